This design comes from an exercise in tuning for small area on the open sky130 flow, not from production work.
Only simulation tests tie the RTL to the original design; equivalence was not proved.
Order is by start time. A run may have started before the one above it ended, and the first run may already hold edits.
The series may have gaps, and a smaller design here may also do less where the tests do not look.

==> flow/design.v <==
module z70_core (
    input  wire       clk,
    input  wire       rst,
    input  wire [8:0] pend,
    output reg  [7:0] mem_addr,
    output wire       mem_we,
    output wire [7:0] mem_wdata,
    input  wire [7:0] mem_rdata,
    output wire       halted,
    output wire       faulted,
    output reg  [1:0] fault_cause,
    output reg  [7:0] fault_pc,
    output reg  [8:0] fault_info,
    output wire [7:0] reg_a,
    output wire [7:0] reg_b,
    output wire [7:0] reg_i,
    output wire [8:0] pc,
    output wire [4:0] flags
);
    localparam S_FETCH  = 3'd0;   
    localparam S_DECODE = 3'd1;   
    localparam S_EXTRA  = 3'd2;   
    localparam S_MEMRD  = 3'd3;   
    localparam S_MEMLAT = 3'd4;   
    localparam S_EXEC   = 3'd5;   
    localparam S_HALT   = 3'd6;
    localparam S_FAULT  = 3'd7;
    localparam C_FETCH_PAST_END = 2'd1;
    localparam C_ILLEGAL_OPCODE = 2'd2;
    localparam C_ILLEGAL_MODE   = 2'd3;
    localparam K_A   = 3'd0;
    localparam K_B   = 3'd1;
    localparam K_I   = 3'd2;
    localparam K_IMM = 3'd4;
    reg [2:0] state;
    reg [8:0] pc_r;
    reg [7:0] ra, rb, ri;
    reg       f_of, f_cf, f_zf, f_pf, f_sf;
    reg [7:0] ir;
    reg [7:0] ext;
    reg [7:0] mval;
    assign reg_a   = ra;
    assign reg_b   = rb;
    assign reg_i   = ri;
    assign pc      = pc_r;
    assign flags   = {f_of, f_cf, f_zf, f_pf, f_sf};
    assign halted  = (state == S_HALT);
    assign faulted = (state == S_FAULT);
    wire       n_nop, n_jump, n_binary, n_unary, n_ill_op, n_ill_md;
    wire       n_extra, n_dst_mem, n_src_mem, n_needs_read, n_mem_is_ind;
    wire [2:0] n_dkind, n_skind;
    z70_decode u_dec_new (
        .ins(mem_rdata), .is_nop(n_nop), .is_jump(n_jump), .is_binary(n_binary),
        .is_unary(n_unary), .is_ill_op(n_ill_op), .is_ill_md(n_ill_md),
        .dkind(n_dkind), .skind(n_skind), .has_extra(n_extra), .dst_mem(n_dst_mem),
        .src_mem(n_src_mem), .needs_read(n_needs_read), .mem_is_ind(n_mem_is_ind)
    );
    wire       is_nop, is_jump, is_binary, is_unary, is_ill_op, is_ill_md;
    wire       has_extra, dst_mem, src_mem, needs_read, mem_is_ind;
    wire [2:0] dkind, skind;
    z70_decode u_dec_ir (
        .ins(ir), .is_nop(is_nop), .is_jump(is_jump), .is_binary(is_binary),
        .is_unary(is_unary), .is_ill_op(is_ill_op), .is_ill_md(is_ill_md),
        .dkind(dkind), .skind(skind), .has_extra(has_extra), .dst_mem(dst_mem),
        .src_mem(src_mem), .needs_read(needs_read), .mem_is_ind(mem_is_ind)
    );
    wire [3:0] op    = ir[7:4];
    wire [3:0] mode  = ir[3:0];
    wire [7:0] maddr = mem_is_ind ? ri : ext;
    wire [8:0] pc_p1 = pc_r + 9'd1;
    wire [8:0] pc_p2 = pc_r + 9'd2;
    reg taken;
    always @(*) begin
        case (mode[2:0])
            3'd0: taken = 1'b1;
            3'd1: taken = f_zf;
            3'd2: taken = f_sf;
            3'd3: taken = f_cf;
            3'd4: taken = f_of;
            default: taken = f_pf;
        endcase
    end
    reg [7:0] dval, sval;
    always @(*) begin
        case (dkind)
            K_A: dval = ra;
            K_B: dval = rb;
            K_I: dval = ri;
            default: dval = mval;
        endcase
        case (skind)
            K_A: sval = ra;
            K_B: sval = rb;
            K_I: sval = ri;
            K_IMM: sval = ext;
            default: sval = mval;
        endcase
    end
    reg [7:0] res;
    reg       wen, fwen, logical, carry, ovf;
    reg [8:0] sum;
    always @(*) begin
        res     = 8'h00;
        wen     = 1'b1;
        fwen    = 1'b1;
        logical = 1'b0;
        carry   = 1'b0;
        ovf     = 1'b0;
        sum     = 9'd0;
        case (op)
            4'h1: begin  
                sum   = {1'b0, dval} + {1'b0, sval};
                res   = sum[7:0];
                carry = sum[8];
                ovf   = (dval[7] == sval[7]) && (res[7] != dval[7]);
            end
            4'h2, 4'h3: begin  
                sum   = {1'b0, dval} - {1'b0, sval};
                res   = sum[7:0];
                carry = (dval < sval);
                ovf   = (dval[7] != sval[7]) && (res[7] != dval[7]);
                wen   = (op == 4'h2);
            end
            4'h4: begin  
                res     = dval & sval;
                logical = 1'b1;
            end
            4'h5: begin  
                res     = dval | sval;
                logical = 1'b1;
            end
            4'h6: begin  
                res  = sval;
                fwen = 1'b0;
            end
            4'h7: begin  
                res   = dval + 8'd1;
                carry = f_cf;
                ovf   = (dval == 8'h7F);
            end
            4'h8: begin  
                res   = dval - 8'd1;
                carry = f_cf;
                ovf   = (dval == 8'h80);
            end
            4'h9: begin  
                res  = ~dval;
                fwen = 1'b0;
            end
            4'hA: begin  
                res   = {1'b0, dval[7:1]};
                carry = dval[0];
                ovf   = dval[7];
            end
            4'hB: begin  
                res   = {dval[6:0], 1'b0};
                carry = dval[7];
                ovf   = dval[7] ^ dval[6];
            end
            default: begin
                wen  = 1'b0;
                fwen = 1'b0;
            end
        endcase
    end
    wire [8:0] next_pc = has_extra ? pc_p2 : pc_p1;
    assign mem_we    = (state == S_EXEC) && dst_mem && wen;
    assign mem_wdata = res;
    always @(*) begin
        case (state)
            S_FETCH:  mem_addr = pc_r[7:0];
            S_DECODE: mem_addr = pc_p1[7:0];
            S_MEMRD:  mem_addr = maddr;
            S_EXEC:   mem_addr = maddr;
            default:  mem_addr = 8'h00;
        endcase
    end
    always @(posedge clk) begin
        if (rst) begin
            state       <= S_FETCH;
            pc_r        <= 9'd0;
            ra          <= 8'h00;
            rb          <= 8'h00;
            ri          <= 8'h00;
            f_of        <= 1'b0;
            f_cf        <= 1'b0;
            f_zf        <= 1'b0;
            f_pf        <= 1'b0;
            f_sf        <= 1'b0;
            ir          <= 8'h00;
            ext         <= 8'h00;
            mval        <= 8'h00;
            fault_cause <= 2'd0;
            fault_pc    <= 8'h00;
            fault_info  <= 9'd0;
        end else begin
            case (state)
                S_FETCH: begin
                    if (pc_r >= pend)
                        state <= S_HALT;
                    else
                        state <= S_DECODE;
                end
                S_DECODE: begin
                    ir <= mem_rdata;
                    if (n_ill_op || n_ill_md) begin
                        fault_cause <= n_ill_op ? C_ILLEGAL_OPCODE : C_ILLEGAL_MODE;
                        fault_pc    <= pc_r[7:0];
                        fault_info  <= {1'b0, mem_rdata};
                        state       <= S_FAULT;
                    end else if (n_nop) begin
                        pc_r  <= pc_p1;
                        state <= S_FETCH;
                    end else if (n_extra) begin
                        if (pc_p1 >= pend) begin
                            fault_cause <= C_FETCH_PAST_END;
                            fault_pc    <= pc_r[7:0];
                            fault_info  <= pc_p1;
                            state       <= S_FAULT;
                        end else begin
                            state <= S_EXTRA;
                        end
                    end else if (n_needs_read) begin
                        state <= S_MEMRD;
                    end else begin
                        state <= S_EXEC;
                    end
                end
                S_EXTRA: begin
                    ext <= mem_rdata;
                    if (is_jump) begin
                        pc_r  <= taken ? {1'b0, mem_rdata} : pc_p2;
                        state <= S_FETCH;
                    end else if (needs_read) begin
                        state <= S_MEMRD;
                    end else begin
                        state <= S_EXEC;
                    end
                end
                S_MEMRD: begin
                    state <= S_MEMLAT;
                end
                S_MEMLAT: begin
                    mval  <= mem_rdata;
                    state <= S_EXEC;
                end
                S_EXEC: begin
                    if (wen && !dst_mem) begin
                        case (dkind)
                            K_A: ra <= res;
                            K_B: rb <= res;
                            default: ri <= res;
                        endcase
                    end
                    if (fwen) begin
                        f_zf <= (res == 8'h00);
                        f_sf <= res[7];
                        f_pf <= ~^res;
                        f_cf <= logical ? 1'b0 : carry;
                        f_of <= logical ? 1'b0 : ovf;
                    end
                    pc_r  <= next_pc;
                    state <= S_FETCH;
                end
                default: state <= state;  
            endcase
        end
    end
endmodule
module z70_decode (
    input  wire [7:0] ins,
    output wire       is_nop,
    output wire       is_jump,
    output wire       is_binary,
    output wire       is_unary,
    output wire       is_ill_op,
    output wire       is_ill_md,
    output reg  [2:0] dkind,
    output reg  [2:0] skind,
    output wire       has_extra,
    output wire       dst_mem,
    output wire       src_mem,
    output wire       needs_read,
    output wire       mem_is_ind
);
    localparam K_A   = 3'd0;
    localparam K_B   = 3'd1;
    localparam K_I   = 3'd2;
    localparam K_IND = 3'd3;
    localparam K_IMM = 3'd4;
    localparam K_DIR = 3'd5;
    wire [3:0] op   = ins[7:4];
    wire [3:0] mode = ins[3:0];
    assign is_nop    = (ins == 8'hFF);
    assign is_jump   = (op == 4'hF) && (mode <= 4'd5);
    assign is_binary = (op >= 4'h1) && (op <= 4'h6);
    wire   is_unop   = (op >= 4'h7) && (op <= 4'hB);
    assign is_unary  = is_unop && (mode <= 4'd3);
    assign is_ill_md = is_unop && (mode > 4'd3);
    assign is_ill_op = !is_nop && !is_jump && !is_binary && !is_unop;
    always @(*) begin
        dkind = K_A;
        skind = K_A;
        if (is_binary) begin
            case (mode)
                4'h0: begin dkind = K_A;   skind = K_B;   end
                4'h1: begin dkind = K_A;   skind = K_I;   end
                4'h2: begin dkind = K_A;   skind = K_IND; end
                4'h3: begin dkind = K_A;   skind = K_IMM; end
                4'h4: begin dkind = K_A;   skind = K_DIR; end
                4'h5: begin dkind = K_B;   skind = K_A;   end
                4'h6: begin dkind = K_B;   skind = K_I;   end
                4'h7: begin dkind = K_B;   skind = K_IND; end
                4'h8: begin dkind = K_B;   skind = K_IMM; end
                4'h9: begin dkind = K_B;   skind = K_DIR; end
                4'hA: begin dkind = K_I;   skind = K_A;   end
                4'hB: begin dkind = K_I;   skind = K_B;   end
                4'hC: begin dkind = K_I;   skind = K_IMM; end
                4'hD: begin dkind = K_IND; skind = K_A;   end
                4'hE: begin dkind = K_IND; skind = K_B;   end
                default: begin dkind = K_DIR; skind = K_A; end
            endcase
        end else begin
            case (mode[1:0])
                2'd0: dkind = K_A;
                2'd1: dkind = K_B;
                2'd2: dkind = K_I;
                default: dkind = K_IND;
            endcase
        end
    end
    wire   is_mov     = (op == 4'h6);
    assign has_extra  = is_jump || (is_binary && (skind == K_IMM || skind == K_DIR || dkind == K_DIR));
    assign dst_mem    = (dkind == K_IND) || (dkind == K_DIR);
    assign src_mem    = is_binary && ((skind == K_IND) || (skind == K_DIR));
    assign needs_read = src_mem || (dst_mem && !is_mov);
    assign mem_is_ind = (dkind == K_IND) || (is_binary && skind == K_IND);
endmodule
==> flow/run.sh <==
#!/bin/bash
# synth_recipe.tcl (not shown) runs the flow's synth.tcl, then flattens the netlist and writes it again
# the make line also repeats each setting of config.mk as NAME=value (left out here)
make -C /OpenROAD-flow-scripts/flow DESIGN_CONFIG=/design/flow/config.mk WORK_HOME=/design/flow/orfs CLKGATE_MAP_FILE= SYNTH_SCRIPT=/design/flow/synth_recipe.tcl finish
==> flow/config.mk <==
export PLATFORM = sky130hd
export DESIGN_NAME = z70_core
export DESIGN_NICKNAME = z70_core
export VERILOG_FILES = /design/flow/design.v
export SDC_FILE = /design/flow/constraint.sdc
export NUM_CORES = 4
export LEC_CHECK = 0
export CAP_MARGIN = 20
export CORE_MARGIN = 2
export CORE_UTILIZATION = 40
export SLEW_MARGIN = 20
==> flow/constraint.sdc <==
create_clock -name core_clock -period 8.5 [get_ports {clk}]
set_input_delay 1.7000 -clock core_clock [delete_from_list [all_inputs] [get_ports {clk}]]
set_output_delay 1.7000 -clock core_clock [all_outputs]
set_load 0.01 [all_outputs]
==> results of run 1 <==
-- state kept, by name, summed over array words and instances, names as in the netlist, named ones only --
name and cells:
fault_info 9, pc_r 9, ext 8, fault_pc 8, ir 8, mval 8, ra 8, rb 8
ri 8, state 3, fault_cause 2, f_cf 1, f_of 1, f_pf 1, f_sf 1, f_zf 1
-- worst min-delay path by stage --
stage                     end  slack (ps)  depth (start not counted)
2_1_floorplan          ext[0]         450                          2
3_3_place_gp   fault_cause[1]         460                          2
3_5_place_dp   fault_cause[1]         460                          2
4_1_cts        fault_cause[1]         470                          2
5_1_grt                ext[0]         510                          2
6_report       fault_cause[1]         470                          2
-- metrics by stage --
stage | hold WS, ps | cells | instance area (µm²)
CTS | 473.8 | 1393 | 9404
global placement | 455.8 | 1377 | 9109
floorplan | 448.7 | 1076 | 8069
global route | 505.2 | 1393 | 9419
detailed placement | 459.1 | 1377 | 9109
finish | 473.0 | 1393 | 9419
-- critical path: cells and delay by family, from the launching register on --
kind            cells  cell delay, ps
compound gates      7            2130
simple gates        6            1890
fa+ha+maj           1             370
flops               1             550
buf+inv             3             800
-- cell usage after synthesis (4+ instances only) --
| cell | count |
|---|---|
| sky130_fd_sc_hd__nand2b_1 | 20 |
| sky130_fd_sc_hd__a21o_1 | 10 |
| sky130_fd_sc_hd__a32oi_1 | 4 |
| sky130_fd_sc_hd__a22oi_1 | 6 |
| sky130_fd_sc_hd__nand3_1 | 13 |
| sky130_fd_sc_hd__o21ai_0 | 56 |
| sky130_fd_sc_hd__a211oi_2 | 7 |
| sky130_fd_sc_hd__clkbuf_1 | 46 |
| sky130_fd_sc_hd__nor3b_1 | 9 |
| sky130_fd_sc_hd__o21bai_1 | 5 |
| sky130_fd_sc_hd__xor2_1 | 11 |
| sky130_fd_sc_hd__a211oi_1 | 33 |
| sky130_fd_sc_hd__or3_1 | 9 |
| sky130_fd_sc_hd__buf_4 | 9 |
| sky130_fd_sc_hd__nand4_1 | 5 |
| sky130_fd_sc_hd__nor2b_1 | 13 |
| sky130_fd_sc_hd__inv_2 | 9 |
| sky130_fd_sc_hd__buf_1 | 5 |
| sky130_fd_sc_hd__a2bb2oi_1 | 4 |
| sky130_fd_sc_hd__inv_1 | 53 |
| sky130_fd_sc_hd__ha_1 | 64 |
| sky130_fd_sc_hd__a221o_1 | 6 |
| sky130_fd_sc_hd__o221ai_1 | 14 |
| sky130_fd_sc_hd__a31oi_1 | 8 |
| sky130_fd_sc_hd__a21oi_1 | 80 |
| sky130_fd_sc_hd__nand2_1 | 136 |
| sky130_fd_sc_hd__o21ai_1 | 7 |
| sky130_fd_sc_hd__mux2i_1 | 40 |
| sky130_fd_sc_hd__buf_2 | 6 |
| sky130_fd_sc_hd__and2_1 | 8 |
| sky130_fd_sc_hd__and3_1 | 8 |
| sky130_fd_sc_hd__nor2_1 | 126 |
| sky130_fd_sc_hd__a221oi_1 | 8 |
| sky130_fd_sc_hd__a22o_1 | 4 |
| sky130_fd_sc_hd__dfxtp_1 | 90 |
| sky130_fd_sc_hd__o22ai_1 | 13 |
| sky130_fd_sc_hd__o21a_1 | 9 |
| sky130_fd_sc_hd__xnor2_1 | 18 |
| sky130_fd_sc_hd__nor3_1 | 26 |
-- logic make-up (layout without fill, tap and decap cells) --
kind of cell / count (synthesis) / in the layout / synth area share (%)
AO/OA/AOI/OAI: 323 / 323 / 29.12
buffers and inverters: 129 / 181 / 6.606
adder cells (fa/ha/maj): 67 / 67 / 10.67
flip-flops: 90 / 90 / 22.33
AND/OR/NAND/NOR: 395 / 395 / 22.75
multiplexers: 43 / 43 / 5.381
XOR/XNOR: 29 / 29 / 3.148
-- routing by layer --
layer  vias up  global-route usage, %  share of wire [%]
met3        43                  5.406                6.8
met4         0                  8.835                2.8
li1       3959                      -                  -
met1      3858                  38.13                 47
met2       307                  41.51                 43
met5         -                      0                  0
-- cell type report --
cell class / count / area, µm²
fill: 2045 / 10230
clock buffer: 11 / 232.7
clock inverter: 5 / 62.56
inverter: 62 / 232.7
sequential: 90 / 1802
timing repair buffer: 103 / 1003
multi-input combinational: 857 / 5754
tap: 265 / 331.6
==> impl_metrics.env, run 1 <==
export IMPL_first_pass_grt_wire_length_um=45390
export IMPL_syn_nets=1162
export IMPL_yosysTopAreaCell="sky130_fd_sc_hd__dfxtp_1"
export IMPL_number_of_global_route_vias_before_repair=7590
export IMPL_initial_core_util_pct=41.06
export IMPL_postSynth_topFlopCell="sky130_fd_sc_hd__dfxtp_1"
export IMPL_worst_endpoint_arrival_ps=6090
export IMPL_drt_total_wl_um=28940
export IMPL_r2r_start="ir[6]"
export IMPL_cts_sink_count=90
export IMPL_r2r_cells=20
export IMPL_drt_initial_drc_count=773
export IMPL_grt_start_max_net_pins=79
export IMPL_share_of_post_route_cells_with_drive_strength_above_1_pct=7.181
export IMPL_ioPinCount=95
export IMPL_drt_pass1_iter_count=5
export IMPL_timing_critical_path_slowest_stage_cell="sky130_fd_sc_hd__and2_1"
export IMPL_post_cts_setup_buffers=0
export IMPL_place_hpwl_um=22190
export IMPL_number_of_synthesized_flops_with_an_enable_pin=0
export IMPL_achievable_freq_mhz=128.4
export IMPL_number_of_levels_the_h_tree_was_split_into=3
export IMPL_grt_setup_unrepaired="no"
export IMPL_grt_antenna_before_repair=0
export IMPL_clk_pin_slew_worst_paths_ps=70
export IMPL_crit_chain="and3_1, nor3_4, and2_1, a21oi_2, o22ai_1, inv_1, ha_1, a21oi_1, o21ai_0, a2111oi_0, nor3_1, nor3b_1, a221o_1, nor2_1, o211a_4, inv_2, clkdlybuf4s50_1"
export IMPL_finalSetupViolCount=0
export IMPL_fp_dieArea_um2=21320
export IMPL_hold_buffers=0
export IMPL_final_critical_path_setup_slack_ps=709.0
export IMPL_post_drt_via_cell_ratio=5.863
export IMPL_portBuffers=94
export IMPL_die_y_um=146.0
export IMPL_regToRegSetupSlack_ps=2160
export IMPL_min_period_over_period_pct=91.66
export IMPL_status="timing/DRC/antenna clean"
export IMPL_clock_tree_from_tritoncts="done"
export IMPL_place_worst_setup_slack_ps=1168
export IMPL_fin_setup_tns_ps=0
export IMPL_synthesized_instance_count=1076
export IMPL_critical_path_max_stage_delay_ps=560
export IMPL_worst_ep_required_time_ps=6800
export IMPL_insertedDiodeCount=0
export IMPL_worstSkewPairLatency_ps=360
export IMPL_average_wire_length_per_cell_after_detail_routing_um=20.78
export IMPL_ys_top_cells_by_area="sky130_fd_sc_hd__dfxtp_1 (22%), sky130_fd_sc_hd__ha_1 (9.9%), sky130_fd_sc_hd__nand2_1 (6.3%), sky130_fd_sc_hd__nor2_1 (5.9%), sky130_fd_sc_hd__a21oi_1 (5.0%)"
export IMPL_period_minus_slack_ps=7791
export IMPL_cts_made_buffers=9
export IMPL_gpl_final_weighted_congestion=0.9420
export IMPL_nNetsFinal=1209
export IMPL_seq_area_frac_synth_pct=22.33
export IMPL_global_route_overflow_total=0
export IMPL_synthDistinctLibCells=84
export IMPL_timing_critical_path_from="ir[6]"
export IMPL_worst_hold_startpoint="fault_cause[1]"
export IMPL_postLayoutCoreUtil_pct=47.92
export IMPL_globalRouteTotalUtil_pct=27.08
export IMPL_biggest_fanout_along_the_worst_timing_path=23
export IMPL_fp_coreArea_um2=19650
export IMPL_worst_hold_path_type="reg2reg"
export IMPL_ys_warn_count=2
export IMPL_timing_worst_slew_pin_value_ps=1016
export IMPL_route_antenna_remaining_nets=0
export IMPL_netlist_area_leader_share_pct=22.33
export IMPL_route_vias_total=8167
export IMPL_chipWidth_um=146.0
export IMPL_postSynth_asyncResetShare_pct=0
export IMPL_critical_path_class="reg2out"
export IMPL_layout_cells_most_common="sky130_fd_sc_hd__nand2_1"
export IMPL_report_final_slew_viol_count=0
export IMPL_post_synth_instance_area_um2=8069
export IMPL_root_buffer="sky130_fd_sc_hd__clkbuf_16"
export IMPL_postSynthAreaPerCell_um2=7.499
export IMPL_ctsLongestPathBuffers=2
export IMPL_worst_r2r_endpoint="f_pf"
export IMPL_remaining_drc_errors=0
export IMPL_post_cts_gate_resize_count=0
export IMPL_relSlewSlack_pct=31.97
export IMPL_synth_ff_latch_count=90
export IMPL_final_hold_viol_count=0
export IMPL_most_common_layout_cells="sky130_fd_sc_hd__nand2_1 (136), sky130_fd_sc_hd__nor2_1 (124), sky130_fd_sc_hd__clkdlybuf4s50_1 (93)"
export IMPL_final_setup_skew_ps=10.99
export IMPL_syn2layout_area_growth_pct=16.73
export IMPL_worstSetupEndpoint="mem_wdata[7]"
export IMPL_rows=51
export IMPL_drv_cap=0
export IMPL_worstSetupStartpointType="flop"
export IMPL_crit_path_end_kind="primary output"
Power of run 1 is not shown: the default activity estimate is doubtful for this run.
==> run 2, diff against run 1 <==
==> flow/design.v (replaced) <==
module z70_core (
    input  wire       clk,
    input  wire       rst,
    input  wire [8:0] pend,
    output reg  [7:0] mem_addr,
    output wire       mem_we,
    output wire [7:0] mem_wdata,
    input  wire [7:0] mem_rdata,
    output wire       halted,
    output wire       faulted,
    output wire [1:0] fault_cause,
    output wire [7:0] fault_pc,
    output wire [8:0] fault_info,
    output wire [7:0] reg_a,
    output wire [7:0] reg_b,
    output wire [7:0] reg_i,
    output wire [8:0] pc,
    output wire [4:0] flags
);
    localparam S_INIT  = 4'd0;    
    localparam S_FETCH = 4'd1;    
    localparam S_DEC   = 4'd2;    
    localparam S_DEC2  = 4'd3;    
    localparam S_INC1  = 4'd4;    
    localparam S_CHK   = 4'd5;    
    localparam S_UNDO  = 4'd6;    
    localparam S_B2    = 4'd7;    
    localparam S_MEM   = 4'd8;    
    localparam S_PASS  = 4'd9;    
    localparam S_WA    = 4'd10;   
    localparam S_W     = 4'd11;   
    localparam S_INC2  = 4'd12;   
    localparam S_HALT  = 4'd13;
    localparam S_FAULT = 4'd14;
    reg [3:0] st;
    reg [2:0] cnt;
    reg [7:0] ra, rb, ri, md, ir, pcl;
    reg       pc8, c;
    reg       f_of, f_cf, f_zf, f_pf, f_sf;
    wire first = (cnt == 3'd0);
    wire last  = (cnt == 3'd7);
    wire [3:0] op = ir[7:4];
    wire [3:0] m  = ir[3:0];
    wire is_bin = (op >= 4'h1) && (op <= 4'h6);
    wire is_uop = (op >= 4'h7) && (op <= 4'hB);
    wire is_un  = is_uop && (m[3:2] == 2'b00);
    wire is_jmp = (op == 4'hF) && (m <= 4'd5);
    wire is_nop = (ir == 8'hFF);
    wire legal  = is_bin || is_un || is_jmp || is_nop;
    wire extra  = is_jmp || (is_bin && (m == 4'h3 || m == 4'h4 || m == 4'h8 ||
                                        m == 4'h9 || m == 4'hC || m == 4'hF));
    wire ind    = is_bin ? (m == 4'h2 || m == 4'h7 || m == 4'hD || m == 4'hE)
                         : (is_un && m[1:0] == 2'd3);
    wire direct = is_bin && (m == 4'h4 || m == 4'h9 || m == 4'hF);
    reg [1:0] dsel, ssel;
    always @(*) begin
        if (is_bin) begin
            dsel = (m <= 4'h4) ? 2'd0 : (m <= 4'h9) ? 2'd1 : (m <= 4'hC) ? 2'd2 : 2'd3;
            case (m)
                4'h0, 4'hB, 4'hE: ssel = 2'd1;
                4'h1, 4'h6:       ssel = 2'd2;
                4'h5, 4'hA, 4'hD, 4'hF: ssel = 2'd0;
                default:          ssel = 2'd3;
            endcase
        end else begin
            dsel = m[1:0];
            ssel = 2'd0;
        end
    end
    wire o_add = (op == 4'h1);
    wire o_sub = (op == 4'h2) || (op == 4'h3);
    wire o_cmp = (op == 4'h3);
    wire o_lgc = (op == 4'h4) || (op == 4'h5);
    wire o_mov = (op == 4'h6);
    wire o_inc = (op == 4'h7);
    wire o_dec = (op == 4'h8);
    wire o_not = (op == 4'h9);
    wire o_shr = (op == 4'hA);
    wire o_shl = (op == 4'hB);
    wire wen   = (is_bin && !o_cmp) || is_un;
    wire fwen  = (is_bin && !o_mov) || (is_un && !o_not);
    wire memdst = (is_bin || is_un) && (dsel == 2'd3);
    reg d, s, dtap;
    always @(*) begin
        case (dsel)
            2'd0: begin d = ra[0]; dtap = ra[1]; end
            2'd1: begin d = rb[0]; dtap = rb[1]; end
            2'd2: begin d = ri[0]; dtap = ri[1]; end
            default: begin d = md[0]; dtap = md[1]; end
        endcase
        case (ssel)
            2'd0: s = ra[0];
            2'd1: s = rb[0];
            2'd2: s = ri[0];
            default: s = md[0];
        endcase
    end
    wire is_pcpass = (st == S_INC1) || (st == S_UNDO) || (st == S_INC2);
    wire cin0 = is_pcpass || o_sub || o_inc;
    wire ci   = first ? cin0 : c;
    wire sx   = o_sub ? ~s : o_inc ? 1'b0 : o_dec ? 1'b1 : s;
    wire sum  = d ^ sx ^ ci;
    wire cout = (d & sx) | (d & ci) | (sx & ci);
    reg r, cn;
    always @(*) begin
        r  = sum;
        cn = cout;
        case (op)
            4'h4: r = d & s;
            4'h5: r = d | s;
            4'h6: r = s;
            4'h9: r = ~d;
            4'hA: begin r = dtap & ~last; cn = r; end
            4'hB: begin r = ci; cn = d; end
            default: ;
        endcase
    end
    reg taken;
    always @(*) begin
        case (m[2:0])
            3'd0: taken = 1'b1;
            3'd1: taken = f_zf;
            3'd2: taken = f_sf;
            3'd3: taken = f_cf;
            3'd4: taken = f_of;
            default: taken = f_pf;
        endcase
    end
    wire load_pc = (st == S_INC2) && is_jmp && taken;
    wire pc_in   = (st == S_INIT) ? 1'b0 : load_pc ? md[0] : (pcl[0] ^ ci);
    wire pc_cn   = ci & (pcl[0] ^ (st == S_UNDO));
    wire pc_ge = ({pc8, pcl} >= pend);
    assign reg_a   = ra;
    assign reg_b   = rb;
    assign reg_i   = ri;
    assign pc      = {pc8, pcl};
    assign flags   = {f_of, f_cf, f_zf, f_pf, f_sf};
    assign halted  = (st == S_HALT);
    assign faulted = (st == S_FAULT);
    assign fault_cause = legal ? 2'd1 : is_uop ? 2'd3 : 2'd2;
    assign fault_pc    = pcl;
    assign fault_info  = legal ? pend : {1'b0, ir};
    assign mem_we    = (st == S_W) && wen;
    assign mem_wdata = md;
    always @(*) begin
        case (st)
            S_B2:    mem_addr = mem_rdata;
            S_W:     mem_addr = ind ? ri : mem_rdata;
            S_CHK:   mem_addr = ind ? ri : pcl;
            default: mem_addr = pcl;
        endcase
    end
    wire init = (st == S_INIT);
    wire pass = (st == S_PASS);
    wire sh   = init || pass;
    wire pcsh = init || is_pcpass;
    wire wa   = pass && wen && (dsel == 2'd0);
    wire wb   = pass && wen && (dsel == 2'd1);
    wire wi   = pass && wen && (dsel == 2'd2);
    wire wm   = pass && wen && (dsel == 2'd3);
    always @(posedge clk) begin
        if (sh) begin
            ra <= {~init & (wa ? r : ra[0]), ra[7:1]};
            rb <= {~init & (wb ? r : rb[0]), rb[7:1]};
            ri <= {~init & (wi ? r : ri[0]), ri[7:1]};
        end
        if (pcsh)
            pcl <= {pc_in, pcl[7:1]};
        if (st == S_B2 || st == S_MEM)
            md <= mem_rdata;
        else if (pass || st == S_INC2)
            md <= {wm ? r : md[0], md[7:1]};
        if (st == S_DEC)
            ir <= mem_rdata;
        c <= is_pcpass ? pc_cn : cn;
    end
    always @(posedge clk) begin
        if (rst) begin
            pc8  <= 1'b0;
            f_of <= 1'b0;
            f_cf <= 1'b0;
            f_zf <= 1'b0;
            f_pf <= 1'b0;
            f_sf <= 1'b0;
        end else begin
            if (is_pcpass && last)
                pc8 <= load_pc ? 1'b0 : pc8 ^ pc_cn;
            if (pass && fwen) begin
                f_zf <= (first | f_zf) & ~r;
                f_pf <= (first | f_pf) ^ r;
                f_sf <= r;
                f_of <= ~o_lgc & (ci ^ cn);
                if (o_add || o_shl)
                    f_cf <= cn;
                else if (o_sub)
                    f_cf <= ~cn;
                else if (o_lgc)
                    f_cf <= 1'b0;
                else if (o_shr && first)
                    f_cf <= d;
            end
        end
    end
    always @(posedge clk) begin
        if (rst) begin
            st  <= S_INIT;
            cnt <= 3'd0;
        end else begin
            if (st == S_INIT || st == S_INC1 || st == S_UNDO || st == S_PASS || st == S_INC2)
                cnt <= cnt + 3'd1;
            case (st)
                S_INIT:  if (last) st <= S_FETCH;
                S_FETCH: st <= pc_ge ? S_HALT : S_DEC;
                S_DEC:   st <= S_DEC2;
                S_DEC2:  st <= legal ? S_INC1 : S_FAULT;
                S_INC1:  if (last) st <= S_CHK;
                S_CHK:   st <= extra ? (pc_ge ? S_UNDO : S_B2) : ind ? S_MEM : S_PASS;
                S_UNDO:  if (last) st <= S_FAULT;
                S_B2:    st <= is_jmp ? S_INC2 : direct ? S_MEM : S_PASS;
                S_MEM:   st <= S_PASS;
                S_PASS:  if (last) st <= memdst ? S_WA : extra ? S_INC2 : S_FETCH;
                S_WA:    st <= S_W;
                S_W:     st <= extra ? S_INC2 : S_FETCH;
                S_INC2:  if (last) st <= S_FETCH;
                default: st <= st;
            endcase
        end
    end
endmodule
==> run 2 against run 1 <==
Via count decreased by 52%. Final cell count decreased by 51%. Sequential cell count decreased by 26. Global-route usage decreased by 5.0 points. Still clean on timing, DRC and antenna. Routed wire length decreased by 56%.
==> impl_metrics.env, run 2 <==
export IMPL_status="timing/DRC/antenna clean"
export IMPL_global_route_overflow_total=0
export IMPL_portBuffers=94
export IMPL_post_cts_setup_buffers=0
export IMPL_worst_r2r_endpoint="md[7]"
export IMPL_cts_made_buffers=9
export IMPL_drt_total_wl_um=12640
export IMPL_ioPinCount=95
export IMPL_number_of_global_route_vias_before_repair=3845
export IMPL_fp_coreArea_um2=10790
export IMPL_yosysMostFrequentCell="sky130_fd_sc_hd__edfxtp_1"
export IMPL_post_synth_instance_area_um2=4387
export IMPL_nNetsFinal=570
export IMPL_chipWidth_um=108.7
export IMPL_netlist_area_leader_share_pct=32.86
export IMPL_gpl_final_weighted_congestion=0.8636
export IMPL_drt_pass1_iter_count=5
export IMPL_worst_ep_required_time_ps=6800
export IMPL_layout_cells_most_common="sky130_fd_sc_hd__clkdlybuf4s50_1"
export IMPL_achievable_freq_mhz=167.3
export IMPL_ys_top_cells_by_area="sky130_fd_sc_hd__edfxtp_1 (33%), sky130_fd_sc_hd__dfxtp_1 (7.3%), sky130_fd_sc_hd__ha_1 (4.8%), sky130_fd_sc_hd__nor2_1 (3.9%), sky130_fd_sc_hd__nand2_1 (3.3%)"
export IMPL_min_period_over_period_pct=70.31
export IMPL_clk_pin_slew_worst_paths_ps=80
export IMPL_worst_hold_path_type="reg2reg"
export IMPL_regToRegSetupSlack_ps=3700
export IMPL_synthesized_instance_count=472
export IMPL_seq_area_frac_synth_pct=40.16
export IMPL_worstSkewPairLatency_ps=350
export IMPL_hold_buffers=0
export IMPL_placed_cells=663
export IMPL_fin_cells=679
export IMPL_clock_tree_from_tritoncts="done"
export IMPL_drv_cap=0
export IMPL_critical_path_class="reg2out"
export IMPL_r2r_cells=13
export IMPL_syn2layout_area_growth_pct=24.70
export IMPL_grt_setup_unrepaired="no"
export IMPL_remaining_drc_errors=0
export IMPL_detailed_place_area_um2=5276
export IMPL_worstSetupStartpointType="flop"
export IMPL_postSynth_asyncResetShare_pct=0
export IMPL_yosysTopAreaCell="sky130_fd_sc_hd__edfxtp_1"
export IMPL_post_drt_via_cell_ratio=5.748
export IMPL_period_minus_slack_ps=5976
export IMPL_number_of_synthesized_flops_with_an_enable_pin=48
export IMPL_die_y_um=108.7
export IMPL_most_common_layout_cells="sky130_fd_sc_hd__clkdlybuf4s50_1 (94), sky130_fd_sc_hd__edfxtp_1 (48), sky130_fd_sc_hd__nor2_1 (46)"
export IMPL_first_pass_grt_wire_length_um=20040
export IMPL_biggest_fanout_along_the_worst_timing_path=19
export IMPL_route_vias_total=3903
export IMPL_design_area_um2=5470
export IMPL_route_antenna_remaining_nets=0
export IMPL_finalSetupViolCount=0
export IMPL_share_of_post_route_cells_with_drive_strength_above_1_pct=7.050
export IMPL_rows=38
export IMPL_synth_ff_latch_count=64
export IMPL_final_setup_skew_ps=15.15
export IMPL_grt_start_max_net_pins=26
export IMPL_postLayoutCoreUtil_pct=50.68
export IMPL_root_buffer="sky130_fd_sc_hd__clkbuf_8"
export IMPL_timing_hold_worst_endpoint="ra[4]"
export IMPL_final_hold_viol_count=0
export IMPL_syn_nets=508
export IMPL_drt_initial_drc_count=205
export IMPL_globalRouteTotalUtil_pct=22.11
export IMPL_fin_setup_tns_ps=0
export IMPL_worstHoldPathCells=0
export IMPL_post_cts_gate_resize_count=0
export IMPL_average_wire_length_per_cell_after_detail_routing_um=18.62
export IMPL_initial_core_util_pct=40.64
export IMPL_postSynthAreaPerCell_um2=9.294
export IMPL_ctsLongestPathBuffers=2
export IMPL_r2r_start="ir[4]"
export IMPL_report_final_slew_viol_count=0
export IMPL_number_of_levels_the_h_tree_was_split_into=3
export IMPL_grt_antenna_before_repair=0
export IMPL_synth_common_cells="sky130_fd_sc_hd__edfxtp_1 (48), sky130_fd_sc_hd__nor2_1 (46), sky130_fd_sc_hd__nand2_1 (39)"
export IMPL_ys_warn_count=1
export IMPL_fp_dieArea_um2=11820
export IMPL_postSynth_topFlopCell="sky130_fd_sc_hd__edfxtp_1"
export IMPL_timing_worst_slew_pin_value_ps=987.0
export IMPL_relSlewSlack_pct=33.80
export IMPL_worst_hold_startpoint="ra[5]"
export IMPL_crit_path_end_kind="primary output"
export IMPL_place_hpwl_um=9332
export IMPL_cts_sink_count=64
export IMPL_insertedDiodeCount=0
export IMPL_synthDistinctLibCells=65
export IMPL_worst_endpoint_arrival_ps=4280
==> run 2: kinds of logic (layout without fill, tap and decap cells) <==
logic type	after synthesis	after routing	share of synthesized area, %
multiplexers	26	26	6.902
flip-flops	64	64	40.16
AND/OR/NAND/NOR	166	166	18.83
adder cells (fa/ha/maj)	17	17	4.849
XOR/XNOR	5	5	0.9982
AO/OA/AOI/OAI	125	125	20.68
buffers and inverters	69	136	7.587
==> run 2: area by class of cell <==
| type | instances | area, µm² |
|---|---|---|
| clock buffers | 10 | 127.6 |
| clock inverters | 6 | 60.06 |
| fillers | 1021 | 5323 |
| inverters | 25 | 93.84 |
| multi-input cells | 339 | 2303 |
| flip-flops and latches | 64 | 1762 |
| well taps | 140 | 175.2 |
| repair buffers | 95 | 948.4 |
==> run 2: routing by layer <==
layer,global-route usage (%),part of all wire (%)
met1,28.89,45
met2,36.03,47
met3,5.439,5.8
met4,7.051,2.1
met5,0,0
==> run 2: worst max-delay path by stage <==
stage          start           to  slack, ps  cells past startpoint
2_1_floorplan  ir[4]  mem_addr[1]       4230                      9
3_3_place_gp   ir[4]  mem_addr[1]       3080                      9
3_5_place_dp   ir[4]  mem_addr[6]       2930                      9
4_1_cts        ir[4]  mem_addr[6]       2530                      9
5_1_grt        ir[4]  mem_addr[6]       2240                      9
6_report       ir[4]  mem_addr[6]       2520                      9
==> run 2: worst max-delay path, cell delays in order (launching register included) <==
cell                              delay [ps]
sky130_fd_sc_hd__edfxtp_1                660
sky130_fd_sc_hd__and3_1                  460
sky130_fd_sc_hd__or4_1                   530
sky130_fd_sc_hd__or3_1                   320
sky130_fd_sc_hd__a21oi_1                 310
sky130_fd_sc_hd__o21ai_0                 130
sky130_fd_sc_hd__a21boi_1                620
sky130_fd_sc_hd__nor2b_1                 120
sky130_fd_sc_hd__a221o_1                 290
sky130_fd_sc_hd__clkdlybuf4s50_1         480
==> run 2: stage by stage <==
stage          worst slack [ps]  hold slack, ps
3_3_place_gp               3080           429.6
3_5_place_dp               2934           436.1
2_1_floorplan              4230           456.8
5_1_grt                    2240           461.6
4_1_cts                    2529           453.1
6_report                   2524           450.1
Power of run 2 is not shown: the default activity estimate is doubtful for this run.
==> run 3, diff against run 2 <==
==> flow/flow/run.sh (new file) <==
#!/bin/bash
# Standard layout, with plain buf_1 port buffers and a smaller clock tree.
set -euo pipefail
bash standard.sh \
  "BUFFER_PORTS_ARGS=-buffer_cell sky130_fd_sc_hd__buf_1" \
  "CTS_ARGS=-sink_clustering_enable -repair_clock_nets -buf_list sky130_fd_sc_hd__clkbuf_8 -root_buf sky130_fd_sc_hd__clkbuf_8 -dont_use_dummy_load -sink_clustering_size 32" \
  finish > std_flow.log 2>&1
==> flow/standard.sh (new file) <==
#!/bin/bash
# synth_recipe.tcl (not shown) runs the flow's synth.tcl, then flattens the netlist and writes it again
# the make line also repeats each setting of config.mk as NAME=value (left out here)
make -C /OpenROAD-flow-scripts/flow DESIGN_CONFIG=/design/flow/config.mk WORK_HOME=/design/flow/orfs CLKGATE_MAP_FILE= SYNTH_SCRIPT=/design/flow/synth_recipe.tcl "${@:-finish}"
--- a/flow/config.mk
+++ b/flow/config.mk
@@ -8,4 +8,4 @@
 export CAP_MARGIN = 20
 export CORE_MARGIN = 2
-export CORE_UTILIZATION = 40
+export CORE_UTILIZATION = 65
 export SLEW_MARGIN = 20
removed: flow/run.sh
==> run 3 against run 2 <==
Still clean on timing, DRC and antenna. Die area decreased by 37%. Worst hold slack improved by 7.6 ps. Design area decreased by 13%. Core utilization increased by 23 points. Sequential share of layout area increased by 5.0 points. First-iteration DRC count increased by 71%. Synthesized area unchanged. Via count increased by 2.2%. Fmax increased by 6.3%. Count of clock-buffer cells in the layout decreased by 1. Synthesized cell count unchanged. Critical path type unchanged. Critical endpoint is now mem_addr[0].
==> impl_metrics.env, run 3 <==
export IMPL_status="timing/DRC/antenna clean"
export IMPL_period_minus_slack_ps=5620
export IMPL_first_pass_grt_wire_length_um=18570
export IMPL_cp_top_family="simple AND/OR/NAND/NOR gates"
export IMPL_remaining_drc_errors=0
export IMPL_share_of_post_route_cells_with_drive_strength_above_1_pct=6.015
export IMPL_gpl_final_weighted_congestion=0.9599
export IMPL_post_cts_gate_resize_count=0
export IMPL_min_period_over_period_pct=66.12
export IMPL_syn2layout_area_growth_pct=7.901
export IMPL_worstSetupStartpointType="flop"
export IMPL_global_route_overflow_total=0
export IMPL_globalRouteTotalUtil_pct=32.88
export IMPL_peak_usage_layer_in_the_global_routing_report="met2"
export IMPL_route_antenna_remaining_nets=0
export IMPL_post_cts_setup_buffers=0
export IMPL_grt_util_met3_pct=8.373
export IMPL_grt_antenna_before_repair=0
export IMPL_post_drt_via_cell_ratio=6.550
export IMPL_multi_input_area_um2=2297
export IMPL_synth_ff_latch_count=64
export IMPL_worst_hold_startpoint="ra[2]"
export IMPL_yosysMostFrequentCell="sky130_fd_sc_hd__edfxtp_1"
export IMPL_achievable_freq_mhz=177.9
export IMPL_relSlewSlack_pct=31.68
export IMPL_post_synth_instance_area_um2=4387
export IMPL_drt_total_wl_um=11950
export IMPL_postSynth_asyncResetShare_pct=0
export IMPL_cts_made_buffers=9
export IMPL_worstHoldPathCells=0
export IMPL_r2r_start="ir[4]"
export IMPL_grt_setup_unrepaired="no"
export IMPL_critical_path_class="reg2out"
export IMPL_yosysTopAreaCell="sky130_fd_sc_hd__edfxtp_1"
export IMPL_ys_warn_count=1
export IMPL_number_of_levels_the_h_tree_was_split_into=3
export IMPL_synthDistinctLibCells=65
export IMPL_syn_nets=508
export IMPL_synthesized_instance_count=472
export IMPL_postSynth_topFlopCell="sky130_fd_sc_hd__edfxtp_1"
export IMPL_worst_ep_required_time_ps=6800
export IMPL_worstSkewPairLatency_ps=360
export IMPL_num_fill_cells=492
export IMPL_final_hold_viol_count=0
export IMPL_sequential_cell_area_um2=1762
export IMPL_clk_pin_slew_worst_paths_ps=60
export IMPL_seq_area_frac_synth_pct=40.16
export IMPL_timing_critical_path_slowest_stage_cell="sky130_fd_sc_hd__edfxtp_1"
export IMPL_clock_tree_from_tritoncts="done"
export IMPL_final_setup_skew_ps=23.29
export IMPL_rows=29
export IMPL_critical_path_max_stage_delay_ps=640
export IMPL_crit_path_end_kind="primary output"
export IMPL_finalSetupViolCount=0
export IMPL_die_y_um=86.15
export IMPL_initial_core_util_pct=68.30
export IMPL_ioPinCount=95
export IMPL_drt_pass1_iter_count=5
export IMPL_timing_worst_slew_pin_value_ps=1024
export IMPL_postSynthAreaPerCell_um2=9.294
export IMPL_ctsLongestPathBuffers=2
export IMPL_timing_critical_path_from="ir[4]"
export IMPL_layout_cells_most_common="sky130_fd_sc_hd__buf_1"
export IMPL_critical_path_cell_count=9
export IMPL_number_of_global_route_vias_before_repair=3625
export IMPL_grt_util_met2_pct=52.15
export IMPL_cts_sink_count=64
export IMPL_place_hpwl_um=8790
export IMPL_most_common_layout_cells="sky130_fd_sc_hd__buf_1 (94), sky130_fd_sc_hd__edfxtp_1 (48), sky130_fd_sc_hd__nor2_1 (46)"
export IMPL_crit_chain="and3_1, or4_1, or3_1, a21oi_1, o21ai_0, a21boi_1, nor2_1, a221o_1, buf_1"
export IMPL_fp_coreArea_um2=6422
export IMPL_nNetsFinal=570
export IMPL_route_vias_total=3989
export IMPL_r2r_cells=13
export IMPL_hold_buffers=0
export IMPL_biggest_fanout_along_the_worst_timing_path=19
export IMPL_groute_layer_met1_usage_pct=43.49
export IMPL_drv_cap=0
export IMPL_root_buffer="sky130_fd_sc_hd__clkbuf_8"
export IMPL_chipWidth_um=86.15
export IMPL_synth_common_cells="sky130_fd_sc_hd__edfxtp_1 (48), sky130_fd_sc_hd__nor2_1 (46), sky130_fd_sc_hd__nand2_1 (39)"
export IMPL_average_wire_length_per_cell_after_detail_routing_um=19.62
export IMPL_fin_setup_tns_ps=0
export IMPL_netlist_area_leader_share_pct=32.86
export IMPL_fp_dieArea_um2=7422
export IMPL_worst_endpoint_arrival_ps=3920
export IMPL_portBuffers=94
export IMPL_drt_initial_drc_count=350
export IMPL_ys_top_cells_by_area="sky130_fd_sc_hd__edfxtp_1 (33%), sky130_fd_sc_hd__dfxtp_1 (7.3%), sky130_fd_sc_hd__ha_1 (4.8%), sky130_fd_sc_hd__nor2_1 (3.9%), sky130_fd_sc_hd__nand2_1 (3.3%)"
export IMPL_insertedDiodeCount=0
export IMPL_crit_buf_inv=1
export IMPL_worst_hold_path_type="reg2reg"
export IMPL_grt_start_max_net_pins=26
export IMPL_number_of_synthesized_flops_with_an_enable_pin=48
export IMPL_report_final_slew_viol_count=0
[run 3: layout make-up]
| class | instances | share of cell area, % |
|---|---|---|
| timing repair buffer | 95 | 7.613 |
| sequential | 64 | 37.22 |
| multi-input combinational | 339 | 48.53 |
| tap | 77 | 2.035 |
| inverter | 25 | 1.983 |
| clock buffer | 9 | 2.617 |
[run 3: kinds of logic after synthesis]
kind of cell / Yosys count / synth area share (%)
multiplexers: 26 / 6.902
buffers and inverters: 69 / 7.587
adder cells (fa/ha/maj): 17 / 4.849
AND/OR/NAND/NOR: 166 / 18.83
AO/OA/AOI/OAI: 125 / 20.68
flip-flops: 64 / 40.16
XOR/XNOR: 5 / 0.9982
[run 3: worst register-to-register path: cells and delay by family (launching register included)]
kind | cells | cell delay [ps]
AOI/OAI and AO/OA | 6 | 1710
and+or+nand+nor | 3 | 1020
muxes | 3 | 810
DFF | 1 | 640
adders and majority gates | 1 | 330
[run 3: metrics by stage]
step / cell area, µm² / utilization [%] / hold WS, ps / cells / setup slack, ps
floorplan: 4387 / - / 456.8 / 472 / 4230
global placement: 4609 / 71.77 / 425.4 / 600 / 3423
detailed placement: 4609 / 71.77 / 434.4 / 600 / 3254
CTS: 4733 / 73.70 / 461.0 / 609 / 2914
global route: 4733 / 73.70 / 474.0 / 609 / 2637
finish: 4733 / 73.70 / 457.7 / 609 / 2880
[run 3: per-layer routing]
metal	routed length, µm	vias to the layer above
li1	-	1860
met1	4772	1877
met2	5692	222
met3	1164	30
met4	320	0
met5	0	-
[run 3: final timing paths]
check                                    to  slack [ps]
worst max-delay path            mem_addr[0]        2880
worst min-delay path                  ra[1]         460
worst max register to register        md[7]        3760
worst min register to register        ra[1]         460
Power of run 3 is not shown: the default activity estimate is doubtful for this run.
==> run 4, diff against run 3 <==
==> flow/design.v (replaced) <==
module z70_core (
    input  wire       clk,
    input  wire       rst,
    input  wire [8:0] pend,
    output wire [7:0] mem_addr,
    output wire       mem_we,
    output wire [7:0] mem_wdata,
    input  wire [7:0] mem_rdata,
    output wire       halted,
    output wire       faulted,
    output wire [1:0] fault_cause,
    output wire [7:0] fault_pc,
    output wire [8:0] fault_info,
    output wire [7:0] reg_a,
    output wire [7:0] reg_b,
    output wire [7:0] reg_i,
    output wire [8:0] pc,
    output wire [4:0] flags
);
    reg [1:0] oct;
    reg [2:0] cnt;
    reg       init;    
    reg       flt;     
    reg [7:0] ra, rb, ri, md, ir, pcl;
    reg       pc8, c;
    reg       f_of, f_cf, f_zf, f_pf, f_sf;
    wire first = (cnt == 3'd0);
    wire last  = (cnt == 3'd7);
    wire o0 = (oct == 2'd0);
    wire o1 = (oct == 2'd1);
    wire o2 = (oct == 2'd2);
    wire o3 = (oct == 2'd3);
    wire [3:0] op = ir[7:4];
    wire [3:0] m  = ir[3:0];
    wire is_bin = (op >= 4'h1) && (op <= 4'h6);
    wire is_uop = (op >= 4'h7) && (op <= 4'hB);
    wire is_un  = is_uop && (m[3:2] == 2'b00);
    wire is_jmp = (op == 4'hF) && (m <= 4'd5);
    wire is_nop = (ir == 8'hFF);
    wire legal  = is_bin || is_un || is_jmp || is_nop;
    wire extra  = is_jmp || (is_bin && (m == 4'h3 || m == 4'h4 || m == 4'h8 ||
                                        m == 4'h9 || m == 4'hC || m == 4'hF));
    wire ind    = is_bin ? (m == 4'h2 || m == 4'h7 || m == 4'hD || m == 4'hE)
                         : (is_un && m[1:0] == 2'd3);
    wire direct = is_bin && (m == 4'h4 || m == 4'h9 || m == 4'hF);
    wire s_b = (m == 4'h0) || (m == 4'hB) || (m == 4'hE);
    wire s_i = (m == 4'h1) || (m == 4'h6);
    wire s_m = (m == 4'h2) || (m == 4'h3) || (m == 4'h4) || (m == 4'h7) ||
               (m == 4'h8) || (m == 4'h9) || (m == 4'hC);
    reg [1:0] dsel, ssel;
    always @(*) begin
        if (is_bin) begin
            dsel = (m <= 4'h4) ? 2'd0 : (m <= 4'h9) ? 2'd1 : (m <= 4'hC) ? 2'd2 : 2'd3;
            ssel[1] = s_i | s_m;
            ssel[0] = s_b | s_m;
        end else begin
            dsel = m[1:0];
            ssel = 2'd0;
        end
    end
    wire o_add = (op == 4'h1);
    wire o_sub = (op == 4'h2) || (op == 4'h3);
    wire o_cmp = (op == 4'h3);
    wire o_lgc = (op == 4'h4) || (op == 4'h5);
    wire o_mov = (op == 4'h6);
    wire o_inc = (op == 4'h7);
    wire o_dec = (op == 4'h8);
    wire o_not = (op == 4'h9);
    wire o_shr = (op == 4'hA);
    wire o_shl = (op == 4'hB);
    wire wen   = (is_bin && !o_cmp) || is_un;
    wire fwen  = (is_bin && !o_mov) || (is_un && !o_not);
    wire memdst = (is_bin || is_un) && (dsel == 2'd3);
    reg d, s, dtap;
    always @(*) begin
        case (dsel)
            2'd0: begin d = ra[0]; dtap = ra[1]; end
            2'd1: begin d = rb[0]; dtap = rb[1]; end
            2'd2: begin d = ri[0]; dtap = ri[1]; end
            default: begin d = md[0]; dtap = md[1]; end
        endcase
        case (ssel)
            2'd0: s = ra[0];
            2'd1: s = rb[0];
            2'd2: s = ri[0];
            default: s = md[0];
        endcase
    end
    wire cin0 = o2 ? (o_sub | o_inc) : o0 ? 1'b1 : (flt | extra);
    wire ci   = first ? cin0 : c;
    wire sx   = o_sub ? ~s : o_inc ? 1'b0 : o_dec ? 1'b1 : s;
    wire sum  = d ^ sx ^ ci;
    wire cout = (d & sx) | (d & ci) | (sx & ci);
    reg r, cn;
    always @(*) begin
        r  = sum;
        cn = cout;
        case (op)
            4'h4: r = d & s;
            4'h5: r = d | s;
            4'h6: r = s;
            4'h9: r = ~d;
            4'hA: begin r = dtap & ~last; cn = r; end
            4'hB: begin r = ci; cn = d; end
            default: ;
        endcase
    end
    reg taken;
    always @(*) begin
        case (m[2:0])
            3'd0: taken = 1'b1;
            3'd1: taken = f_zf;
            3'd2: taken = f_sf;
            3'd3: taken = f_cf;
            3'd4: taken = f_of;
            default: taken = f_pf;
        endcase
    end
    wire [8:0] pcx = {pc8, pcl};
    wire [9:0] geq;
    assign geq[0] = 1'b1;
    genvar gi;
    generate
        for (gi = 0; gi < 9; gi = gi + 1) begin : g_ge
            assign geq[gi+1] = (pcx[gi] & ~pend[gi]) | ((pcx[gi] | ~pend[gi]) & geq[gi]);
        end
    endgenerate
    wire pc_ge = geq[9];
    wire at0  = o0 && first;
    wire stop = at0 && (pc_ge || flt);
    wire load_pc = o3 && (init || (is_jmp && taken && !flt));
    wire undo    = o3 && flt;
    wire pc_in   = load_pc ? (md[0] & ~init) : (pcl[0] ^ ci);
    wire pc_cn   = ci & (pcl[0] ^ undo);
    wire pcsh    = (o0 && !stop) || o3;
    assign reg_a   = ra;
    assign reg_b   = rb;
    assign reg_i   = ri;
    assign pc      = {pc8, pcl};
    assign flags   = {f_of, f_cf, f_zf, f_pf, f_sf};
    assign halted  = at0 && pc_ge;
    assign faulted = at0 && flt;
    assign fault_cause = legal ? 2'd1 : is_uop ? 2'd3 : 2'd2;
    assign fault_pc    = pcl;
    assign fault_info  = {legal & pend[8], md};
    wire alt = (cnt == 3'd1);
    assign mem_addr  = (alt && ind) ? ri : (alt && direct) ? mem_rdata : pcl;
    assign mem_we    = o3 && alt && memdst && wen && !flt && !init;
    assign mem_wdata = md;
    wire pass = o2 && !flt;
    wire sh   = pass || (o3 && init);
    wire wa   = pass && wen && (dsel == 2'd0);
    wire wb   = pass && wen && (dsel == 2'd1);
    wire wi   = pass && wen && (dsel == 2'd2);
    wire wm   = pass && wen && (dsel == 2'd3);
    always @(posedge clk) begin
        if (sh) begin
            ra <= {~init & (wa ? r : ra[0]), ra[7:1]};
            rb <= {~init & (wb ? r : rb[0]), rb[7:1]};
            ri <= {~init & (wi ? r : ri[0]), ri[7:1]};
        end
        if (pcsh)
            pcl <= {pc_in, pcl[7:1]};
        if ((o0 && alt) || (o1 && cnt == 3'd2 && !flt))
            md <= mem_rdata;
        else if (pass || (o3 && legal && (is_jmp || flt)))
            md <= {o3 ? pcl[0] : wm ? r : md[0], md[7:1]};
        if (o0 && alt)
            ir <= mem_rdata;
        c <= o2 ? cn : pc_cn;
        if ((o0 || o3) && last)
            pc8 <= load_pc ? 1'b0 : pc8 ^ pc_cn;
    end
    always @(posedge clk) begin
        if (rst) begin
            f_of <= 1'b0;
            f_cf <= 1'b0;
            f_zf <= 1'b0;
            f_pf <= 1'b0;
            f_sf <= 1'b0;
        end else if (pass && fwen) begin
            f_zf <= (first | f_zf) & ~r;
            f_pf <= (first | f_pf) ^ r;
            f_sf <= r;
            f_of <= ~o_lgc & (ci ^ cn);
            if (o_add || o_shl)
                f_cf <= cn;
            else if (o_sub)
                f_cf <= ~cn;
            else if (o_lgc)
                f_cf <= 1'b0;
            else if (o_shr && first)
                f_cf <= d;
        end
    end
    always @(posedge clk) begin
        if (rst) begin
            oct  <= 2'd3;
            cnt  <= 3'd0;
            init <= 1'b1;
            flt  <= 1'b0;
        end else if (!stop) begin
            {oct, cnt} <= {oct, cnt} + 5'd1;
            if (o3 && last)
                init <= 1'b0;
            if (o1 && first)
                flt <= !legal || (extra && pc_ge);
        end
    end
endmodule
==> flow/flow/run.sh (replaced) <==
#!/bin/bash
# The standard layout with these changes:
#  - synthesis maps logic with an area-oriented ABC script (flow/abc_area.script)
#    and leaves adders to ABC; the rest of synthesis, including how registers
#    are inferred and named, is the standard one
#  - plain buf_1 cells as the port buffers
#  - a clock tree of clkbuf_4 cells without dummy loads
set -euo pipefail
cp -r "$FLOW_HOME/scripts" my_scripts
cp flow/abc_area.script my_scripts/abc_area.script
bash standard.sh "SCRIPTS_DIR=$PWD/my_scripts" ABC_AREA=1 ADDER_MAP_FILE= synth > synth_make.log 2>&1
bash standard.sh \
  "BUFFER_PORTS_ARGS=-buffer_cell sky130_fd_sc_hd__buf_1" \
  "CTS_ARGS=-sink_clustering_enable -repair_clock_nets -buf_list sky130_fd_sc_hd__clkbuf_4 -root_buf sky130_fd_sc_hd__clkbuf_4 -dont_use_dummy_load" \
  finish > layout_make.log 2>&1
==> flow/flow/abc_area.script (new file) <==
strash
balance
rewrite
refactor
balance
rewrite
rewrite -z
balance
refactor -z
rewrite -z
balance
&get -n
&deepsyn -T 20
&put
dch -f
amap
topo
--- a/flow/config.mk
+++ b/flow/config.mk
@@ -8,4 +8,4 @@
 export CAP_MARGIN = 20
 export CORE_MARGIN = 2
-export CORE_UTILIZATION = 65
+export CORE_UTILIZATION = 70
 export SLEW_MARGIN = 20
==> run 4 against run 3 <==
Still clean. Synthesized area fell by 27%. Non-clock buffer count rose by 1. Worst hold slack got worse by 3.6 ps. Routed wire length fell by 26%. Core utilization rose by 7.2 points. Die area fell by 31%. Register-to-register slack improved by 40 ps. Fmax rose by 0.13%. Clock skew rose by 8.8 ps. Via count fell by 23%. Sequential share of layout area rose by 12 points. Highest routed layer unchanged.
==> impl_metrics.env, run 4 <==
export IMPL_insertedDiodeCount=0
export IMPL_place_hpwl_um=6435
export IMPL_drt_total_wl_um=8826
export IMPL_fp_coreArea_um2=4384
export IMPL_placed_cells=465
export IMPL_worst_ep_required_time_ps=6800
export IMPL_cts_sink_count=62
export IMPL_root_buffer="sky130_fd_sc_hd__clkbuf_4"
export IMPL_synth_common_cells="sky130_fd_sc_hd__nor2_1 (56), sky130_fd_sc_hd__edfxtp_1 (49), sky130_fd_sc_hd__clkinv_1 (43)"
export IMPL_worstSkewPairLatency_ps=410
export IMPL_ctsLongestPathBuffers=2
export IMPL_ys_top_cells_by_area="sky130_fd_sc_hd__edfxtp_1 (46%), sky130_fd_sc_hd__dfxtp_1 (8.1%), sky130_fd_sc_hd__nor2_1 (6.6%), sky130_fd_sc_hd__buf_4 (5.2%), sky130_fd_sc_hd__clkinv_1 (5.1%)"
export IMPL_min_period_over_period_pct=66.04
export IMPL_grt_antenna_before_repair=0
export IMPL_number_of_global_route_vias_before_repair=2736
export IMPL_regToRegSetupSlack_ps=3800
export IMPL_finalSetupViolCount=0
export IMPL_fin_cells=474
export IMPL_postSynthAreaPerCell_um2=9.423
export IMPL_number_of_synthesized_flops_with_an_enable_pin=49
export IMPL_r2r_cells=15
export IMPL_average_wire_length_per_cell_after_detail_routing_um=18.62
export IMPL_grt_start_max_net_pins=26
export IMPL_worstHoldPathCells=0
export IMPL_worst_endpoint_arrival_ps=3910
export IMPL_fp_dieArea_um2=5119
export IMPL_globalRouteTotalUtil_pct=36.40
export IMPL_postSynth_asyncResetShare_pct=0
export IMPL_ioPinCount=95
export IMPL_syn2layout_area_growth_pct=11.08
export IMPL_final_setup_skew_ps=32.11
export IMPL_drv_cap=0
export IMPL_timing_worst_slew_pin_value_ps=932.3
export IMPL_status="timing/DRC/antenna clean"
export IMPL_final_hold_viol_count=0
export IMPL_layout_cells_most_common="sky130_fd_sc_hd__buf_1"
export IMPL_gpl_final_weighted_congestion=0.9304
export IMPL_chipWidth_um=71.55
export IMPL_relSlewSlack_pct=37.85
export IMPL_post_synth_instance_area_um2=3194
export IMPL_clk_pin_slew_worst_paths_ps=100
export IMPL_global_route_overflow_total=0
export IMPL_worst_r2r_endpoint="md[7]"
export IMPL_r2r_start="ir[5]"
export IMPL_drt_pass1_iter_count=5
export IMPL_worst_hold_startpoint="rb[6]"
export IMPL_worstSetupStartpointType="flop"
export IMPL_fin_setup_tns_ps=0
export IMPL_achievable_freq_mhz=178.2
export IMPL_syn_nets=358
export IMPL_yosysTopAreaCell="sky130_fd_sc_hd__edfxtp_1"
export IMPL_grt_setup_unrepaired="no"
export IMPL_route_antenna_remaining_nets=0
export IMPL_post_cts_gate_resize_count=0
export IMPL_synthesized_instance_count=339
export IMPL_share_of_post_route_cells_with_drive_strength_above_1_pct=3.081
export IMPL_rows=24
export IMPL_crit_path_end_kind="primary output"
export IMPL_netlist_area_leader_share_pct=46.06
export IMPL_remaining_drc_errors=0
export IMPL_ys_warn_count=1
export IMPL_synth_ff_latch_count=62
export IMPL_postSynth_topFlopCell="sky130_fd_sc_hd__edfxtp_1"
export IMPL_worst_hold_path_type="reg2reg"
export IMPL_route_vias_total=3061
export IMPL_synthDistinctLibCells=33
export IMPL_first_pass_grt_wire_length_um=14100
export IMPL_number_of_levels_the_h_tree_was_split_into=3
export IMPL_initial_core_util_pct=72.86
export IMPL_most_common_layout_cells="sky130_fd_sc_hd__buf_1 (94), sky130_fd_sc_hd__nor2_1 (56), sky130_fd_sc_hd__edfxtp_1 (49)"
export IMPL_cts_made_buffers=9
export IMPL_hold_buffers=0
export IMPL_seq_area_frac_synth_pct=54.21
export IMPL_critical_path_class="reg2out"
export IMPL_biggest_fanout_along_the_worst_timing_path=9
export IMPL_period_minus_slack_ps=5613
export IMPL_drt_initial_drc_count=403
export IMPL_post_cts_setup_buffers=0
export IMPL_nNetsFinal=443
export IMPL_timing_hold_worst_endpoint="rb[5]"
export IMPL_yosysMostFrequentCell="sky130_fd_sc_hd__nor2_1"
export IMPL_clock_tree_from_tritoncts="done"
export IMPL_die_y_um=71.55
export IMPL_post_drt_via_cell_ratio=6.458
export IMPL_portBuffers=94
export IMPL_report_final_slew_viol_count=0
## run 4: kinds of logic (layout without fill, tap and decap cells)
kind of cell / Yosys count / in the layout / share of synthesized area, %
AND/OR/NAND/NOR: 112 / 112 / 15.04
AO/OA/AOI/OAI: 100 / 100 / 20.53
buffers and inverters: 65 / 148 / 10.22
flip-flops: 62 / 62 / 54.21
## run 4: worst max-delay path, cell delays in order, from the launching register on
cell                       delay [ps]
sky130_fd_sc_hd__edfxtp_1         460
sky130_fd_sc_hd__clkinv_1         220
sky130_fd_sc_hd__nand2_1          140
sky130_fd_sc_hd__o22ai_1           90
sky130_fd_sc_hd__nor2_1           260
sky130_fd_sc_hd__clkinv_1         290
sky130_fd_sc_hd__o32ai_1          440
sky130_fd_sc_hd__clkinv_1         210
sky130_fd_sc_hd__nand2_1          180
sky130_fd_sc_hd__or3_1            160
sky130_fd_sc_hd__o32ai_2          180
sky130_fd_sc_hd__or2_0            380
sky130_fd_sc_hd__o21ai_0          280
sky130_fd_sc_hd__buf_1            220
## run 4: worst max-delay path by stage
stage	start	to	slack, ps	cells past startpoint
2_1_floorplan	pend[1]	halted	3750	10
3_3_place_gp	pend[1]	halted	3480	12
3_5_place_dp	ir[5]	mem_addr[2]	3420	14
4_1_cts	ir[5]	mem_addr[2]	2950	14
5_1_grt	ir[5]	mem_addr[2]	2550	13
6_report	ir[5]	mem_addr[2]	2890	13
## run 4: layout make-up
class | instances | area (µm²)
timing repair buffer | 96 | 367.9
tap | 52 | 65.06
fill | 277 | 835.8
sequential | 62 | 1732
clock buffer | 9 | 67.56
inverter | 43 | 161.4
multi-input combinational | 212 | 1155
## run 4: metrics by stage
| step | util [%] | worst slack [ps] | cell area [µm²] | hold slack [ps] |
|---|---|---|---|---|
| final | 80.94 | 2887 | 3548 | 454.1 |
| after floorplan | - | 3747 | 3194 | 472.5 |
| after detailed placement | 79.22 | 3416 | 3473 | 433.4 |
| after global placement | 79.05 | 3483 | 3466 | 425.9 |
| after global routing | 80.94 | 2547 | 3548 | 457.0 |
| after CTS | 80.76 | 2946 | 3541 | 449.0 |
## run 4: per-layer routing
metal	up-vias	share of wire (%)	track usage (%)
li1	1393	-	-
met3	23	11	7.736
met5	-	0	0
met4	0	1.5	9.015
met2	254	49	60.08
met1	1391	38	49.81
Power of run 4 is not shown: the default activity estimate is doubtful for this run.
==> run 5, diff against run 4 <==
--- a/flow/design.v
+++ b/flow/design.v
@@ -33,77 +33,49 @@
     wire [3:0] op = ir[7:4];
     wire [3:0] m  = ir[3:0];
-    wire is_bin = (op >= 4'h1) && (op <= 4'h6);
-    wire is_uop = (op >= 4'h7) && (op <= 4'hB);
-    wire is_un  = is_uop && (m[3:2] == 2'b00);
-    wire is_jmp = (op == 4'hF) && (m <= 4'd5);
+    wire m0 = ir[0], m1 = ir[1], m2 = ir[2], m3 = ir[3];
+    wire p0 = ir[4], p1 = ir[5], p2 = ir[6], p3 = ir[7];
+    wire legal = (p3 & ~p2 & ~m3 & ~m2) | (p1 & p0 & ~m3 & ~m2) | (p3 & p2 & p1 & p0 & ~m3 & ~m1) | (p3 & p2 & p1 & p0 & m3 & m2 & m1 & m0) | (~p3 & p1 & ~p0) | (~p3 & ~p1 & p0) | (~p3 & p2 & ~p0) | (~p3 & ~p2 & p1);
+    wire is_uop = (p3 & ~p2) | (~p3 & p1);
+    wire extra = (m2 & ~m1 & ~m0) | (m3 & ~m2 & ~m1) | (~p3 & ~p2 & ~m3 & ~m2 & m1 & m0) | (~p3 & m3 & m2 & m1 & m0) | (p3 & p2 & ~m3) | (p2 & ~p1 & ~m3 & ~m2 & m1 & m0) | (p2 & ~p0 & ~m3 & ~m2 & m1 & m0);
+    wire selI = (p3 & ~p2) | (~p3 & p2 & p1 & p0) | (~p3 & m1 & ~m0) | (~m3 & m2 & m1) | (~p3 & m2 & ~m1 & m0);
+    wire selR = (m3 & m1 & m0) | (m3 & ~m2 & m0) | (~p3 & ~m3 & ~m1);
+    wire dA = (~m3 & ~m1 & ~m0) | (~p3 & ~p2 & ~m3 & ~m2) | (~p3 & ~p0 & ~m3 & ~m2) | (~p3 & ~p1 & ~m3 & ~m2);
+    wire sA = (m2 & ~m1 & m0) | (m3 & ~m2 & m1 & ~m0) | (m3 & m2 & m0);
+    wire dB = (p3 & ~m1 & m0) | (~m3 & m2 & m0) | (~m3 & m2 & m1) | (m3 & ~m2 & ~m1) | (p2 & p1 & p0 & ~m1 & m0);
+    wire sB = (~m3 & ~m2 & ~m1 & ~m0) | (m3 & ~m2 & m1 & m0) | (m3 & m2 & m1 & ~m0);
+    wire dI = (m3 & ~m2 & m1) | (p3 & m1 & ~m0) | (m3 & m2 & ~m1 & ~m0) | (p2 & p1 & p0 & m1 & ~m0);
+    wire sI = (~m3 & ~m2 & ~m1 & m0) | (~m3 & m2 & m1 & ~m0);
+    wire dM = (m3 & m2 & m0) | (p3 & m1 & m0) | (m3 & m2 & m1) | (p2 & p1 & p0 & m1 & m0);
+    wire sM = (~m3 & ~m2 & m1) | (m2 & ~m1 & ~m0) | (m3 & ~m2 & ~m1) | (~m3 & m1 & m0);
+    wire wen = (~p1) | (~p0) | (p3 & ~p2) | (~p3 & p2);
+    wire fwen = (~p3 & p0) | (~p2 & p1) | (~p1 & ~p0);
+    wire is_jmp = (p3 & p2 & ~m3);
+    wire o_add = (~p3 & ~p2 & ~p1);
+    wire o_sub = (~p3 & ~p2 & p1);
+    wire o_lgc = (p2 & ~p1);
+    wire o_and = (~p3 & ~p1 & ~p0);
+    wire o_or = (p2 & ~p1 & p0);
+    wire o_mov = (p2 & p1 & ~p0);
+    wire o_inc = (p2 & p1 & p0);
+    wire o_dec = (p3 & ~p1 & ~p0);
+    wire o_not = (p3 & ~p1 & p0);
+    wire o_shr = (p3 & p1 & ~p0);
+    wire o_shl = (p3 & p1 & p0);
     wire is_nop = (ir == 8'hFF);
-    wire legal  = is_bin || is_un || is_jmp || is_nop;
-    wire extra  = is_jmp || (is_bin && (m == 4'h3 || m == 4'h4 || m == 4'h8 ||
-                                        m == 4'h9 || m == 4'hC || m == 4'hF));
-    wire ind    = is_bin ? (m == 4'h2 || m == 4'h7 || m == 4'hD || m == 4'hE)
-                         : (is_un && m[1:0] == 2'd3);
-    wire direct = is_bin && (m == 4'h4 || m == 4'h9 || m == 4'hF);
-    wire s_b = (m == 4'h0) || (m == 4'hB) || (m == 4'hE);
-    wire s_i = (m == 4'h1) || (m == 4'h6);
-    wire s_m = (m == 4'h2) || (m == 4'h3) || (m == 4'h4) || (m == 4'h7) ||
-               (m == 4'h8) || (m == 4'h9) || (m == 4'hC);
-    reg [1:0] dsel, ssel;
-    always @(*) begin
-        if (is_bin) begin
-            dsel = (m <= 4'h4) ? 2'd0 : (m <= 4'h9) ? 2'd1 : (m <= 4'hC) ? 2'd2 : 2'd3;
-            ssel[1] = s_i | s_m;
-            ssel[0] = s_b | s_m;
-        end else begin
-            dsel = m[1:0];
-            ssel = 2'd0;
-        end
-    end
-    wire o_add = (op == 4'h1);
-    wire o_sub = (op == 4'h2) || (op == 4'h3);
-    wire o_cmp = (op == 4'h3);
-    wire o_lgc = (op == 4'h4) || (op == 4'h5);
-    wire o_mov = (op == 4'h6);
-    wire o_inc = (op == 4'h7);
-    wire o_dec = (op == 4'h8);
-    wire o_not = (op == 4'h9);
-    wire o_shr = (op == 4'hA);
-    wire o_shl = (op == 4'hB);
-    wire wen   = (is_bin && !o_cmp) || is_un;
-    wire fwen  = (is_bin && !o_mov) || (is_un && !o_not);
-    wire memdst = (is_bin || is_un) && (dsel == 2'd3);
-    reg d, s, dtap;
-    always @(*) begin
-        case (dsel)
-            2'd0: begin d = ra[0]; dtap = ra[1]; end
-            2'd1: begin d = rb[0]; dtap = rb[1]; end
-            2'd2: begin d = ri[0]; dtap = ri[1]; end
-            default: begin d = md[0]; dtap = md[1]; end
-        endcase
-        case (ssel)
-            2'd0: s = ra[0];
-            2'd1: s = rb[0];
-            2'd2: s = ri[0];
-            default: s = md[0];
-        endcase
-    end
-    wire cin0 = o2 ? (o_sub | o_inc) : o0 ? 1'b1 : (flt | extra);
-    wire ci   = first ? cin0 : c;
-    wire sx   = o_sub ? ~s : o_inc ? 1'b0 : o_dec ? 1'b1 : s;
+    wire ind    = selI;
+    wire direct = selR;
+    wire memdst = dM;
+    wire d    = (dA & ra[0]) | (dB & rb[0]) | (dI & ri[0]) | (dM & md[0]);
+    wire dtap = (dA & ra[1]) | (dB & rb[1]) | (dI & ri[1]) | (dM & md[1]);
+    wire s    = (sA & ra[0]) | (sB & rb[0]) | (sI & ri[0]) | (sM & md[0]);
+    wire cnx0 = o1 ? (o_inc | o_dec) : o3 ? 1'b1 : (flt | extra);
+    wire ci   = c;
+    wire sx   = (o_inc | o_dec) ? 1'b0 : s;
     wire sum  = d ^ sx ^ ci;
-    wire cout = (d & sx) | (d & ci) | (sx & ci);
-    reg r, cn;
-    always @(*) begin
-        r  = sum;
-        cn = cout;
-        case (op)
-            4'h4: r = d & s;
-            4'h5: r = d | s;
-            4'h6: r = s;
-            4'h9: r = ~d;
-            4'hA: begin r = dtap & ~last; cn = r; end
-            4'hB: begin r = ci; cn = d; end
-            default: ;
-        endcase
-    end
+    wire dc   = d ^ (o_sub | o_dec);
+    wire cout = (dc & sx) | (dc & ci) | (sx & ci);
+    wire r  = o_and ? (d & s) : o_or ? (d | s) : o_mov ? s : o_not ? ~d :
+              o_shr ? (dtap & ~last) : o_shl ? ci : sum;
+    wire cn = o_shr ? r : o_shl ? d : cout;
     reg taken;
     always @(*) begin
@@ -146,12 +118,12 @@
     wire alt = (cnt == 3'd1);
     assign mem_addr  = (alt && ind) ? ri : (alt && direct) ? mem_rdata : pcl;
-    assign mem_we    = o3 && alt && memdst && wen && !flt && !init;
+    assign mem_we    = o3 && alt && dM && wen && !flt && !init;
     assign mem_wdata = md;
     wire pass = o2 && !flt;
     wire sh   = pass || (o3 && init);
-    wire wa   = pass && wen && (dsel == 2'd0);
-    wire wb   = pass && wen && (dsel == 2'd1);
-    wire wi   = pass && wen && (dsel == 2'd2);
-    wire wm   = pass && wen && (dsel == 2'd3);
+    wire wa   = pass && wen && dA;
+    wire wb   = pass && wen && dB;
+    wire wi   = pass && wen && dI;
+    wire wm   = pass && wen && dM;
     always @(posedge clk) begin
         if (sh) begin
@@ -168,5 +140,5 @@
         if (o0 && alt)
             ir <= mem_rdata;
-        c <= o2 ? cn : pc_cn;
+        c <= last ? cnx0 : o2 ? cn : pc_cn;
         if ((o0 || o3) && last)
             pc8 <= load_pc ? 1'b0 : pc8 ^ pc_cn;
@@ -184,8 +156,6 @@
             f_sf <= r;
             f_of <= ~o_lgc & (ci ^ cn);
-            if (o_add || o_shl)
+            if (o_add || o_sub || o_shl)
                 f_cf <= cn;
-            else if (o_sub)
-                f_cf <= ~cn;
             else if (o_lgc)
                 f_cf <= 1'b0;
==> run 5 against run 4 <==
Still clean on timing, DRC and antenna. Non-clock buffer count decreased by 2. Fmax increased by 7.3%. Count of clock-buffer cells in the layout unchanged. Worst hold slack improved by 0.94 ps. Critical path type unchanged. Highest routed layer unchanged.
==> impl_metrics.env, run 5 <==
export IMPL_status="timing/DRC/antenna clean"
export IMPL_remaining_drc_errors=0
export IMPL_postSynth_topFlopCell="sky130_fd_sc_hd__edfxtp_1"
export IMPL_seq_area_frac_synth_pct=52.42
export IMPL_first_pass_grt_wire_length_um=14830
export IMPL_worstSetupStartpointType="flop"
export IMPL_place_hpwl_um=7146
export IMPL_crit_path_end_kind="primary output"
export IMPL_ioPinCount=95
export IMPL_biggest_fanout_along_the_worst_timing_path=9
export IMPL_cts_made_buffers=9
export IMPL_grt_start_max_net_pins=25
export IMPL_timing_worst_slew_pin_value_ps=939.3
export IMPL_post_synth_instance_area_um2=3303
export IMPL_postSynthAreaPerCell_um2=8.903
export IMPL_netlist_area_leader_share_pct=44.55
export IMPL_ys_top_cells_by_area="sky130_fd_sc_hd__edfxtp_1 (45%), sky130_fd_sc_hd__nor2_1 (9.4%), sky130_fd_sc_hd__dfxtp_1 (7.9%), sky130_fd_sc_hd__clkinv_1 (5.9%), sky130_fd_sc_hd__buf_4 (5.0%)"
export IMPL_cts_sink_count=62
export IMPL_route_vias_total=3305
export IMPL_final_setup_skew_ps=19.31
export IMPL_r2r_cells=13
export IMPL_number_of_global_route_vias_before_repair=3072
export IMPL_relSlewSlack_pct=36.72
export IMPL_final_hold_viol_count=0
export IMPL_insertedDiodeCount=0
export IMPL_globalRouteTotalUtil_pct=37.39
export IMPL_synthDistinctLibCells=32
export IMPL_initial_core_util_pct=74.32
export IMPL_rows=24
export IMPL_postSynth_asyncResetShare_pct=0
export IMPL_fp_coreArea_um2=4444
export IMPL_most_common_layout_cells="sky130_fd_sc_hd__buf_1 (94), sky130_fd_sc_hd__nor2_1 (83), sky130_fd_sc_hd__clkinv_1 (52)"
export IMPL_synthesized_instance_count=371
export IMPL_worst_endpoint_arrival_ps=3530
export IMPL_grt_setup_unrepaired="no"
export IMPL_grt_antenna_before_repair=0
export IMPL_crit_chain="clkinv_1, o21ai_0, a21oi_1, o22ai_1, nand4_1, o21ai_0, nor2_1, nor3_1, buf_1"
export IMPL_fin_cells=504
export IMPL_nNetsFinal=473
export IMPL_ys_warn_count=1
export IMPL_sequential_cell_area_um2=1732
export IMPL_number_of_synthesized_flops_with_an_enable_pin=49
export IMPL_average_wire_length_per_cell_after_detail_routing_um=18.84
export IMPL_fin_setup_tns_ps=0
export IMPL_worst_hold_path_type="reg2reg"
export IMPL_report_final_slew_viol_count=0
export IMPL_finalSetupViolCount=0
export IMPL_gpl_final_weighted_congestion=0.9456
export IMPL_chipWidth_um=72.70
export IMPL_route_antenna_remaining_nets=0
export IMPL_multi_input_area_um2=1227
export IMPL_fp_dieArea_um2=5285
export IMPL_syn2layout_area_growth_pct=10.19
export IMPL_hold_buffers=0
export IMPL_worst_ep_required_time_ps=6800
export IMPL_number_of_levels_the_h_tree_was_split_into=3
export IMPL_critical_path_class="reg2out"
export IMPL_drv_cap=0
export IMPL_cp_common_cell="sky130_fd_sc_hd__o21ai_0"
export IMPL_period_minus_slack_ps=5232
export IMPL_placed_cells=495
export IMPL_num_fill_cells=279
export IMPL_crit_buf_inv=2
export IMPL_yosysTopAreaCell="sky130_fd_sc_hd__edfxtp_1"
export IMPL_critical_path_cell_count=9
export IMPL_achievable_freq_mhz=191.1
export IMPL_global_route_overflow_total=0
export IMPL_die_y_um=72.70
export IMPL_clk_pin_slew_worst_paths_ps=90
export IMPL_synth_ff_latch_count=62
export IMPL_worstHoldPathCells=0
export IMPL_drt_initial_drc_count=400
export IMPL_ctsLongestPathBuffers=2
export IMPL_portBuffers=94
export IMPL_synth_common_cells="sky130_fd_sc_hd__nor2_1 (83), sky130_fd_sc_hd__clkinv_1 (52), sky130_fd_sc_hd__edfxtp_1 (49)"
export IMPL_share_of_post_route_cells_with_drive_strength_above_1_pct=2.434
export IMPL_drt_total_wl_um=9497
export IMPL_yosysMostFrequentCell="sky130_fd_sc_hd__nor2_1"
export IMPL_post_drt_via_cell_ratio=6.558
export IMPL_layout_cells_most_common="sky130_fd_sc_hd__buf_1"
export IMPL_root_buffer="sky130_fd_sc_hd__clkbuf_4"
export IMPL_post_cts_setup_buffers=0
export IMPL_clock_tree_from_tritoncts="done"
export IMPL_post_cts_gate_resize_count=0
export IMPL_timing_critical_path_slowest_stage_cell="sky130_fd_sc_hd__o21ai_0"
export IMPL_min_period_over_period_pct=61.56
export IMPL_syn_nets=390
export IMPL_worstSkewPairLatency_ps=410
export IMPL_cp_top_family="compound AO/OA/AOI/OAI gates"
export IMPL_critical_path_max_stage_delay_ps=540
export IMPL_drt_pass1_iter_count=5
## run 5: layout make-up
cell class                 instances  area share [%]
inverter                          52           5.363
sequential                        62           47.58
tap                               52           1.788
timing repair buffer              94           9.694
multi-input combinational        235           33.72
clock buffer                       9           1.856
## run 5: kinds of logic (layout without fill, tap and decap cells)
| kind of cell | Yosys count | in the layout | synth area share, % |
|---|---|---|---|
| compound gates | 87 | 87 | 17.50 |
| flops | 62 | 62 | 52.42 |
| simple gates | 148 | 148 | 19.17 |
| buf+inv | 74 | 155 | 10.91 |
## run 5: per-stage QoR
stage	hold slack [ps]	instance area (µm²)	utilization, %	setup slack (ps)
floorplan	436.6	3303	-	3964
global placement	425.7	3560	80.10	3714
detailed placement	431.8	3560	80.10	3549
CTS	455.3	3627	81.62	3378
global route	469.9	3640	81.90	3099
finish	455.0	3640	81.90	3268
## run 5: worst paths after layout
kind | slack [ps] | to | startpoint
setup / recovery | 3270 | mem_addr[2] | ir[6]
hold / removal | 460 | ra[1] | ra[2]
setup reg to reg | 4760 | f_pf | ir[6]
hold reg to reg | 460 | ra[1] | ra[2]
## run 5: routing by layer
layer  GRT usage, %  wire length [µm]  up-vias
met3          9.945              1101       58
li1               -                 -     1464
met2          62.42              4687      284
met5              0                 0        -
met1          45.07              3334     1499
met4          17.90               373        0
## run 5: worst reg2reg max path, stage by stage (launching register included)
cell                       delay, ps
sky130_fd_sc_hd__edfxtp_1        430
sky130_fd_sc_hd__clkinv_1        190
sky130_fd_sc_hd__o21ai_0         540
sky130_fd_sc_hd__clkinv_1        240
sky130_fd_sc_hd__a21oi_1         270
sky130_fd_sc_hd__o22a_1          160
sky130_fd_sc_hd__o221ai_1        330
sky130_fd_sc_hd__o31ai_1         320
sky130_fd_sc_hd__a31oi_1          60
sky130_fd_sc_hd__a31oi_1         270
sky130_fd_sc_hd__clkinv_1        290
sky130_fd_sc_hd__nor2_1          250
sky130_fd_sc_hd__clkinv_1        120
sky130_fd_sc_hd__a211oi_1        210
Power of run 5 is not shown: the default activity estimate is doubtful for this run.

==> port drivers added, routing unchanged <==
No port has a modelled driver above. Below, the same layouts with a new extraction and two added sets of constraints. Step 1 assumes that a clkbuf_16 drives the clock port and a buf_2 every other input. Step 2 times the ports against the registers' clock, not the clock port: input delays grow and output delays shrink by t, the midpoint of the rising clock arrivals with the driver on. Slacks: no drivers / after step 1 / after step 2; pairs: no drivers / after step 1.
run	t (ns)	setup slack, ns	worst register clock-pin slew, ns
run 1	0.397	0.709 / 0.664 / 1.061	0.07 / 0.07
run 2	0.381	2.524 / 2.491 / 2.871	0.08 / 0.08
run 3	0.381	2.880 / 2.845 / 3.226	0.08 / 0.08
run 4	0.415	2.887 / 2.862 / 3.277	0.11 / 0.11
run 5	0.422	3.268 / 3.242 / 3.458	0.10 / 0.10
After both steps every run listed still meets setup and hold.
